Background: an optimization exercise with open tools, aiming at small area, a short achievable clock period and few clock cycles per item. Do not read the settings as production practice.
In this exercise RTL edits were held to simulation tests only and were not proved equivalent to the original.
The runs stand in the order in which they began. Some may have run side by side, so a run need not build on the results above it, and the first need not be the original design.
Not every run is shown, and edits may drop behaviour that the tests do not exercise.
Power figures rest on the tool's default switching activity, not on a simulated workload.

File: constraint.sdc
create_clock -name core_clock -period 8.0 [get_ports {clk}]
set_input_delay 1.6000 -clock core_clock [delete_from_list [all_inputs] [get_ports {clk}]]
set_output_delay 1.6000 -clock core_clock [all_outputs]
set_load 0.01 [all_outputs]
File: design.v
module sha256_k (
    input  wire [5:0]  t,
    output reg  [31:0] k
);
    always @(*) begin
        case (t)
            6'd0: k = 32'h428a2f98;
            6'd1: k = 32'h71374491;
            6'd2: k = 32'hb5c0fbcf;
            6'd3: k = 32'he9b5dba5;
            6'd4: k = 32'h3956c25b;
            6'd5: k = 32'h59f111f1;
            6'd6: k = 32'h923f82a4;
            6'd7: k = 32'hab1c5ed5;
            6'd8: k = 32'hd807aa98;
            6'd9: k = 32'h12835b01;
            6'd10: k = 32'h243185be;
            6'd11: k = 32'h550c7dc3;
            6'd12: k = 32'h72be5d74;
            6'd13: k = 32'h80deb1fe;
            6'd14: k = 32'h9bdc06a7;
            6'd15: k = 32'hc19bf174;
            6'd16: k = 32'he49b69c1;
            6'd17: k = 32'hefbe4786;
            6'd18: k = 32'h0fc19dc6;
            6'd19: k = 32'h240ca1cc;
            6'd20: k = 32'h2de92c6f;
            6'd21: k = 32'h4a7484aa;
            6'd22: k = 32'h5cb0a9dc;
            6'd23: k = 32'h76f988da;
            6'd24: k = 32'h983e5152;
            6'd25: k = 32'ha831c66d;
            6'd26: k = 32'hb00327c8;
            6'd27: k = 32'hbf597fc7;
            6'd28: k = 32'hc6e00bf3;
            6'd29: k = 32'hd5a79147;
            6'd30: k = 32'h06ca6351;
            6'd31: k = 32'h14292967;
            6'd32: k = 32'h27b70a85;
            6'd33: k = 32'h2e1b2138;
            6'd34: k = 32'h4d2c6dfc;
            6'd35: k = 32'h53380d13;
            6'd36: k = 32'h650a7354;
            6'd37: k = 32'h766a0abb;
            6'd38: k = 32'h81c2c92e;
            6'd39: k = 32'h92722c85;
            6'd40: k = 32'ha2bfe8a1;
            6'd41: k = 32'ha81a664b;
            6'd42: k = 32'hc24b8b70;
            6'd43: k = 32'hc76c51a3;
            6'd44: k = 32'hd192e819;
            6'd45: k = 32'hd6990624;
            6'd46: k = 32'hf40e3585;
            6'd47: k = 32'h106aa070;
            6'd48: k = 32'h19a4c116;
            6'd49: k = 32'h1e376c08;
            6'd50: k = 32'h2748774c;
            6'd51: k = 32'h34b0bcb5;
            6'd52: k = 32'h391c0cb3;
            6'd53: k = 32'h4ed8aa4a;
            6'd54: k = 32'h5b9cca4f;
            6'd55: k = 32'h682e6ff3;
            6'd56: k = 32'h748f82ee;
            6'd57: k = 32'h78a5636f;
            6'd58: k = 32'h84c87814;
            6'd59: k = 32'h8cc70208;
            6'd60: k = 32'h90befffa;
            6'd61: k = 32'ha4506ceb;
            6'd62: k = 32'hbef9a3f7;
            6'd63: k = 32'hc67178f2;
            default: k = 32'h00000000;
        endcase
    end
endmodule
module sha256_core (
    input  wire         clk,
    input  wire         rst,         
    input  wire         in_valid,
    output wire         in_ready,
    input  wire         in_init,
    input  wire [511:0] in_block,    
    output wire         out_valid,
    input  wire         out_ready,
    output wire [255:0] out_digest   
);
    localparam [255:0] IV = {32'h6a09e667, 32'hbb67ae85, 32'h3c6ef372, 32'ha54ff53a,
                             32'h510e527f, 32'h9b05688c, 32'h1f83d9ab, 32'h5be0cd19};
    reg [255:0] h_q;                  
    reg [31:0]  a, b, c, d, e, f, g, h;
    reg [511:0] w_q;                  
    reg [5:0]   t_q;                  
    reg         busy_q;
    reg         fin_q;                
    reg         out_v_q;
    wire accept = in_valid && in_ready;
    assign in_ready   = !busy_q && !fin_q && !out_v_q;
    assign out_valid  = out_v_q;
    assign out_digest = h_q;
    wire [31:0] kt;
    sha256_k u_k (.t(t_q), .k(kt));
    wire [31:0] wt   = w_q[511:480];
    wire [31:0] s1   = {e[5:0], e[31:6]} ^ {e[10:0], e[31:11]} ^ {e[24:0], e[31:25]};
    wire [31:0] ch   = (e & f) ^ (~e & g);
    wire [31:0] t1   = h + s1 + ch + kt + wt;
    wire [31:0] s0   = {a[1:0], a[31:2]} ^ {a[12:0], a[31:13]} ^ {a[21:0], a[31:22]};
    wire [31:0] maj  = (a & b) ^ (a & c) ^ (b & c);
    wire [31:0] t2   = s0 + maj;
    wire [31:0] w1   = w_q[479:448];
    wire [31:0] w9   = w_q[223:192];
    wire [31:0] w14  = w_q[63:32];
    wire [31:0] ls0  = {w1[6:0], w1[31:7]} ^ {w1[17:0], w1[31:18]} ^ (w1 >> 3);
    wire [31:0] ls1  = {w14[16:0], w14[31:17]} ^ {w14[18:0], w14[31:19]} ^ (w14 >> 10);
    wire [31:0] wnew = wt + ls0 + w9 + ls1;
    wire [255:0] h_start = in_init ? IV : h_q;
    always @(posedge clk) begin
        if (rst) begin
            h_q     <= IV;
            busy_q  <= 1'b0;
            fin_q   <= 1'b0;
            out_v_q <= 1'b0;
            t_q     <= 6'd0;
        end else begin
            if (out_v_q && out_ready)
                out_v_q <= 1'b0;
            if (accept) begin
                h_q    <= h_start;
                {a, b, c, d, e, f, g, h} <= h_start;
                w_q    <= in_block;
                t_q    <= 6'd0;
                busy_q <= 1'b1;
            end else if (busy_q) begin
                h <= g;
                g <= f;
                f <= e;
                e <= d + t1;
                d <= c;
                c <= b;
                b <= a;
                a <= t1 + t2;
                w_q <= {w_q[479:0], wnew};
                t_q <= t_q + 6'd1;
                if (t_q == 6'd63) begin
                    busy_q <= 1'b0;
                    fin_q  <= 1'b1;
                end
            end else if (fin_q) begin
                h_q <= {h_q[255:224] + a, h_q[223:192] + b, h_q[191:160] + c, h_q[159:128] + d,
                        h_q[127:96]  + e, h_q[95:64]    + f, h_q[63:32]    + g, h_q[31:0]     + h};
                fin_q   <= 1'b0;
                out_v_q <= 1'b1;
            end
        end
    end
endmodule
File: run.sh
#!/bin/bash
# synth_recipe.tcl (not shown) runs the flow's synth.tcl, then flattens the netlist and writes it again
# the make line also repeats each setting of config.mk as NAME=value (left out here)
make -C /OpenROAD-flow-scripts/flow DESIGN_CONFIG=/design/flow/config.mk WORK_HOME=/design/flow/orfs CLKGATE_MAP_FILE= SYNTH_SCRIPT=/design/flow/synth_recipe.tcl finish
File: config.mk
export PLATFORM = sky130hd
export DESIGN_NAME = sha256_core
export DESIGN_NICKNAME = sha256_core
export VERILOG_FILES = /design/flow/design.v
export SDC_FILE = /design/flow/constraint.sdc
export NUM_CORES = 4
export LEC_CHECK = 0
export CAP_MARGIN = 20
export CORE_MARGIN = 2
export CORE_UTILIZATION = 40
export SLEW_MARGIN = 20
==> summary.md, run 1 <==
| Metric | Value |
|---|---|
| Port bufs | 774 |
| Unrepaired setup endpoints after global routing | false |
| Vias in the first global route | 60026 |
| Fillcell total | 16912 |
| Area of the die | 0.180 sq mm |
| Synth warn | 2 |
| CTS Buf Count | 130 |
| Post-synth top area share | 0.326 |
| WS Path Type | register to register |
| Number of DRC violations after detailed routing | 0 |
| CP max stage delay | 0.54 ns |
| Max FO, Critical Path | 6 |
| CP required | 8.53 ns |
| Worst hold path class | register to register |
| Post-synth EDFFs | 768 |
| Final net count | 9790 |
| Final Hold Fails | 0 |
| Distinct cells, synth | 93 |
| Syn_nets | 9157 |
| Number of non-filler instances in the completed layout | 11165 |
| Core area | 0.176 sq mm |
| Clock Skew | 0.0294 ns |
| Gr usage total | 0.332 |
| Drt pass-1 iters | 6 |
| Setup Viol. Count Final | 0 |
| Final Max Tran Viols | 0 |
| Post-synthesis cell area | 0.0708 sq mm |
| Total of max-cap violations | 0 |
| Routed via count | 63909 |
| Initial core utilization | 0.402 |
| Maximum number of pins on one net before global-route repair | 186 |
| Status | no timing/DRC/antenna violations |
| Crit share post-route | 0.951 |
| Slew HR | 0.237 |
| Ports | 775 |
| Pre-CTS setup slack | 0.484 ns |
| Worst EP arrival | 8.14 ns |
| Post-Synthesis Cells | 8056 |
| Ys flop type | edfxtp_1 |
| Layout cell share with drive strength beyond 1 | 0.0487 |
| CTS tree | done |
| Most common cell after layout, fill and taps aside | nand2_1 |
| Global-route wire length before repair | 433000 um |
| Fraction of registers with async set/reset | 0 |
| Placer Congestion | 0.989 |
| Overflow after GRT | 0 |
| Chip Height | 425 um |
| Routed WL | 309000 um |
| Avg Cell Area, Syn | 8.79 sq um |
| Area grow syn2layout | 20.9% |
| Hold Buf Count CTS | 0 |
| Highest Clock Rate | 0.131 GHz |
| Longest Clk Path Bufs | 3 |
| Setup ws final | 0.395 ns |
| Seq cells post-synth | 1065 |
| CP Launch Type | register |
| Setup Total Neg Slack | 0 ns |
| Fin crit period | 7.61 ns |
| Total placed cells including tap cells | 10894 |
| CP top delay family | compound AO/OA/AOI/OAI gates |
| Largest area contributor in the netlist | edfxtp_1 |
| Clock insertion delay at the later pin of the skew report | 0.83 ns |
| CP Buf/Inv Count | 5 |
| Cell row count | 154 |
| Clock slew seen by the registers of the worst setup and hold paths | 0.06 ns |
| CP endpoint kind | register |
| Drt wl/cell | 27.7 um |
| H-Tree Depth | 4 |
| Synth area leaders | edfxtp_1 (33%), nand2_1 (9.8%), dfxtp_1 (8.4%), ha_1 (6.9%), fa_1 (5.5%) |
| Root buf cell | clkbuf_16 |
| Clock sink count | 1065 |
| DRT antenna net count | 0 |
| DR vias/cell | 5.72 |
| Crit path max-delay cell type | edfxtp_1 |
| DP HPWL | 236000 um |
| Initial antenna violation count | 46 |
| DR iter-0 viols | 8381 |
| Tightest Pin Transition | 1.14 ns |
| Most frequent cells in the layout | nand2_1 (1852), clkdlybuf4s50_1 (772), edfxtp_1 (768), nor2_1 (608), a21oi_1 (531) |
| Die width | 425 um |
| Seq/Total Area, Yosys | 0.409 |
==> kinds of logic after synthesis <==
group	share of synthesized area
simple gates	0.180
compound gates	0.160
flops	0.409
buf+inv	0.0490
fa+ha+maj	0.124
xor+xnor	0.0715
mux	0.00567
==> repair_timing <==
action | 4_1_cts | 5_1_grt
gates resized for setup | 0 | 1
hold endpoints to repair | 0 | 0
setup buffers | 0 | 3
setup endpoints to repair | 0 | 1
==> metal layers <==
metal	global-route usage	part of all wire	vias up
met4	0.140	0.045	8
met2	0.490	0.43	3284
li1	-	-	29017
met3	0.0627	0.092	550
met1	0.473	0.43	31050
met5	0	0.00017	-
==> synth_stat cells (all sizes together), types with 48 or more instances <==
library cell	n
o22ai	96
a22oi	63
nand3	188
nand2b	116
ha	389
o21a	61
xor2	244
o21ai	418
dfxtp	297
edfxtp	768
clkbuf	373
a211oi	60
nand2	1853
inv	491
a31oi	48
a21o	209
fa	195
xnor2	334
a21oi	533
nor3	98
buf	55
nor2	614
==> area by class of cell <==
class	instances	area (sq um)	share of cell area
timing repair buffer	929	9010	0.105
sequential	1065	29000	0.339
inverter	494	1860	0.0217
multi-input combinational	6069	38500	0.449
clock buffer	166	3490	0.0408
antenna	29	72.6	0.000847
clock inverter	73	800	0.00934
tap	2340	2930	0.0342
==> tightest hold or removal path: stages, from the launching register on <==
cell      delay (ns)
edfxtp_1        0.32
nand2_1         0.04
nand2_1         0.06
==> flip-flops by register name, summed over array words and instances, names as in the netlist <==
signal,flops
w_q,512
h_q,256
a,32
b,32
c,32
d,32
e,32
f,32
g,32
h,32
kt,32
t_q,6
busy_q,1
fin_q,1
out_v_q,1
==> per-stage QoR <==
stage,util,hold WS (ns),instance area (sq um)
detailed placement,0.461,0.497,81200
global route,0.486,0.528,85600
floorplan,-,0.491,70900
global placement,0.461,0.493,81200
finish,0.486,0.497,85600
CTS,0.486,0.494,85500
==> worst paths after layout <==
path	from	depth (start not counted)	slack, ns	to
worst max-delay path	e[14]	32	0.39	a[31]
worst min-delay path	w_q[335]	2	0.50	w_q[367]
worst max register to register	e[14]	32	0.39	a[31]
worst min register to register	w_q[335]	2	0.50	w_q[367]
Testbench counts, summed over its fixed seeds: cycles 80,400, items 1,200.
Power of run 1 is left out: the tool's default activity adds up to more than one toggle a clock period on the data nets, which glitch-free logic cannot reach.
==> run 2, diff against run 1 <==
--- a/design.v
+++ b/design.v
@@ -87,36 +87,86 @@
                              32'h510e527f, 32'h9b05688c, 32'h1f83d9ab, 32'h5be0cd19};
-    reg [255:0] h_q;                  
+    reg [255:0] o_q;                  
     reg [31:0]  a, b, c, d, e, f, g, h;
     reg [511:0] w_q;                  
+    reg [31:0]  kw_q;                 
     reg [5:0]   t_q;                  
-    reg         busy_q;
-    reg         fin_q;                
+    reg         run_q;                
+    reg         pend_q;               
+    reg         zb_q;                 
+    reg         iv_q;                 
+    reg         hiv_q;                
     reg         out_v_q;
+    assign in_ready   = !run_q && !(pend_q && out_v_q);
+    assign out_valid  = out_v_q;
+    assign out_digest = o_q;
     wire accept = in_valid && in_ready;
-    assign in_ready   = !busy_q && !fin_q && !out_v_q;
-    assign out_valid  = out_v_q;
-    assign out_digest = h_q;
+    wire o_free = !out_v_q || out_ready;
+    wire [5:0]  kidx = run_q ? t_q + 6'd1 : 6'd0;
     wire [31:0] kt;
-    sha256_k u_k (.t(t_q), .k(kt));
-    wire [31:0] wt   = w_q[511:480];
-    wire [31:0] s1   = {e[5:0], e[31:6]} ^ {e[10:0], e[31:11]} ^ {e[24:0], e[31:25]};
-    wire [31:0] ch   = (e & f) ^ (~e & g);
-    wire [31:0] t1   = h + s1 + ch + kt + wt;
-    wire [31:0] s0   = {a[1:0], a[31:2]} ^ {a[12:0], a[31:13]} ^ {a[21:0], a[31:22]};
-    wire [31:0] maj  = (a & b) ^ (a & c) ^ (b & c);
-    wire [31:0] t2   = s0 + maj;
-    wire [31:0] w1   = w_q[479:448];
-    wire [31:0] w9   = w_q[223:192];
-    wire [31:0] w14  = w_q[63:32];
-    wire [31:0] ls0  = {w1[6:0], w1[31:7]} ^ {w1[17:0], w1[31:18]} ^ (w1 >> 3);
-    wire [31:0] ls1  = {w14[16:0], w14[31:17]} ^ {w14[18:0], w14[31:19]} ^ (w14 >> 10);
-    wire [31:0] wnew = wt + ls0 + w9 + ls1;
-    wire [255:0] h_start = in_init ? IV : h_q;
+    sha256_k u_k (.t(kidx), .k(kt));
+    wire [31:0] w_next0 = run_q ? w_q[479:448] : in_block[511:480];
+    wire [31:0] kw_next = kt + w_next0;
+    wire [31:0] s1 = {e[5:0], e[31:6]} ^ {e[10:0], e[31:11]} ^ {e[24:0], e[31:25]};
+    wire [31:0] ch = g ^ (e & (f ^ g));
+    wire [31:0] s0 = {a[1:0], a[31:2]} ^ {a[12:0], a[31:13]} ^ {a[21:0], a[31:22]};
+    wire [31:0] mj = (a & b) | (c & (a | b));
+    wire [31:0] e1s = d ^ h ^ kw_q;
+    wire [31:0] e1c = {((d & h) | (d & kw_q) | (h & kw_q)), 1'b0} ;
+    wire [31:0] e2s = e1s ^ e1c ^ ch;
+    wire [31:0] e2c = {((e1s & e1c) | (e1s & ch) | (e1c & ch)), 1'b0};
+    wire [31:0] e3s = e2s ^ e2c ^ s1;
+    wire [31:0] e3c = {((e2s & e2c) | (e2s & s1) | (e2c & s1)), 1'b0};
+    wire [31:0] e_new = e3s + e3c;
+    wire [31:0] a1s = h ^ kw_q ^ ch;
+    wire [31:0] a1c = {((h & kw_q) | (h & ch) | (kw_q & ch)), 1'b0};
+    wire [31:0] a2s = s0 ^ s1 ^ mj;
+    wire [31:0] a2c = {((s0 & s1) | (s0 & mj) | (s1 & mj)), 1'b0};
+    wire [31:0] a3s = a1s ^ a1c ^ a2s;
+    wire [31:0] a3c = {((a1s & a1c) | (a1s & a2s) | (a1c & a2s)), 1'b0};
+    wire [31:0] a4s = a3s ^ a3c ^ a2c;
+    wire [31:0] a4c = {((a3s & a3c) | (a3s & a2c) | (a3c & a2c)), 1'b0};
+    wire [31:0] a_new = a4s + a4c;
+    wire [31:0] w0  = w_q[511:480];
+    wire [31:0] w1  = w_q[479:448];
+    wire [31:0] w9  = w_q[223:192];
+    wire [31:0] w14 = w_q[63:32];
+    wire [31:0] ls0 = {w1[6:0], w1[31:7]} ^ {w1[17:0], w1[31:18]} ^ (w1 >> 3);
+    wire [31:0] ls1 = {w14[16:0], w14[31:17]} ^ {w14[18:0], w14[31:19]} ^ (w14 >> 10);
+    wire [31:0] m1s = w0 ^ w9 ^ ls0;
+    wire [31:0] m1c = {((w0 & w9) | (w0 & ls0) | (w9 & ls0)), 1'b0};
+    wire [31:0] m2s = m1s ^ m1c ^ ls1;
+    wire [31:0] m2c = {((m1s & m1c) | (m1s & ls1) | (m1c & ls1)), 1'b0};
+    wire [31:0] wnew = m2s + m2c;
+    wire [255:0] base = zb_q ? 256'd0 : (iv_q ? IV : o_q);
+    wire [255:0] st   = {a, b, c, d, e, f, g, h};
+    wire [255:0] sum;
+    genvar i;
+    generate
+        for (i = 0; i < 8; i = i + 1) begin : g_fin
+            assign sum[32*i +: 32] = base[32*i +: 32] + st[32*i +: 32];
+        end
+    endgenerate
+    wire         sel_iv = hiv_q || (accept && in_init);
+    wire [255:0] ld     = sel_iv ? IV : sum;
+    always @(posedge clk) begin
+        if (run_q) begin
+            {a, b, c, d, e, f, g, h} <= {a_new, a, b, c, e_new, e, f, g};
+            w_q <= {w_q[479:0], wnew};
+        end else begin
+            {a, b, c, d, e, f, g, h} <= ld;
+            w_q <= in_block;
+        end
+        kw_q <= kw_next;
+        t_q  <= run_q ? t_q + 6'd1 : 6'd0;
+        if (!run_q && pend_q && o_free)
+            o_q <= sum;
+    end
     always @(posedge clk) begin
         if (rst) begin
-            h_q     <= IV;
-            busy_q  <= 1'b0;
-            fin_q   <= 1'b0;
+            run_q   <= 1'b0;
+            pend_q  <= 1'b0;
             out_v_q <= 1'b0;
-            t_q     <= 6'd0;
+            hiv_q   <= 1'b1;
+            zb_q    <= 1'b0;
+            iv_q    <= 1'b0;
         end else begin
@@ -124,28 +174,19 @@
                 out_v_q <= 1'b0;
-            if (accept) begin
-                h_q    <= h_start;
-                {a, b, c, d, e, f, g, h} <= h_start;
-                w_q    <= in_block;
-                t_q    <= 6'd0;
-                busy_q <= 1'b1;
-            end else if (busy_q) begin
-                h <= g;
-                g <= f;
-                f <= e;
-                e <= d + t1;
-                d <= c;
-                c <= b;
-                b <= a;
-                a <= t1 + t2;
-                w_q <= {w_q[479:0], wnew};
-                t_q <= t_q + 6'd1;
+            if (run_q) begin
                 if (t_q == 6'd63) begin
-                    busy_q <= 1'b0;
-                    fin_q  <= 1'b1;
+                    run_q  <= 1'b0;
+                    pend_q <= 1'b1;
                 end
-            end else if (fin_q) begin
-                h_q <= {h_q[255:224] + a, h_q[223:192] + b, h_q[191:160] + c, h_q[159:128] + d,
-                        h_q[127:96]  + e, h_q[95:64]    + f, h_q[63:32]    + g, h_q[31:0]     + h};
-                fin_q   <= 1'b0;
-                out_v_q <= 1'b1;
+            end else begin
+                if (pend_q && o_free) begin
+                    pend_q  <= 1'b0;
+                    out_v_q <= 1'b1;
+                end
+                zb_q <= 1'b1;
+                if (accept) begin
+                    run_q <= 1'b1;
+                    zb_q  <= 1'b0;
+                    iv_q  <= sel_iv;
+                    hiv_q <= 1'b0;
+                end
             end
==> summary.md, run 2 <==
| Metric | Value |
|---|---|
| Maximum number of pins on one net before global-route repair | 151 |
| Number of non-filler instances in the completed layout | 9400 |
| Most common cell after layout, fill and taps aside | dfxtp_1 |
| Avg Cell Area, Syn | 10.1 sq um |
| Area of the die | 0.165 sq mm |
| Core area | 0.161 sq mm |
| DR vias/cell | 5.55 |
| Hold Buf Count CTS | 0 |
| H-Tree Depth | 4 |
| Largest register by flop count | w_q |
| Status | no timing/DRC/antenna violations |
| CTS resizes | 0 |
| Most frequent cells in the layout | dfxtp_1 (809), clkdlybuf4s50_1 (774), nor2_1 (519), mux2_2 (504), inv_1 (431) |
| Post-synth top cells | dfxtp_1 (812), nor2_1 (520), mux2_2 (504), inv_1 (432), xnor2_1 (414) |
| CTS tree | done |
| Fin crit period | 6.17 ns |
| CP endpoint kind | register |
| Regs by FF count | w_q: 512 flops, o_q: 256 flops |
| Clock sink count | 1068 |
| Post-synth top area share | 0.251 |
| Cell row count | 147 |
| Clock slew seen by the registers of the worst setup and hold paths | 0.06 ns |
| Routed via count | 52130 |
| Overflow after GRT | 0 |
| Final Max Tran Viols | 0 |
| Synth area leaders | dfxtp_1 (25%), edfxtp_1 (12%), fa_1 (8.8%), mux2_2 (8.8%), ha_1 (7.5%) |
| Gr usage total | 0.313 |
| Crit share post-route | 0.771 |
| Ports | 775 |
| Final Hold Fails | 0 |
| CP Launch Type | register |
| Global-route wire length before repair | 370000 um |
| CP dominant cell by count | buf_4 |
| Distinct cells, synth | 86 |
| Worst hold path class | register to register |
| Chip Height | 406 um |
| Crit path max-delay cell type | dfxtp_4 |
| Largest area contributor in the netlist | dfxtp_1 |
| Layout cell share with drive strength beyond 1 | 0.120 |
| CP top delay family | compound AO/OA/AOI/OAI gates |
| Drt pass-1 iters | 6 |
| Worst hold start | w_q[254] |
| Ys flop type | dfxtp_1 |
| Initial antenna violation count | 14 |
| CP required | 8.69 ns |
| Longest Clk Path Bufs | 3 |
| Fraction of registers with async set/reset | 0 |
| CP max stage delay | 0.87 ns |
| FF-to-FF Start | run_q |
| Setup Viol. Count Final | 0 |
| Vias in the first global route | 52228 |
| Seq cells post-synth | 1068 |
| CP Cell Sequence | buf_4 -> nand2_4 -> buf_4 -> o21ai_0 -> nand3_1 -> o22ai_1 -> ha_1 -> o21a_1 -> o31a_1 -> o31ai_1 -> a21boi_0 -> a21oi_1 -> o31ai_1 -> buf_4 -> o31a_1 -> nand4_1 -> a31oi_1 -> o211ai_1 |
| Post-synthesis cell area | 0.0648 sq mm |
| Seq/Total Area, Yosys | 0.370 |
| Root buf cell | clkbuf_16 |
| Final net count | 8321 |
| CP Buf/Inv Count | 3 |
| Port bufs | 774 |
| Unrepaired setup endpoints after global routing | false |
| Top Usage Layer GRT | met2 |
| Grt met2 use | 0.543 |
| WS Path Type | register to register |
| Highest Clock Rate | 0.162 GHz |
| Drt wl/cell | 28.1 um |
| Post-Synthesis Cells | 6408 |
| Postcts setup bufs | 0 |
| Placer Congestion | 1.01 |
| Setup Total Neg Slack | 0 ns |
| Largest register FFs | 512 |
| Initial core utilization | 0.403 |
| Clock insertion delay at the later pin of the skew report | 0.79 ns |
| Most frequent cell after synthesis | dfxtp_1 |
| Total placed cells including tap cells | 9156 |
| DRT antenna net count | 0 |
| Synth warn | 2 |
| DR iter-0 viols | 3924 |
| GRT met3 Usage | 0.0540 |
| Slew HR | 0.152 |
| Routed WL | 264000 um |
| DP HPWL | 209000 um |
| Syn_nets | 7601 |
| Launch point of the critical path | run_q |
| Reg2reg setup slack | 1.83 ns |
| Total of max-cap violations | 0 |
| Die width | 406 um |
| Worst EP arrival | 6.86 ns |
| CTS Buf Count | 130 |
| Area grow syn2layout | 23.0% |
| Clock Skew | 0.0374 ns |
| Max FO, Critical Path | 72 |
| Post-synth EDFFs | 256 |
| Number of DRC violations after detailed routing | 0 |
| Met1 GRT Util | 0.365 |
| Tightest Pin Transition | 1.27 ns |
[run 2: cell count changes after synthesis, moves of 115 or more]
cell / before / now
a21oi_1: 532 / 376
and2_1: 19 / 134
dfxtp_1: 297 / 812
edfxtp_1: 768 / 256
mux2_2: 9 / 504
nand2_1: 1853 / 260
o21ai_0: 392 / 265
[run 2: metrics by stage]
step,util,area (sq um),hold WS (ns),setup WS [ns]
after global placement,0.467,75100,0.437,1.83
after detailed placement,0.467,75100,0.439,1.89
final,0.495,79600,0.441,1.83
after global routing,0.495,79600,0.453,1.52
after CTS,0.495,79600,0.441,1.87
after floorplan,-,64800,0.433,2.72
[run 2: kinds of logic after synthesis]
| family | synth area share |
|---|---|
| flip-flops | 0.370 |
| adder cells (fa/ha/maj) | 0.164 |
| buffers and inverters | 0.0421 |
| AO/OA/AOI/OAI | 0.158 |
| AND/OR/NAND/NOR | 0.0934 |
| multiplexers | 0.0943 |
| XOR/XNOR | 0.0788 |
[run 2: worst register-to-register path, cell delays in order, from the launching register on]
cell	delay (ns)
dfxtp_4	0.87
buf_4	0.86
nand2_4	0.57
buf_4	0.46
o21ai_0	0.24
nand3_1	0.11
o22ai_1	0.47
ha_1	0.39
o21a_1	0.20
o31a_1	0.13
o31ai_1	0.35
a21boi_0	0.23
a21oi_1	0.23
o31ai_1	0.10
buf_4	0.14
o31a_1	0.28
nand4_1	0.14
a31oi_1	0.12
o211ai_1	0.22
[run 2: path summary, 6_finish.rpt]
| kind | end | cells past startpoint |
|---|---|---|
| worst min-delay path | w_q[286] | 1 |
| worst min register to register | w_q[286] | 1 |
| worst max-delay path | kw_q[30] | 18 |
| worst max register to register | kw_q[30] | 18 |
[run 2: layout make-up]
type | instances | area [sq um]
Antenna cell | 4 | 10.0
Clock buffer | 176 | 3710
Clock inverter | 64 | 858
Fill cell | 15012 | 81100
Inverter | 437 | 1640
Multi-Input combinational cell | 4614 | 38100
Sequential cell | 1068 | 24000
Tap cell | 2160 | 2700
Timing Repair Buffer | 877 | 8630
[run 2: per-layer routing]
metal  up-vias  wire length, um
met5         -               87
met4        12            16900
met3       498            16000
met2      2001           130000
met1     25613           101000
li1      24006                -
Testbench counts for the RTL of run 2, summed over its fixed seeds: cycles 78,016, items 1,200.
Power of run 2 is not shown: the default activity estimate is doubtful for this run.
==> run 3, diff against run 2 <==
==> design.v (replaced) <==
module sha256_k (
    input  wire        run,
    input  wire [5:0]  t,
    output reg  [31:0] k
);
    always @(*) begin
        case ({run, t})
            7'd64: k = 32'h71374491;
            7'd65: k = 32'hb5c0fbcf;
            7'd66: k = 32'he9b5dba5;
            7'd67: k = 32'h3956c25b;
            7'd68: k = 32'h59f111f1;
            7'd69: k = 32'h923f82a4;
            7'd70: k = 32'hab1c5ed5;
            7'd71: k = 32'hd807aa98;
            7'd72: k = 32'h12835b01;
            7'd73: k = 32'h243185be;
            7'd74: k = 32'h550c7dc3;
            7'd75: k = 32'h72be5d74;
            7'd76: k = 32'h80deb1fe;
            7'd77: k = 32'h9bdc06a7;
            7'd78: k = 32'hc19bf174;
            7'd79: k = 32'he49b69c1;
            7'd80: k = 32'hefbe4786;
            7'd81: k = 32'h0fc19dc6;
            7'd82: k = 32'h240ca1cc;
            7'd83: k = 32'h2de92c6f;
            7'd84: k = 32'h4a7484aa;
            7'd85: k = 32'h5cb0a9dc;
            7'd86: k = 32'h76f988da;
            7'd87: k = 32'h983e5152;
            7'd88: k = 32'ha831c66d;
            7'd89: k = 32'hb00327c8;
            7'd90: k = 32'hbf597fc7;
            7'd91: k = 32'hc6e00bf3;
            7'd92: k = 32'hd5a79147;
            7'd93: k = 32'h06ca6351;
            7'd94: k = 32'h14292967;
            7'd95: k = 32'h27b70a85;
            7'd96: k = 32'h2e1b2138;
            7'd97: k = 32'h4d2c6dfc;
            7'd98: k = 32'h53380d13;
            7'd99: k = 32'h650a7354;
            7'd100: k = 32'h766a0abb;
            7'd101: k = 32'h81c2c92e;
            7'd102: k = 32'h92722c85;
            7'd103: k = 32'ha2bfe8a1;
            7'd104: k = 32'ha81a664b;
            7'd105: k = 32'hc24b8b70;
            7'd106: k = 32'hc76c51a3;
            7'd107: k = 32'hd192e819;
            7'd108: k = 32'hd6990624;
            7'd109: k = 32'hf40e3585;
            7'd110: k = 32'h106aa070;
            7'd111: k = 32'h19a4c116;
            7'd112: k = 32'h1e376c08;
            7'd113: k = 32'h2748774c;
            7'd114: k = 32'h34b0bcb5;
            7'd115: k = 32'h391c0cb3;
            7'd116: k = 32'h4ed8aa4a;
            7'd117: k = 32'h5b9cca4f;
            7'd118: k = 32'h682e6ff3;
            7'd119: k = 32'h748f82ee;
            7'd120: k = 32'h78a5636f;
            7'd121: k = 32'h84c87814;
            7'd122: k = 32'h8cc70208;
            7'd123: k = 32'h90befffa;
            7'd124: k = 32'ha4506ceb;
            7'd125: k = 32'hbef9a3f7;
            7'd126: k = 32'hc67178f2;
            7'd127: k = 32'h428a2f98;
            default: k = 32'h428a2f98;
        endcase
    end
endmodule
module sha256_core (
    input  wire         clk,
    input  wire         rst,         
    input  wire         in_valid,
    output wire         in_ready,
    input  wire         in_init,
    input  wire [511:0] in_block,    
    output wire         out_valid,
    input  wire         out_ready,
    output wire [255:0] out_digest   
);
    localparam [255:0] IV = {32'h6a09e667, 32'hbb67ae85, 32'h3c6ef372, 32'ha54ff53a,
                             32'h510e527f, 32'h9b05688c, 32'h1f83d9ab, 32'h5be0cd19};
    reg [255:0] o_q;                  
    reg [31:0]  a, b, c, d, e, f, g, h;
    reg [511:0] w_q;                  
    reg [31:0]  hkw_q;                
    reg [5:0]   t_q;                  
    reg         run_q;                
    reg         run_w;                
    reg         run_a;                
    reg         run_k;                
    reg         fin_q;                
    reg         iv_q;                 
    reg         hiv_q;                
    reg         out_v_q;
    assign in_ready   = !run_q && !fin_q && (!out_v_q || out_ready);
    assign out_valid  = out_v_q;
    assign out_digest = o_q;
    wire accept = in_valid && in_ready;
    wire sel_iv = hiv_q || in_init;       
    wire [31:0] kt;
    sha256_k u_k (.run(run_k), .t(t_q), .k(kt));
    wire [31:0] h_init  = sel_iv ? IV[31:0] : o_q[31:0];
    wire [31:0] hk_x    = run_k ? g : h_init;
    wire [31:0] hk_y    = run_k ? w_q[479:448] : in_block[511:480];
    wire [31:0] hk_s    = hk_x ^ hk_y ^ kt;
    wire [31:0] hk_c    = {((hk_x & hk_y) | (hk_x & kt) | (hk_y & kt)), 1'b0};
    wire [31:0] hkw_next = hk_s + hk_c;
    wire [31:0] s1 = {e[5:0], e[31:6]} ^ {e[10:0], e[31:11]} ^ {e[24:0], e[31:25]};
    wire [31:0] ch = g ^ (e & (f ^ g));
    wire [31:0] s0 = {a[1:0], a[31:2]} ^ {a[12:0], a[31:13]} ^ {a[21:0], a[31:22]};
    wire [31:0] mj = (a & b) | (c & (a | b));
    wire [31:0] e1s = d ^ hkw_q ^ ch;
    wire [31:0] e1c = {((d & hkw_q) | (d & ch) | (hkw_q & ch)), 1'b0};
    wire [31:0] e2s = e1s ^ e1c ^ s1;
    wire [31:0] e2c = {((e1s & e1c) | (e1s & s1) | (e1c & s1)), 1'b0};
    wire [31:0] e_new = e2s + e2c;
    wire [31:0] a1s = hkw_q ^ ch ^ mj;
    wire [31:0] a1c = {((hkw_q & ch) | (hkw_q & mj) | (ch & mj)), 1'b0};
    wire [31:0] a2s = a1s ^ a1c ^ s0;
    wire [31:0] a2c = {((a1s & a1c) | (a1s & s0) | (a1c & s0)), 1'b0};
    wire [31:0] a3s = a2s ^ a2c ^ s1;
    wire [31:0] a3c = {((a2s & a2c) | (a2s & s1) | (a2c & s1)), 1'b0};
    wire [31:0] a_new = a3s + a3c;
    wire [31:0] w0  = w_q[511:480];
    wire [31:0] w1  = w_q[479:448];
    wire [31:0] w9  = w_q[223:192];
    wire [31:0] w14 = w_q[63:32];
    wire [31:0] ls0 = {w1[6:0], w1[31:7]} ^ {w1[17:0], w1[31:18]} ^ (w1 >> 3);
    wire [31:0] ls1 = {w14[16:0], w14[31:17]} ^ {w14[18:0], w14[31:19]} ^ (w14 >> 10);
    wire [31:0] m1s = w0 ^ w9 ^ ls0;
    wire [31:0] m1c = {((w0 & w9) | (w0 & ls0) | (w9 & ls0)), 1'b0};
    wire [31:0] m2s = m1s ^ m1c ^ ls1;
    wire [31:0] m2c = {((m1s & m1c) | (m1s & ls1) | (m1c & ls1)), 1'b0};
    wire [31:0] wnew = m2s + m2c;
    wire        sh  = (run_q && t_q[5:2] == 4'd15 && t_q[1:0] != 2'd0) || fin_q;
    reg  [31:0] iva, ive;
    always @(*) begin
        case (t_q[1:0])
            2'd1:    begin iva = IV[159:128]; ive = IV[31:0];  end
            2'd2:    begin iva = IV[191:160]; ive = IV[63:32]; end
            2'd3:    begin iva = IV[223:192]; ive = IV[95:64]; end
            default: begin iva = IV[255:224]; ive = IV[127:96]; end
        endcase
    end
    wire [31:0] basea = iv_q ? iva : o_q[159:128];
    wire [31:0] basee = iv_q ? ive : o_q[31:0];
    wire [31:0] suma  = basea + a;
    wire [31:0] sume  = basee + e;
    wire         last   = run_q && t_q == 6'd63;
    wire [255:0] ld     = sel_iv ? IV : o_q;
    always @(posedge clk) begin
        if (run_a)
            {a, b, c, d, e, f, g, h} <= {a_new, a, b, c, e_new, e, f, g};
        else
            {a, b, c, d, e, f, g, h} <= ld;
        if (run_w)
            w_q <= {w_q[479:0], wnew};
        else
            w_q <= in_block;
        hkw_q <= hkw_next;
        t_q  <= run_q ? t_q + 6'd1 : 6'd0;
        if (sh)
            o_q <= {suma, o_q[255:160], sume, o_q[127:32]};
    end
    always @(posedge clk) begin
        if (rst) begin
            run_q   <= 1'b0;
            run_w   <= 1'b0;
            run_a   <= 1'b0;
            run_k   <= 1'b0;
            fin_q   <= 1'b0;
            out_v_q <= 1'b0;
            hiv_q   <= 1'b1;
            iv_q    <= 1'b0;
        end else begin
            if (out_v_q && out_ready)
                out_v_q <= 1'b0;
            fin_q <= 1'b0;
            if (fin_q)
                out_v_q <= 1'b1;
            if (accept || last) begin
                run_w <= !run_w;
                run_a <= !run_a;
                run_k <= !run_k;
            end
            if (last) begin
                run_q <= 1'b0;
                fin_q <= 1'b1;
            end
            if (accept) begin
                run_q <= 1'b1;
                iv_q  <= sel_iv;
                hiv_q <= 1'b0;
            end
        end
    end
endmodule
--- a/config.mk
+++ b/config.mk
@@ -7,2 +7,3 @@
 export LEC_CHECK = 0
+export ABC_AREA = 1
 export CAP_MARGIN = 20
==> summary.md, run 3 <==
| Metric | Value |
|---|---|
| Status | no timing/DRC/antenna violations |
| Placer Congestion | 1.02 |
| Slew HR | 0.130 |
| Setup Viol. Count Final | 0 |
| Overflow after GRT | 0 |
| Global-route wire length before repair | 390000 um |
| Longest Clk Path Bufs | 3 |
| Synth area leaders | dfxtp_1 (27%), nand2_1 (16%), edfxtp_1 (13%), fa_1 (8.7%), inv_1 (6.2%) |
| Ports | 775 |
| Setup Total Neg Slack | 0 ns |
| CP Cell Sequence | o21ai_0 -> fa_1 -> inv_1 -> fa_1 -> inv_1 -> fa_1 -> ha_1 -> a21oi_1 -> nand3_1 -> nand2_1 -> nand2_1 -> or2_2 -> nand3_1 -> nand2_1 |
| Unrepaired setup endpoints after global routing | false |
| CP max stage delay | 1.01 ns |
| CP required | 8.63 ns |
| WS Path Type | register to register |
| Total of max-cap violations | 0 |
| CTS tree | done |
| Max FO, Critical Path | 6 |
| Highest Clock Rate | 0.191 GHz |
| Seq/Total Area, Yosys | 0.405 |
| Crit path max-delay cell type | o21ai_0 |
| Total placed cells including tap cells | 9880 |
| Port bufs | 774 |
| Syn_nets | 8388 |
| Drt wl/cell | 28.0 um |
| Regs by FF count | w_q: 512 flops, o_q: 256 flops |
| Area of the die | 0.147 sq mm |
| Clock insertion delay at the later pin of the skew report | 0.79 ns |
| Worst hold slack | 0.365 ns |
| Post-synthesis cell area | 0.0576 sq mm |
| Area grow syn2layout | 23.5% |
| Largest area contributor in the netlist | dfxtp_1 |
| Clock Skew | 0.0754 ns |
| CP Launch Type | register |
| Seq cells post-synth | 1038 |
| Most common cell after layout, fill and taps aside | nand2_1 |
| Initial antenna violation count | 29 |
| Post-synth EDFFs | 256 |
| Gr usage total | 0.374 |
| Final Hold Fails | 0 |
| Final Max Tran Viols | 0 |
| Postcts setup bufs | 0 |
| Initial core utilization | 0.402 |
| Most frequent cell after synthesis | nand2_1 |
| Fillcell total | 14107 |
| Hold Buf Count CTS | 0 |
| Number of DRC violations after detailed routing | 0 |
| Fin crit period | 5.23 ns |
| Layout cell share with drive strength beyond 1 | 0.0377 |
| DP HPWL | 233000 um |
| Routed via count | 53547 |
| Vias in the first global route | 52689 |
| Largest register by flop count | w_q |
| Core area | 0.143 sq mm |
| Fraction of registers with async set/reset | 0 |
| Synth warn | 2 |
| Tightest Pin Transition | 1.29 ns |
| Cell row count | 139 |
| Most frequent cells in the layout | nand2_1 (2496), inv_1 (945), dfxtp_1 (777), clkdlybuf4s50_1 (774), o21ai_0 (409) |
| Largest register FFs | 512 |
| CP endpoint kind | register |
| DR iter-0 viols | 5499 |
| Distinct cells, synth | 58 |
| Clock slew seen by the registers of the worst setup and hold paths | 0.07 ns |
| DRT antenna net count | 0 |
| Routed WL | 283000 um |
| Worst EP arrival | 5.86 ns |
| Post-Synthesis Cells | 7406 |
| Root buf cell | clkbuf_16 |
| H-Tree Depth | 3 |
| DR vias/cell | 5.30 |
| Avg Cell Area, Syn | 7.78 sq um |
| CTS resizes | 0 |
| Crit share post-route | 0.653 |
| Clock sink count | 1038 |
| Final net count | 9074 |
| Maximum number of pins on one net before global-route repair | 208 |
| Post-synth top cells | nand2_1 (2497), inv_1 (947), dfxtp_1 (782), o21ai_0 (419), nor2_1 (399) |
| CTS Buf Count | 113 |
| Final Util | 0.497 |
| Chip Height | 384 um |
| Worst hold path class | register to register |
| Ys flop type | dfxtp_1 |
| Number of non-filler instances in the completed layout | 10108 |
| Drt pass-1 iters | 7 |
| Post-synth top area share | 0.272 |
| Die width | 384 um |
## run 3: cell types whose count changed after synthesis, moves of 76 or more
cell     delta
o21ai_0   +154
xnor2_1   -282
a21o_1    -166
nor2_1    -121
nand2_1  +2237
and2_1    -130
nand3_1   +223
mux2_2    -504
inv_1     +515
ha_1      -175
o22a_1     -76
## run 3: critical path, delay by kind of cell (launching register included)
kind                     cells  cell delay (ns)
AND/OR/NAND/NOR              6             1.21
AO/OA/AOI/OAI                2             1.41
adder cells (fa/ha/maj)      4             1.79
buffers and inverters        2             0.18
flip-flops                   1             0.49
## run 3: per-layer routing
metal  up-vias  share of wire  global-route usage
li1      24724              -                   -
met1     25811           0.39               0.458
met2      2410           0.46               0.612
met3       592          0.082              0.0801
met4        10          0.064               0.211
met5         -        0.00022                   0
## run 3: worst paths after layout
| path | startpoint | endpoint | slack, ns | depth (start not counted) |
|---|---|---|---|---|
| hold / removal | w_q[442] | w_q[474] | 0.37 | 2 |
| setup / recovery | e[6] | a[15] | 2.77 | 14 |
| hold reg to reg | w_q[442] | w_q[474] | 0.37 | 2 |
| setup reg to reg | e[6] | a[15] | 2.77 | 14 |
## run 3: kinds of logic after synthesis
logic type	count (synthesis)	synth area share
AND/OR/NAND/NOR	3348	0.231
XOR/XNOR	345	0.0524
flip-flops	1038	0.405
AO/OA/AOI/OAI	972	0.0946
buffers and inverters	1226	0.0814
adder cells (fa/ha/maj)	477	0.136
## run 3: per-stage QoR
step	cell area (sq um)	worst slack, ns
floorplan	57600	0.618
global placement	67200	2.52
detailed placement	67300	2.51
CTS	71200	2.85
global route	71200	2.45
finish	71200	2.77
## run 3: area by class of cell
type                            instances  area [sq um]  share of cell area
Clock buffer                          148          3140              0.0441
Multi-Input combinational cell       5142         29600               0.416
Clock inverter                         63           766              0.0108
Timing Repair Buffer                  840          8270               0.116
Tap cell                             1903          2380              0.0334
Antenna cell                           17          42.5            0.000597
Inverter                              957          3610              0.0506
Sequential cell                      1038         23400               0.328
Testbench counts for the RTL of run 3, summed over its fixed seeds: cycles 79,208, items 1,200.
Power of run 3 is not shown: the default activity estimate is doubtful for this run.
==> run 4, diff against run 3 <==
--- a/config.mk
+++ b/config.mk
@@ -7,3 +7,2 @@
 export LEC_CHECK = 0
-export ABC_AREA = 1
 export CAP_MARGIN = 20
==> summary.md, run 4 <==
| Metric | Value |
|---|---|
| Worst hold path class | register to register |
| Most common cell after layout, fill and taps aside | dfxtp_1 |
| Fillcell total | 12085 |
| Fin crit period | 6.33 ns |
| Clock Skew | 0.0468 ns |
| Mux contribution to synthesized area | 0.121 |
| Clock insertion delay at the later pin of the skew report | 0.76 ns |
| Largest register FFs | 512 |
| Pre-CTS setup slack | 1.03 ns |
| Ports | 775 |
| Met3 WL post-DR | 14100 um |
| Gr usage total | 0.316 |
| Placed Area | 0.0638 sq mm |
| DRT antenna net count | 0 |
| Initial core utilization | 0.404 |
| Post-synthesis xor/xnor area fraction | 0.0696 |
| CTS Buf Count | 111 |
| Postcts setup bufs | 0 |
| Vias in the first global route | 41037 |
| Global-route wire length before repair | 307000 um |
| DR vias/cell | 5.42 |
| Initial antenna violation count | 52 |
| Cell row count | 134 |
| Area grow syn2layout | 25.1% |
| Setup Total Neg Slack | 0 ns |
| Overflow after GRT | 0 |
| Die width | 371 um |
| Root buf cell | clkbuf_16 |
| Top sig layer | met4 |
| Routed via count | 40594 |
| Port bufs | 774 |
| Ys flop type | dfxtp_1 |
| Fraction of registers with async set/reset | 0 |
| Highest Clock Rate | 0.158 GHz |
| Most frequent cell after synthesis | dfxtp_1 |
| Adder-cell share of the synthesized area | 0.147 |
| Layout cell share with drive strength beyond 1 | 0.151 |
| Synth area leaders | dfxtp_1 (29%), edfxtp_1 (14%), mux2_2 (11%), fa_1 (9.3%), xnor2_1 (5.2%) |
| Chip Height | 371 um |
| Syn_nets | 5866 |
| Total of max-cap violations | 0 |
| CTS tree | done |
| Clock slew seen by the registers of the worst setup and hold paths | 0.06 ns |
| Tightest Pin Transition | 1.12 ns |
| Launch point of the critical path | in_init |
| Met1 wire length | 84200 um |
| Drt pass-1 iters | 8 |
| DP HPWL | 179000 um |
| Slew HR | 0.249 |
| Area of the die | 0.138 sq mm |
| Avg Cell Area, Syn | 11.1 sq um |
| Seq/Total Area, Yosys | 0.432 |
| Main combinational cell family by area after synthesis | adder cells |
| Most frequent cells in the layout | dfxtp_1 (775), clkdlybuf4s50_1 (774), mux2_2 (551), inv_1 (424), xnor2_1 (319) |
| Final Util | 0.505 |
| Post-synth top cells | dfxtp_1 (782), mux2_2 (551), inv_1 (425), xnor2_1 (319), edfxtp_1 (256) |
| Distinct cells, synth | 86 |
| Simple logic cell fraction of the synthesized area | 0.0545 |
| Maximum number of pins on one net before global-route repair | 172 |
| Largest register by flop count | w_q |
| FF-to-FF Start | t_q[3] |
| Final net count | 6584 |
| WS Path Type | input port to register |
| Worst hold start | w_q[129] |
| Setup ws final | 1.67 ns |
| Longest Clk Path Bufs | 3 |
| Post-synth EDFFs | 256 |
| Final Hold Fails | 0 |
| Post-synthesis cell area | 0.0540 sq mm |
| Post-Synthesis Cells | 4884 |
| Compound-gate portion of the synthesized area | 0.127 |
| Final Max Tran Viols | 0 |
| Hold Buf Count CTS | 0 |
| Regs by FF count | w_q: 512 flops, o_q: 256 flops |
| Max FO, Critical Path | 22 |
| Post-synth top area share | 0.290 |
| Core area | 0.134 sq mm |
| DR WL met2 | 111000 um |
| Worst EP arrival | 7.02 ns |
| Unrepaired setup endpoints after global routing | false |
| Status | no timing/DRC/antenna violations |
| Routed WL | 223000 um |
| Clock sink count | 1038 |
| Drt wl/cell | 29.8 um |
| Post-route cell area | 0.0675 sq mm |
| H-Tree Depth | 3 |
| CTS resizes | 0 |
| CP Launch Type | input port |
| DR iter-0 viols | 3197 |
| Largest area contributor in the netlist | dfxtp_1 |
| CP endpoint kind | register |
| Seq cells post-synth | 1038 |
| Placer Congestion | 0.988 |
| Setup Viol. Count Final | 0 |
| Synth warn | 2 |
| CP required | 8.69 ns |
| Crit share post-route | 0.791 |
| Number of DRC violations after detailed routing | 0 |
run 4: changes by cell type after synthesis, sizes merged, moves of 43 or more:
| cell | before | now |
|---|---|---|
| nand2 | 2501 | 207 |
| mux2 | 0 | 552 |
| inv | 957 | 426 |
| nand3 | 298 | 58 |
| o21ai | 438 | 228 |
| nor2 | 404 | 214 |
| xnor2 | 132 | 319 |
| a21oi | 342 | 226 |
| xor2 | 213 | 110 |
| a21o | 11 | 83 |
| o22a | 26 | 73 |
| a22o | 28 | 71 |
run 4: cell type report:
class | instances | area, sq um | share of cell area
multi-input cells | 3158 | 28100 | 0.416
flip-flops and latches | 1038 | 23400 | 0.346
repair buffers | 862 | 8480 | 0.126
clock buffers | 173 | 3250 | 0.0482
well taps | 1768 | 2210 | 0.0328
inverters | 431 | 1620 | 0.0240
clock inverters | 34 | 427 | 0.00632
diodes | 24 | 60.1 | 0.000890
run 4: final timing paths:
kind | slack, ns | cells past startpoint | endpoint
min | 0.42 | 1 | w_q[161]
max reg2reg | 1.85 | 18 | hkw_q[30]
max | 1.67 | 14 | hkw_q[30]
min reg2reg | 0.42 | 1 | w_q[161]
run 4: metal layers:
| layer | GRT usage | vias up |
|---|---|---|
| li1 | - | 18455 |
| met1 | 0.364 | 20057 |
| met2 | 0.555 | 1633 |
| met3 | 0.0542 | 449 |
| met4 | 0.174 | 0 |
| met5 | 0 | - |
run 4: through the flow:
stage,hold WS (ns),instances
2_1_floorplan,0.433,4884
3_3_place_gp,0.436,7257
3_5_place_dp,0.438,7257
4_1_cts,0.424,7464
5_1_grt,0.445,7481
6_report,0.423,7488
run 4: kinds of logic after synthesis:
kind of cell,count (synthesis)
adders and majority gates,490
and+or+nand+nor,655
buffers and inverters,688
AOI/OAI and AO/OA,1006
xor gates and xnor gates,429
muxes,578
DFF,1038
run 4: worst max-delay path, cell delays in order:
cell and delay [ns]:
clkdlybuf4s50_1 0.49, nor2_1 0.42, nand2_1 0.71, o21ai_0 0.56, fa_1 0.50, ha_1 0.39, a21o_1 0.18, a221oi_1 0.40
o32ai_1 0.15, buf_4 0.17, o31ai_1 0.62, o211ai_1 0.28, a221oi_1 0.37, xnor2_1 0.16
Power of run 4 is not shown: the default activity estimate is doubtful for this run.
==> run 5, diff against run 4 <==
--- a/design.v
+++ b/design.v
@@ -1,3 +1,2 @@
 module sha256_k (
-    input  wire        run,
     input  wire [5:0]  t,
@@ -6,68 +5,68 @@
     always @(*) begin
-        case ({run, t})
-            7'd64: k = 32'h71374491;
-            7'd65: k = 32'hb5c0fbcf;
-            7'd66: k = 32'he9b5dba5;
-            7'd67: k = 32'h3956c25b;
-            7'd68: k = 32'h59f111f1;
-            7'd69: k = 32'h923f82a4;
-            7'd70: k = 32'hab1c5ed5;
-            7'd71: k = 32'hd807aa98;
-            7'd72: k = 32'h12835b01;
-            7'd73: k = 32'h243185be;
-            7'd74: k = 32'h550c7dc3;
-            7'd75: k = 32'h72be5d74;
-            7'd76: k = 32'h80deb1fe;
-            7'd77: k = 32'h9bdc06a7;
-            7'd78: k = 32'hc19bf174;
-            7'd79: k = 32'he49b69c1;
-            7'd80: k = 32'hefbe4786;
-            7'd81: k = 32'h0fc19dc6;
-            7'd82: k = 32'h240ca1cc;
-            7'd83: k = 32'h2de92c6f;
-            7'd84: k = 32'h4a7484aa;
-            7'd85: k = 32'h5cb0a9dc;
-            7'd86: k = 32'h76f988da;
-            7'd87: k = 32'h983e5152;
-            7'd88: k = 32'ha831c66d;
-            7'd89: k = 32'hb00327c8;
-            7'd90: k = 32'hbf597fc7;
-            7'd91: k = 32'hc6e00bf3;
-            7'd92: k = 32'hd5a79147;
-            7'd93: k = 32'h06ca6351;
-            7'd94: k = 32'h14292967;
-            7'd95: k = 32'h27b70a85;
-            7'd96: k = 32'h2e1b2138;
-            7'd97: k = 32'h4d2c6dfc;
-            7'd98: k = 32'h53380d13;
-            7'd99: k = 32'h650a7354;
-            7'd100: k = 32'h766a0abb;
-            7'd101: k = 32'h81c2c92e;
-            7'd102: k = 32'h92722c85;
-            7'd103: k = 32'ha2bfe8a1;
-            7'd104: k = 32'ha81a664b;
-            7'd105: k = 32'hc24b8b70;
-            7'd106: k = 32'hc76c51a3;
-            7'd107: k = 32'hd192e819;
-            7'd108: k = 32'hd6990624;
-            7'd109: k = 32'hf40e3585;
-            7'd110: k = 32'h106aa070;
-            7'd111: k = 32'h19a4c116;
-            7'd112: k = 32'h1e376c08;
-            7'd113: k = 32'h2748774c;
-            7'd114: k = 32'h34b0bcb5;
-            7'd115: k = 32'h391c0cb3;
-            7'd116: k = 32'h4ed8aa4a;
-            7'd117: k = 32'h5b9cca4f;
-            7'd118: k = 32'h682e6ff3;
-            7'd119: k = 32'h748f82ee;
-            7'd120: k = 32'h78a5636f;
-            7'd121: k = 32'h84c87814;
-            7'd122: k = 32'h8cc70208;
-            7'd123: k = 32'h90befffa;
-            7'd124: k = 32'ha4506ceb;
-            7'd125: k = 32'hbef9a3f7;
-            7'd126: k = 32'hc67178f2;
-            7'd127: k = 32'h428a2f98;
-            default: k = 32'h428a2f98;
+        case (t)
+            6'd0: k = 32'hb5c0fbcf;
+            6'd1: k = 32'he9b5dba5;
+            6'd2: k = 32'h3956c25b;
+            6'd3: k = 32'h59f111f1;
+            6'd4: k = 32'h923f82a4;
+            6'd5: k = 32'hab1c5ed5;
+            6'd6: k = 32'hd807aa98;
+            6'd7: k = 32'h12835b01;
+            6'd8: k = 32'h243185be;
+            6'd9: k = 32'h550c7dc3;
+            6'd10: k = 32'h72be5d74;
+            6'd11: k = 32'h80deb1fe;
+            6'd12: k = 32'h9bdc06a7;
+            6'd13: k = 32'hc19bf174;
+            6'd14: k = 32'he49b69c1;
+            6'd15: k = 32'hefbe4786;
+            6'd16: k = 32'h0fc19dc6;
+            6'd17: k = 32'h240ca1cc;
+            6'd18: k = 32'h2de92c6f;
+            6'd19: k = 32'h4a7484aa;
+            6'd20: k = 32'h5cb0a9dc;
+            6'd21: k = 32'h76f988da;
+            6'd22: k = 32'h983e5152;
+            6'd23: k = 32'ha831c66d;
+            6'd24: k = 32'hb00327c8;
+            6'd25: k = 32'hbf597fc7;
+            6'd26: k = 32'hc6e00bf3;
+            6'd27: k = 32'hd5a79147;
+            6'd28: k = 32'h06ca6351;
+            6'd29: k = 32'h14292967;
+            6'd30: k = 32'h27b70a85;
+            6'd31: k = 32'h2e1b2138;
+            6'd32: k = 32'h4d2c6dfc;
+            6'd33: k = 32'h53380d13;
+            6'd34: k = 32'h650a7354;
+            6'd35: k = 32'h766a0abb;
+            6'd36: k = 32'h81c2c92e;
+            6'd37: k = 32'h92722c85;
+            6'd38: k = 32'ha2bfe8a1;
+            6'd39: k = 32'ha81a664b;
+            6'd40: k = 32'hc24b8b70;
+            6'd41: k = 32'hc76c51a3;
+            6'd42: k = 32'hd192e819;
+            6'd43: k = 32'hd6990624;
+            6'd44: k = 32'hf40e3585;
+            6'd45: k = 32'h106aa070;
+            6'd46: k = 32'h19a4c116;
+            6'd47: k = 32'h1e376c08;
+            6'd48: k = 32'h2748774c;
+            6'd49: k = 32'h34b0bcb5;
+            6'd50: k = 32'h391c0cb3;
+            6'd51: k = 32'h4ed8aa4a;
+            6'd52: k = 32'h5b9cca4f;
+            6'd53: k = 32'h682e6ff3;
+            6'd54: k = 32'h748f82ee;
+            6'd55: k = 32'h78a5636f;
+            6'd56: k = 32'h84c87814;
+            6'd57: k = 32'h8cc70208;
+            6'd58: k = 32'h90befffa;
+            6'd59: k = 32'ha4506ceb;
+            6'd60: k = 32'hbef9a3f7;
+            6'd61: k = 32'hc67178f2;
+            6'd62: k = 32'h428a2f98;
+            6'd63: k = 32'h71374491;
+            default: k = 32'hb5c0fbcf;
         endcase
@@ -92,2 +91,3 @@
     reg [31:0]  hkw_q;                
+    reg [31:0]  k_q;                  
     reg [5:0]   t_q;                  
@@ -106,4 +106,7 @@
     wire sel_iv = hiv_q || in_init;       
-    wire [31:0] kt;
-    sha256_k u_k (.run(run_k), .t(t_q), .k(kt));
+    localparam [31:0] K0 = 32'h428a2f98, K1 = 32'h71374491;
+    wire [31:0] kt2;
+    sha256_k u_k (.t(t_q), .k(kt2));
+    wire [31:0] k_next = rst ? K0 : run_k ? kt2 : accept ? K1 : K0;
+    wire [31:0] kt = k_q;
     wire [31:0] h_init  = sel_iv ? IV[31:0] : o_q[31:0];
@@ -167,2 +170,3 @@
         hkw_q <= hkw_next;
+        k_q   <= k_next;
         t_q  <= run_q ? t_q + 6'd1 : 6'd0;
--- a/config.mk
+++ b/config.mk
@@ -7,2 +7,3 @@
 export LEC_CHECK = 0
+export ABC_AREA = 1
 export CAP_MARGIN = 20
@@ -10,2 +11,3 @@
 export CORE_UTILIZATION = 40
+export SETUP_SLACK_MARGIN = 3.5
 export SLEW_MARGIN = 20
==> summary.md, run 5 <==
| Metric | Value |
|---|---|
| Ys flop type | dfxtp_1 |
| Global-route wire length before repair | 390000 um |
| Total placed cells including tap cells | 10067 |
| Top sig layer | met5 |
| Synth warn | 2 |
| Crit share post-route | 0.553 |
| Ports | 775 |
| Routed via count | 54402 |
| Largest area contributor in the netlist | dfxtp_1 |
| Synth area leaders | dfxtp_1 (29%), nand2_1 (16%), edfxtp_1 (13%), fa_1 (8.4%), inv_1 (6.1%) |
| Slew HR | 0.184 |
| Fillcell total | 14541 |
| Worst hold path class | register to register |
| Root buf cell | clkbuf_16 |
| Regs by FF count | w_q: 512 flops, o_q: 256 flops |
| Drt pass-1 iters | 6 |
| Worst EP arrival | 4.96 ns |
| Number of non-filler instances in the completed layout | 10319 |
| Seq cells post-synth | 1102 |
| Port bufs | 774 |
| Largest register FFs | 512 |
| Clock Skew | 0.0937 ns |
| Setup Viol. Count Final | 0 |
| Fin crit period | 4.43 ns |
| Total of max-cap violations | 0 |
| Initial antenna violation count | 35 |
| Post-synth EDFFs | 256 |
| Worst hold stages | 2 |
| Post-synth top area share | 0.285 |
| Area of the die | 0.151 sq mm |
| Final Hold Fails | 0 |
| H-Tree Depth | 3 |
| CTS Buf Count | 118 |
| Vias in the first global route | 51911 |
| Placed Area | 0.0688 sq mm |
| Drt wl/cell | 27.5 um |
| DR vias/cell | 5.27 |
| Final net count | 9246 |
| Post-Synthesis Cells | 7597 |
| Core area | 0.147 sq mm |
| Max FO, Critical Path | 41 |
| Tightest Pin Transition | 1.22 ns |
| Post-synth top cells | nand2_1 (2586), inv_1 (963), dfxtp_1 (846), o21ai_0 (414), nor2_1 (398) |
| Cell row count | 141 |
| R2R depth | 11 |
| CP Launch Type | register |
| Reg2reg setup slack | 3.57 ns |
| Routed WL | 284000 um |
| DR iter-0 viols | 5782 |
| Unrepaired setup endpoints after global routing | true |
| Met3 WL post-DR | 22500 um |
| Syn_nets | 8578 |
| Worst hold slack | 0.377 ns |
| CP required | 8.53 ns |
| Placer Congestion | 1.03 |
| Most frequent cell after synthesis | nand2_1 |
| Layout cell share with drive strength beyond 1 | 0.0435 |
| WS Path Type | register to register |
| Longest Clk Path Bufs | 3 |
| Gr usage total | 0.363 |
| Area grow syn2layout | 23.2% |
| Seq/Total Area, Yosys | 0.415 |
| Distinct cells, synth | 51 |
| Initial core utilization | 0.402 |
| Maximum number of pins on one net before global-route repair | 200 |
| Clock sink count | 1102 |
| Most common cell after layout, fill and taps aside | nand2_1 |
| Highest Clock Rate | 0.226 GHz |
| Largest register by flop count | w_q |
| Clock insertion delay at the later pin of the skew report | 0.80 ns |
| Chip Height | 389 um |
| Fraction of registers with async set/reset | 0 |
| CTS tree | done |
| DP HPWL | 230000 um |
| Post-synthesis cell area | 0.0593 sq mm |
| Status | no timing/DRC/antenna violations |
| Post-route cell area | 0.0731 sq mm |
| Die width | 389 um |
| Overflow after GRT | 0 |
| Hold Buf Count CTS | 0 |
| Number of DRC violations after detailed routing | 0 |
| Most frequent cells in the layout | nand2_1 (2585), inv_1 (960), dfxtp_1 (807), clkdlybuf4s50_1 (772), nor2_1 (394) |
| DRT antenna net count | 0 |
| CP endpoint kind | register |
| Clock slew seen by the registers of the worst setup and hold paths | 0.06 ns |
| Avg Cell Area, Syn | 7.81 sq um |
| Final Max Tran Viols | 0 |
| DR WL met2 | 129000 um |
| Met1 wire length | 119000 um |
## run 5: final cells by class
| type | instances | area (sq um) | share of cell area |
|---|---|---|---|
| Antenna cell | 20 | 50.0 | 0.000684 |
| Clock buffer | 173 | 3350 | 0.0458 |
| Clock inverter | 51 | 639 | 0.00874 |
| Inverter | 973 | 3670 | 0.0501 |
| Multi-Input combinational cell | 5247 | 30100 | 0.412 |
| Sequential cell | 1102 | 24700 | 0.337 |
| Tap cell | 1930 | 2410 | 0.0330 |
| Timing Repair Buffer | 823 | 8190 | 0.112 |
## run 5: per-layer routing
metal  track usage  up-vias
met3        0.0647      486
met5             0        -
met2         0.584     2435
li1              -    25233
met1         0.486    26228
met4         0.139       20
## run 5: what timing repair did
action / CTS / global route
hold endpoints to repair: 0 / 0
setup buffers: 5 / 1
pin swaps: 2 / 2
endpoints found under the setup margin: 119 / 32
resized for setup: 44 / 67
cloned: 2 / 0
## run 5: cell families (layout without fill, tap and decap cells)
logic type	Yosys count	in the layout	share of synthesized area
adder cells (fa/ha/maj)	478	478	0.132
XOR/XNOR	337	337	0.0497
AND/OR/NAND/NOR	3493	3495	0.235
AO/OA/AOI/OAI	937	937	0.0881
buffers and inverters	1250	2020	0.0805
flip-flops	1102	1102	0.415
other	0	20	0
## run 5: critical path: stages (launching register included)
cell	delay [ns]
dfxtp_1	0.31
buf_4	0.53
clkinv_1	0.20
or2_2	0.50
nor2_1	0.64
a21oi_1	0.20
ha_1	0.49
nand2_1	0.12
o21ai_0	0.61
a21oi_1	0.27
o211ai_1	0.23
nand2_1	0.08
## run 5: worst paths after layout
path	endpoint	start
worst min-delay path	k_q[26]	kt2[26]
worst min register to register	k_q[26]	kt2[26]
worst max register to register	o_q[113]	iv_q
worst max-delay path	o_q[113]	iv_q
## run 5: metrics by stage
stage                      util  setup WS, ns  TNS, ns
after floorplan               -         -1.23  -314.50
after global placement    0.467          2.19        0
after detailed placement  0.467          2.14        0
after CTS                 0.495          3.51        0
after global routing      0.496          3.50        0
final                     0.496          3.57        0
Testbench counts for the RTL of run 5, summed over its fixed seeds: cycles 79,208, items 1,200.
Power of run 5 is not shown: the default activity estimate is doubtful for this run.
==> run 6, diff against run 5 <==
==> flow/run.sh (new file) <==
#!/bin/bash
# The standard layout (standard.sh), with the port buffers made of the
# smallest buffer cell (buf_1) instead of the default pick; every port still
# gets its own buffer. Synthesis is the standard one.
export BUFFER_PORTS_ARGS="-buffer_cell sky130_fd_sc_hd__buf_1"
bash standard.sh > standard.log 2>&1
==> standard.sh (new file) <==
#!/bin/bash
# synth_recipe.tcl (not shown) runs the flow's synth.tcl, then flattens the netlist and writes it again
# the make line also repeats each setting of config.mk as NAME=value (left out here)
make -C /OpenROAD-flow-scripts/flow DESIGN_CONFIG=/design/flow/config.mk WORK_HOME=/design/flow/orfs CLKGATE_MAP_FILE= SYNTH_SCRIPT=/design/flow/synth_recipe.tcl "${@:-finish}"
removed: run.sh
==> summary.md, run 6 <==
| Metric | Value |
|---|---|
| Status | no timing/DRC/antenna violations |
| Setup ws final | 3.52 ns |
| Synth area leaders | dfxtp_1 (29%), nand2_1 (16%), edfxtp_1 (13%), fa_1 (8.4%), inv_1 (6.1%) |
| Cell row count | 141 |
| Core area | 0.147 sq mm |
| Ys flop type | dfxtp_1 |
| Worst hold path class | register to register |
| WS Path Type | register to register |
| Chip Height | 389 um |
| Syn_nets | 8578 |
| Number of non-filler instances in the completed layout | 10303 |
| Setup Viol. Count Final | 0 |
| Setup Total Neg Slack | 0 ns |
| Unrepaired setup endpoints after global routing | true |
| Seq/Total Area, Yosys | 0.415 |
| Gr usage total | 0.346 |
| Number of DRC violations after detailed routing | 0 |
| Area of the die | 0.151 sq mm |
| CP required | 8.69 ns |
| Layout cell share with drive strength beyond 1 | 0.0402 |
| Routed via count | 54053 |
| Overflow after GRT | 0 |
| Post-Synthesis Cells | 7597 |
| Fin crit period | 4.48 ns |
| R2R depth | 16 |
| Reg2reg setup slack | 3.52 ns |
| CP endpoint kind | register |
| Area grow syn2layout | 15.2% |
| Most frequent cells in the layout | nand2_1 (2584), inv_1 (960), dfxtp_1 (826), buf_1 (774), nor2_1 (395) |
| Final Hold Fails | 0 |
| Drt pass-1 iters | 6 |
| Post-synthesis cell area | 0.0593 sq mm |
| Highest Clock Rate | 0.223 GHz |
| Drt wl/cell | 26.3 um |
| Worst EP arrival | 5.17 ns |
| Clock sink count | 1102 |
| Longest Clk Path Bufs | 3 |
| Largest register by flop count | w_q |
| Routed WL | 271000 um |
| Synth warn | 2 |
| Critical Path Sink | a[23] |
| Clock slew seen by the registers of the worst setup and hold paths | 0.06 ns |
| Avg Cell Area, Syn | 7.81 sq um |
| Slew HR | 0.275 |
| Total placed cells including tap cells | 10062 |
| CTS tree | done |
| DRT antenna net count | 0 |
| Distinct cells, synth | 51 |
| Placer Congestion | 0.998 |
| Vias in the first global route | 51326 |
| Tightest Pin Transition | 1.09 ns |
| DP HPWL | 221000 um |
| Largest register FFs | 512 |
| Global-route wire length before repair | 374000 um |
| Initial core utilization | 0.402 |
| DR vias/cell | 5.25 |
| Die width | 389 um |
| Fraction of registers with async set/reset | 0 |
| Post-synth EDFFs | 256 |
| Maximum number of pins on one net before global-route repair | 242 |
| Most common cell after layout, fill and taps aside | nand2_1 |
| Port bufs | 774 |
| Root buf cell | clkbuf_16 |
| Crit share post-route | 0.560 |
| Post-synth top area share | 0.285 |
| CP Launch Type | register |
| DR iter-0 viols | 5310 |
| FF-to-FF End | a[23] |
| Final net count | 9239 |
| FF-to-FF Start | g[20] |
| Pre-CTS setup slack | 2.83 ns |
| Regs by FF count | w_q: 512 flops, o_q: 256 flops |
| Total of max-cap violations | 0 |
| Worst hold slack | 0.354 ns |
| CTS Buf Count | 120 |
| Ports | 775 |
| Max FO, Critical Path | 5 |
| H-Tree Depth | 3 |
| Post-synth top cells | nand2_1 (2586), inv_1 (963), dfxtp_1 (846), o21ai_0 (414), nor2_1 (398) |
| Initial antenna violation count | 33 |
| Clock Skew | 0.0967 ns |
| Largest area contributor in the netlist | dfxtp_1 |
| Clock insertion delay at the later pin of the skew report | 0.81 ns |
| Launch point of the critical path | g[20] |
| Final Max Tran Viols | 0 |
| Seq cells post-synth | 1102 |
| Most frequent cell after synthesis | nand2_1 |
[run 6: cell counts after synthesis]
Identical to the previous run, type by type.
[run 6: cell type report]
class,count,area (sq um)
well taps,1930,2410
repair buffers,816,3290
clock inverters,65,907
fillers,15013,79100
multi-input cells,5245,30100
flip-flops and latches,1102,24700
diodes,10,25.0
inverters,973,3670
clock buffers,162,3330
[run 6: kinds of logic after synthesis]
family | synth area share
fa+ha+maj | 0.132
buf+inv | 0.0805
xor+xnor | 0.0497
flops | 0.415
compound gates | 0.0881
simple gates | 0.235
[run 6: per-stage QoR]
step | utilization | cell area, sq um
6_report | 0.464 | 68400
5_1_grt | 0.463 | 68400
4_1_cts | 0.462 | 68200
3_5_place_dp | 0.434 | 63900
3_3_place_gp | 0.434 | 63900
2_1_floorplan | - | 59400
[run 6: metal layers]
metal / GRT usage / up-vias / wire [um]
li1: - / 25199 / -
met1: 0.460 / 25963 / 113000
met2: 0.558 / 2418 / 123000
met3: 0.0615 / 463 / 21900
met4: 0.139 / 10 / 12900
met5: 0 / - / 98
[run 6: timing repair]
item / CTS / global route
gates resized for setup: 30 / 42
setup buffers: 0 / 4
endpoints found under the setup margin: 24 / 46
endpoints found under the hold margin: 0 / 0
hold buffers: 0 / 0
pin swaps: 0 / 1
[run 6: critical path: stages, from the launching register on]
cell     delay (ns)
dfxtp_1        0.32
inv_1          0.14
o21ai_1        0.62
fa_1           0.54
inv_1          0.08
fa_1           0.40
inv_1          0.08
fa_1           0.41
ha_1           0.40
nand2_1        0.13
nor2_1         0.40
nand2_1        0.21
or2_2          0.38
nand3_1        0.08
nand2_1        0.05
nand3_1        0.07
nand2_1        0.05
[run 6: how the worst min path moves through the flow]
stage | end | cells after the start | startpoint
floorplan | k_q[10] | 1 | kt2[10]
global placement | k_q[6] | 2 | kt2[6]
detailed placement | k_q[6] | 2 | kt2[6]
CTS | k_q[5] | 2 | kt2[5]
global route | k_q[5] | 2 | kt2[5]
finish | k_q[5] | 2 | kt2[5]
Power of run 6 is not shown: the default activity estimate is doubtful for this run.
==> run 7, diff against run 6 <==
--- a/config.mk
+++ b/config.mk
@@ -11,3 +11,3 @@
 export CORE_UTILIZATION = 40
-export SETUP_SLACK_MARGIN = 3.5
+export SETUP_SLACK_MARGIN = 4.5
 export SLEW_MARGIN = 20
==> summary.md, run 7 <==
| Metric | Value |
|---|---|
| Status | no timing/DRC/antenna violations |
| Avg Cell Area, Syn | 7.81 sq um |
| Number of DRC violations after detailed routing | 0 |
| DR iter-0 viols | 6294 |
| WS Path Type | register to register |
| Worst EP arrival | 4.49 ns |
| Area of the die | 0.151 sq mm |
| CP Cell Sequence | maj3_2 -> fa_1 -> inv_2 -> fa_1 -> inv_2 -> fa_2 -> ha_4 -> nand2_4 -> inv_2 -> nand2_2 -> nand2_4 -> a21oi_4 -> nand2_4 -> nand2_2 -> nand2_2 -> inv_1 -> nand2_1 -> nand3_1 -> nand2_1 |
| Clock sink count | 1102 |
| Root buf cell | clkbuf_16 |
| Max FO, Critical Path | 4 |
| Highest Clock Rate | 0.260 GHz |
| Seq cells post-synth | 1102 |
| Gr usage total | 0.378 |
| Routed via count | 56552 |
| Crit path max-delay cell type | fa_1 |
| CP required | 8.63 ns |
| CP endpoint kind | register |
| Largest area contributor in the netlist | dfxtp_1 |
| CP max stage delay | 0.55 ns |
| Most frequent cell after synthesis | nand2_1 |
| Post-synth top cells | nand2_1 (2586), inv_1 (963), dfxtp_1 (846), o21ai_0 (414), nor2_1 (398) |
| Ys flop type | dfxtp_1 |
| Slew HR | 0.302 |
| DR vias/cell | 5.38 |
| Area occupied by multi-input gates | 0.0356 sq mm |
| Longest Clk Path Bufs | 3 |
| Initial core utilization | 0.402 |
| Clock Skew | 0.109 ns |
| CP top delay family | adder cells |
| DRT antenna net count | 0 |
| Initial antenna violation count | 17 |
| Drt wl/cell | 28.3 um |
| Chip Height | 389 um |
| Unrepaired setup endpoints after global routing | true |
| Clock insertion delay at the later pin of the skew report | 0.82 ns |
| Regs by FF count | w_q: 512 flops, o_q: 256 flops |
| Final Util | 0.518 |
| Post-synth EDFFs | 256 |
| CTS Buf Count | 118 |
| Met1 wire length | 127000 um |
| Largest register FFs | 512 |
| Area grow syn2layout | 28.8% |
| Post-synth top area share | 0.285 |
| Total of max-cap violations | 0 |
| Fraction of registers with async set/reset | 0 |
| Cell row count | 141 |
| Most common cell after layout, fill and taps aside | nand2_1 |
| Vias in the first global route | 53290 |
| CTS tree | done |
| Drt pass-1 iters | 8 |
| Distinct cells, synth | 51 |
| CP Launch Type | register |
| Clock slew seen by the registers of the worst setup and hold paths | 0.07 ns |
| Largest register by flop count | w_q |
| H-Tree Depth | 3 |
| Fin crit period | 3.85 ns |
| Routed WL | 298000 um |
| Overflow after GRT | 0 |
| Final net count | 9463 |
| Most frequent cells in the layout | nand2_1 (2381), inv_1 (894), buf_1 (772), dfxtp_1 (753), nor2_1 (295) |
| Met3 WL post-DR | 27200 um |
| DP HPWL | 237000 um |
| Die width | 389 um |
| Hold Buf Count CTS | 0 |
| Crit share post-route | 0.482 |
| Post-synthesis cell area | 0.0593 sq mm |
| Seq/Total Area, Yosys | 0.415 |
| Maximum number of pins on one net before global-route repair | 213 |
| Top sig layer | met5 |
| Ports | 775 |
| CP Buf/Inv Count | 4 |
| Global-route wire length before repair | 405000 um |
| Syn_nets | 8578 |
| Placer Congestion | 1.12 |
| Layout cell share with drive strength beyond 1 | 0.178 |
| Port bufs | 774 |
| Final Hold Fails | 0 |
| Core area | 0.147 sq mm |
| DR WL met2 | 128000 um |
| Setup Total Neg Slack | 0 ns |
| Synth warn | 2 |
| FF/Latch Area | 0.0249 sq mm |
| Final Max Tran Viols | 0 |
| Tightest Pin Transition | 1.05 ns |
| Worst hold path class | register to register |
| Post-Synthesis Cells | 7597 |
| Synth area leaders | dfxtp_1 (29%), nand2_1 (16%), edfxtp_1 (13%), fa_1 (8.4%), inv_1 (6.1%) |
| Fillcell total | 14425 |
| Setup Viol. Count Final | 0 |
==> run 7: kinds of logic after synthesis <==
family                   share of synthesized area
AO/OA/AOI/OAI                               0.0881
buffers and inverters                       0.0805
adder cells (fa/ha/maj)                      0.132
XOR/XNOR                                    0.0497
AND/OR/NAND/NOR                              0.235
flip-flops                                   0.415
==> run 7: area by class of cell <==
class,count,share of cell area
Multi-Input combinational cell,5245,0.465
Sequential cell,1102,0.326
Timing Repair Buffer,1042,0.0717
Inverter,973,0.0484
Clock buffer,152,0.0429
Tap cell,1930,0.0316
Clock inverter,70,0.0139
Antenna cell,5,0.000164
==> run 7: metal layers <==
layer,GRT usage,vias up
met2,0.568,2905
met5,0.000638,-
met1,0.520,27425
met3,0.0823,571
met4,0.169,10
li1,-,25641
==> run 7: final timing paths <==
kind | to | start | cells after the start | slack [ns]
setup / recovery | a[31] | a[9] | 19 | 4.15
hold / removal | w_q[47] | w_q[15] | 2 | 0.39
setup reg to reg | a[31] | a[9] | 19 | 4.15
hold reg to reg | w_q[47] | w_q[15] | 2 | 0.39
==> run 7: tightest hold or removal path: stages, from the launching register on <==
cell,delay [ns]
dfxtp_1,0.31
nand2_1,0.05
nand2_1,0.06
==> run 7: stage by stage <==
stage	instance area (sq um)	std cells	setup WS [ns]	hold WS [ns]
global placement	65000	10066	2.88	0.397
floorplan	60400	7597	-1.23	0.393
detailed placement	65000	10066	2.92	0.405
global route	76400	10516	4.03	0.406
finish	76500	10519	4.15	0.387
CTS	72800	10387	4.17	0.400
==> run 7: timing repair <==
action                     4_1_cts  5_1_grt
gates resized for setup        749      605
gates cloned                     5        1
setup endpoints to repair      294      124
pin swaps                      133      281
setup buffers                   94      126
Power of run 7 is not shown: default switching activity piles up to over one toggle a cycle in this logic, so the estimate is an artifact.
==> run 8, diff against run 7 <==
--- a/design.v
+++ b/design.v
@@ -101,3 +101,4 @@
     reg         out_v_q;
-    assign in_ready   = !run_q && !fin_q && (!out_v_q || out_ready);
+    reg         rdy_q;                
+    assign in_ready   = rdy_q;
     assign out_valid  = out_v_q;
@@ -109,10 +110,10 @@
     sha256_k u_k (.t(t_q), .k(kt2));
-    wire [31:0] k_next = rst ? K0 : run_k ? kt2 : accept ? K1 : K0;
+    wire [31:0] k_next = run_k ? kt2 : K1;
     wire [31:0] kt = k_q;
-    wire [31:0] h_init  = sel_iv ? IV[31:0] : o_q[31:0];
-    wire [31:0] hk_x    = run_k ? g : h_init;
-    wire [31:0] hk_y    = run_k ? w_q[479:448] : in_block[511:480];
-    wire [31:0] hk_s    = hk_x ^ hk_y ^ kt;
-    wire [31:0] hk_c    = {((hk_x & hk_y) | (hk_x & kt) | (hk_y & kt)), 1'b0};
-    wire [31:0] hkw_next = hk_s + hk_c;
+    wire [31:0] hk_s    = g ^ w_q[479:448] ^ kt;
+    wire [31:0] hk_c    = {((g & w_q[479:448]) | (g & kt) | (w_q[479:448] & kt)), 1'b0};
+    wire [31:0] hkw_run = hk_s + hk_c;
+    wire [31:0] hk7     = sel_iv ? IV[31:0] + K0 : o_q[31:0] + K0;
+    wire [31:0] hkw_acc = hk7 + in_block[511:480];
+    wire [31:0] hkw_next = run_k ? hkw_run : hkw_acc;
     wire [31:0] s1 = {e[5:0], e[31:6]} ^ {e[10:0], e[31:11]} ^ {e[24:0], e[31:25]};
@@ -185,3 +186,5 @@
             iv_q    <= 1'b0;
+            rdy_q   <= 1'b1;
         end else begin
+            rdy_q <= !accept && !(run_q && !last) && !last && !fin_q && !(out_v_q && !out_ready);
             if (out_v_q && out_ready)
==> flow/run.sh (replaced) <==
#!/bin/bash
# The standard layout (standard.sh), with these changes:
#  - the port buffers are the smallest buffer cell (buf_1) instead of the
#    default pick; every port still gets its own buffer;
#  - synthesis leaves full adders to ABC instead of mapping them to fa/ha
#    cells (no ADDER_MAP_FILE); registers are unchanged;
#  - timing repair aims for 4.8 ns of setup slack up to clock tree synthesis
#    and for 4.65 ns after global routing.
export BUFFER_PORTS_ARGS="-buffer_cell sky130_fd_sc_hd__buf_1"
export ADDER_MAP_FILE=
export SETUP_SLACK_MARGIN=4.8
bash standard.sh cts > standard_1.log 2>&1 || exit 1
export SETUP_SLACK_MARGIN=4.65
bash standard.sh > standard_2.log 2>&1
--- a/config.mk
+++ b/config.mk
@@ -11,3 +11,2 @@
 export CORE_UTILIZATION = 40
-export SETUP_SLACK_MARGIN = 4.5
 export SLEW_MARGIN = 20
==> summary.md, run 8 <==
| Metric | Value |
|---|---|
| Final Max Tran Viols | 0 |
| Chip Height | 406 um |
| Tightest Pin Transition | 1.05 ns |
| Initial core utilization | 0.403 |
| Vias in the first global route | 63912 |
| Setup Viol. Count Final | 0 |
| Ports | 775 |
| CP Buf/Inv Count | 6 |
| Maximum number of pins on one net before global-route repair | 225 |
| Placer Congestion | 1.02 |
| Clock Skew | 0.0577 ns |
| Clock slew seen by the registers of the worst setup and hold paths | 0.07 ns |
| Placed Area | 0.0694 sq mm |
| Avg Cell Area, Syn | 6.45 sq um |
| Syn_nets | 10538 |
| Regs by FF count | w_q: 512 flops, o_q: 256 flops |
| Root buf cell | clkbuf_16 |
| Die width | 406 um |
| DRT antenna net count | 0 |
| Area occupied by multi-input gates | 0.0363 sq mm |
| Most frequent cells in the layout | nand2_1 (4134), inv_1 (1077), buf_1 (763), dfxtp_1 (723), nor2_1 (602) |
| Reg2reg setup slack | 4.75 ns |
| CP top delay family | simple AND/OR/NAND/NOR gates |
| CP dominant cell by count | nand2_2 |
| Synth area leaders | dfxtp_1 (25%), nand2_1 (25%), edfxtp_1 (12%), inv_1 (6.5%), nand3_1 (4.7%) |
| Number of non-filler instances in the completed layout | 13163 |
| Fin crit period | 3.35 ns |
| Routed via count | 69589 |
| DP HPWL | 258000 um |
| Leak | 38.8 nW |
| Final Hold Fails | 0 |
| Port bufs | 774 |
| Crit path max-delay cell type | o21bai_4 |
| Most frequent cell after synthesis | nand2_1 |
| Post-synth top area share | 0.252 |
| CTS tree | done |
| Worst EP arrival | 4.14 ns |
| Unrepaired setup endpoints after global routing | true |
| PwrDens | 475 mW/mm^2 |
| Global-route wire length before repair | 447000 um |
| CTS Buf Count | 120 |
| Gr usage total | 0.378 |
| Fillcell total | 16708 |
| FF/Latch Area | 0.0242 sq mm |
| CP max stage delay | 0.17 ns |
| Crit share post-route | 0.419 |
| Area of the die | 0.165 sq mm |
| Status | no timing/DRC/antenna violations |
| Number of DRC violations after detailed routing | 0 |
| Largest register by flop count | w_q |
| Cell row count | 147 |
| WS Path Type | input port to register |
| Drt pass-1 iters | 7 |
| Post-synth EDFFs | 256 |
| H-Tree Depth | 3 |
| Setup Total Neg Slack | 0 ns |
| CP endpoint kind | register |
| Seq cells post-synth | 1071 |
| Synth warn | 2 |
| Max FO, Critical Path | 7 |
| Worst hold path class | register to register |
| Longest Clk Path Bufs | 3 |
| Clock insertion delay at the later pin of the skew report | 0.84 ns |
| Layout cell share with drive strength beyond 1 | 0.116 |
| Clock sink count | 1071 |
| Post-synth top cells | nand2_1 (4239), inv_1 (1111), dfxtp_1 (815), nor2_1 (666), nand3_1 (613) |
| Highest Clock Rate | 0.298 GHz |
| Worst hold slack | 0.400 ns |
| DR vias/cell | 5.29 |
| Distinct cells, synth | 75 |
| Post-Synthesis Cells | 10021 |
| Overflow after GRT | 0 |
| Drt wl/cell | 24.5 um |
| Area grow syn2layout | 19.8% |
| Largest register FFs | 512 |
| Initial antenna violation count | 32 |
| Fraction of registers with async set/reset | 0 |
| DR iter-0 viols | 7425 |
| Total of max-cap violations | 0 |
| Most common cell after layout, fill and taps aside | nand2_1 |
| Post-route cell area | 0.0774 sq mm |
| Core area | 0.161 sq mm |
| Seq/Total Area, Yosys | 0.371 |
| Worst vdd ir | 0.000294 V |
| Largest area contributor in the netlist | dfxtp_1 |
| Post-synthesis cell area | 0.0647 sq mm |
| CP required | 8.79 ns |
| CP Launch Type | input port |
| Ys flop type | dfxtp_1 |
| Total placed cells including tap cells | 12728 |
| Slew HR | 0.299 |
| Routed WL | 322000 um |
| Final net count | 11401 |
run 8: changes by cell type after synthesis, moves of 48 or more:
cell / previous run / this run
nand3_2: 3 / 51
xor2_1: 208 / 279
ha_1: 214 / 0
nand2_2: 2 / 121
nand2_1: 2586 / 4239
a21oi_1: 320 / 373
inv_1: 963 / 1111
inv_2: 8 / 61
nor2_1: 398 / 666
fa_1: 250 / 0
nand3_1: 356 / 613
run 8: worst reg2reg max path: cells and delay by family, from the launching register on:
family                    cells  cell delay [ns]
and+or+nand+nor              11             1.26
xor gates and xnor gates      2             0.67
DFF                           1             0.48
buffers and inverters         2             0.38
AOI/OAI and AO/OA             2             0.37
run 8: through the flow:
stage	utilization	power (mW)	setup slack, ns
floorplan	-	22.0	4.54
global placement	0.432	28.7	2.95
detailed placement	0.432	28.9	2.98
CTS	0.475	35.6	4.67
global route	0.482	39.4	4.56
finish	0.482	36.8	4.65
run 8: layer usage:
layer  track usage  routed length, um  vias up
li1              -                  -    33154
met1         0.480             132000    32536
met2         0.596             142000     3221
met3        0.0649              26400      668
met4         0.235              22500       10
met5             0                 70        -
run 8: cell type report:
type / count / area share
Inverter: 1190 / 0.0596
Antenna cell: 15 / 0.000485
Clock buffer: 153 / 0.0427
Clock inverter: 73 / 0.0131
Multi-Input combinational cell: 7490 / 0.469
Tap cell: 2160 / 0.0349
Timing Repair Buffer: 1011 / 0.0669
Sequential cell: 1071 / 0.313
run 8: what timing repair did:
item | 4_1_cts | 5_1_grt
hold buffers | 0 | 0
setup endpoints to repair | 453 | 84
resized for setup | 388 | 245
cloned | 5 | 0
pin swaps | 43 | 45
setup buffers | 148 | 41
run 8: worst paths after layout:
kind | endpoint | cells past startpoint | from
max | hkw_q[23] | 26 | in_init
min | w_q[282] | 2 | w_q[250]
max reg2reg | e[23] | 17 | e[7]
min reg2reg | w_q[282] | 2 | w_q[250]
run 8: kinds of logic after synthesis:
| group | synth area share |
|---|---|
| AOI/OAI and AO/OA | 0.0956 |
| xor gates and xnor gates | 0.0632 |
| adders and majority gates | 0.000155 |
| buffers and inverters | 0.0901 |
| DFF | 0.371 |
| and+or+nand+nor | 0.380 |
run 8: power breakdown:
group	total [mW]	internal, mW	switching (mW)
Sequential	7.15	6.29	0.862
Combinational	23.6	6.83	16.7
Clock	6.08	3.46	2.62
Testbench counts for the RTL of run 8, summed over its fixed seeds: cycles 80,400, items 1,200.

==> static timing again, ports no longer ideal <==
Ports are ideal in the flow. The routed layouts listed here were re-timed in OpenROAD. Step 1: set_driving_cell puts a clkbuf_16 on clk and a buf_2 on each other input, an assumption about the parent block. Step 2 times the ports against the registers' clock, not the clock port: input delays grow and output delays shrink by t, the midpoint of the rising clock arrivals with the driver on. Slacks: no drivers / after step 1 / after step 2; pairs: no drivers / after step 1.
| run | t, ns | slack for setup (ns) | worst setup path at the end | worst data-port slew with drivers (ns) |
|---|---|---|---|---|
| run 1 | 0.897 | 0.395 / 0.395 / 0.395 | register to register | 0.21 |
| run 2 | 0.873 | 1.834 / 1.834 / 1.834 | register to register | 0.17 |
| run 3 | 0.845 | 2.772 / 2.772 / 2.284 | input to register | 0.19 |
| run 4 | 0.824 | 1.670 / 1.721 / 0.898 | input to register | 0.20 |
| run 5 | 0.842 | 3.575 / 3.575 / 2.773 | input to register | 0.16 |
| run 6 | 0.847 | 3.522 / 3.522 / 3.071 | input to register | 0.15 |
| run 7 | 0.842 | 4.147 / 4.147 / 3.510 | input to register | 0.21 |
| run 8 | 0.905 | 4.647 / 4.691 / 3.800 | input to register | 0.14 |
After both steps setup and hold are still met in every run listed. The setup slack of run 8, which loses most, moves by +0.044 ns with the drivers and by -0.847 ns with both steps.
